Source: an optimization exercise on an open RTL-to-GDS flow (aim: small area, a short achievable clock period and few clock cycles per item). Production flows keep margins and buffers that such runs may drop. At most, simulation tests tie the RTL to the original design; equivalence was not proved. Runs are listed by start time; runs that overlapped did not see each other's results, and the first one shown may already differ from the original design. Some runs may be left out. An edit can pass the tests and still lose a function that they never use. Function not checked in run 2: the RTL went through the layout flow alone. Power and IR drop assume default switching activity.

==> design/flow/design.v <==
module fp64_add (
    input  wire [63:0] a,
    input  wire [63:0] b,
    output reg  [63:0] y
);
    localparam [63:0] QNAN = 64'h7FF8000000000000;
    wire        sa = a[63];
    wire        sb = b[63];
    wire [10:0] ea = a[62:52];
    wire [10:0] eb = b[62:52];
    wire [51:0] fa = a[51:0];
    wire [51:0] fb = b[51:0];
    wire a_nan = (ea == 11'h7FF) && (fa != 0);
    wire b_nan = (eb == 11'h7FF) && (fb != 0);
    wire a_inf = (ea == 11'h7FF) && (fa == 0);
    wire b_inf = (eb == 11'h7FF) && (fb == 0);
    wire        swap = (b[62:0] > a[62:0]);
    wire        sx   = swap ? sb : sa;
    wire        sz   = swap ? sa : sb;
    wire [10:0] ex_r = swap ? eb : ea;
    wire [10:0] ez_r = swap ? ea : eb;
    wire [51:0] fx   = swap ? fb : fa;
    wire [51:0] fz   = swap ? fa : fb;
    wire [10:0] ex = (ex_r == 0) ? 11'd1 : ex_r;
    wire [10:0] ez = (ez_r == 0) ? 11'd1 : ez_r;
    wire [52:0] mx = {ex_r != 0, fx};
    wire [52:0] mz = {ez_r != 0, fz};
    wire [10:0]  d     = ex - ez;
    wire [5:0]   sh    = (d > 11'd63) ? 6'd63 : d[5:0];
    wire [119:0] wide  = {mz, 3'b000, 64'd0} >> sh;
    wire [55:0]  xa    = {mx, 3'b000};
    wire [55:0]  za    = {wide[119:65], wide[64] | (|wide[63:0])};
    wire         sub   = sx ^ sz;
    wire [56:0]  sum   = sub ? ({1'b0, xa} - {1'b0, za}) : ({1'b0, xa} + {1'b0, za});
    reg  [55:0] m;
    reg  [11:0] e;
    reg  [5:0]  lz;
    reg  [55:0] mn;
    reg  [11:0] en;
    reg  [10:0] be;
    reg         rnd;
    reg  [62:0] mag;
    integer     i;
    always @* begin
        if (sum[56]) begin
            m = {sum[56:2], sum[1] | sum[0]};
            e = {1'b0, ex} + 12'd1;
        end else begin
            m = sum[55:0];
            e = {1'b0, ex};
        end
        lz = 6'd56;
        for (i = 0; i < 56; i = i + 1)
            if (m[i]) lz = 6'd55 - i[5:0];
        if ({6'd0, lz} < e) begin
            mn = m << lz;
            en = e - {6'd0, lz};
        end else begin
            mn = m << (e[5:0] - 6'd1);
            en = 12'd1;
        end
        be = mn[55] ? en[10:0] : 11'd0;
        rnd = mn[2] & (mn[1] | mn[0] | mn[3]);
        mag = {be, mn[54:3]} + {62'd0, rnd};
        if (a_nan || b_nan || (a_inf && b_inf && (sa != sb)))
            y = QNAN;
        else if (a_inf)
            y = a;
        else if (b_inf)
            y = b;
        else if (m == 0)
            y = {sa & sb, 63'd0};
        else if (en >= 12'd2047)
            y = {sx, 11'h7FF, 52'd0};
        else
            y = {sx, mag};
    end
endmodule
module phase_accumulator (
    input  wire        clk,
    input  wire        rst,
    input  wire        cmd_valid,
    output wire        cmd_ready,
    input  wire [1:0]  cmd_op,
    input  wire [2:0]  cmd_k,
    input  wire [63:0] cmd_data,
    output reg         rsp_valid,
    output reg  [63:0] rsp_data
);
    localparam [63:0] TWO_PI     = 64'h401921FB54442D18;
    localparam [63:0] NEG_TWO_PI = 64'hC01921FB54442D18;
    localparam [1:0] OP_CLR = 2'd0, OP_ADV = 2'd1, OP_VAL = 2'd2;
    localparam [1:0] S_IDLE = 2'd0, S_EXEC = 2'd1, S_WRAP = 2'd2;
    reg [1:0]  state;
    reg [1:0]  op_r;
    reg [2:0]  k_r;
    reg [63:0] inc_r;
    reg [63:0] sum_r;
    reg [63:0] ph [0:4];
    wire       k_ok = (k_r <= 3'd4);
    reg [63:0] ph_k;
    always @* begin
        case (k_r)
            3'd0:    ph_k = ph[0];
            3'd1:    ph_k = ph[1];
            3'd2:    ph_k = ph[2];
            3'd3:    ph_k = ph[3];
            3'd4:    ph_k = ph[4];
            default: ph_k = 64'd0;
        endcase
    end
    wire [63:0] add_a = (state == S_WRAP) ? sum_r : ph_k;
    wire [63:0] add_b = (state == S_WRAP) ? NEG_TWO_PI : inc_r;
    wire [63:0] add_y;
    fp64_add u_add (.a(add_a), .b(add_b), .y(add_y));
    wire wrap = !sum_r[63] && (sum_r[62:0] >= TWO_PI[62:0]) &&
                !((sum_r[62:52] == 11'h7FF) && (sum_r[51:0] != 0));
    wire [63:0] new_ph = wrap ? add_y : sum_r;
    assign cmd_ready = (state == S_IDLE);
    integer j;
    always @(posedge clk) begin
        if (rst) begin
            state     <= S_IDLE;
            rsp_valid <= 1'b0;
            rsp_data  <= 64'd0;
            for (j = 0; j < 5; j = j + 1)
                ph[j] <= 64'd0;
        end else begin
            rsp_valid <= 1'b0;
            case (state)
                S_IDLE: begin
                    if (cmd_valid) begin
                        op_r  <= cmd_op;
                        k_r   <= cmd_k;
                        inc_r <= cmd_data;
                        state <= S_EXEC;
                    end
                end
                S_EXEC: begin
                    if (op_r == OP_ADV && k_ok) begin
                        sum_r <= add_y;
                        state <= S_WRAP;
                    end else begin
                        rsp_valid <= 1'b1;
                        rsp_data  <= (op_r == OP_VAL) ? ph_k : 64'd0;
                        if (op_r == OP_CLR)
                            for (j = 0; j < 5; j = j + 1)
                                ph[j] <= 64'd0;
                        state <= S_IDLE;
                    end
                end
                default: begin
                    for (j = 0; j < 5; j = j + 1)
                        if (k_r == j[2:0])
                            ph[j] <= new_ph;
                    rsp_valid <= 1'b1;
                    rsp_data  <= new_ph;
                    state     <= S_IDLE;
                end
            endcase
        end
    end
endmodule
==> design/flow/run.sh <==
#!/bin/bash
# synth_recipe.tcl (not shown) runs the flow's synth.tcl, then flattens the netlist and writes it again
# the make line also repeats each setting of config.mk as NAME=value (left out here)
make -C /OpenROAD-flow-scripts/flow DESIGN_CONFIG=/design/flow/config.mk WORK_HOME=/design/flow/orfs CLKGATE_MAP_FILE= SYNTH_SCRIPT=/design/flow/synth_recipe.tcl finish
==> design/flow/config.mk <==
export PLATFORM = sky130hd
export DESIGN_NAME = phase_accumulator
export DESIGN_NICKNAME = phase_accumulator
export VERILOG_FILES = /design/flow/design.v
export SDC_FILE = /design/flow/constraint.sdc
export NUM_CORES = 4
export LEC_CHECK = 0
export CAP_MARGIN = 20
export CORE_MARGIN = 2
export CORE_UTILIZATION = 40
export SLEW_MARGIN = 20
==> design/flow/constraint.sdc <==
create_clock -name core_clock -period 25.0 [get_ports {clk}]
set_input_delay 5.0000 -clock core_clock [delete_from_list [all_inputs] [get_ports {clk}]]
set_output_delay 5.0000 -clock core_clock [all_outputs]
set_load 0.01 [all_outputs]
==> flow_summary.yaml, run 1 <==
status:
  status: "timing/DRC/antenna clean"
critical_path:
  worst-path-max-fanout: 23
  max_stage_delay_ns: 0.93
  cp.arrival_ns: 24.70
  end_kind: "flip-flop"
  cp_slowest_cell: "nor4_2"
  path_common_cell: "buf_4"
  regToRegSetupSlack_ns: 0.85
  worstSetupPathType: "reg2reg"
  critPathRequiredTime_ns: 25.55
  cp-start-kind: "flip-flop"
drt:
  routedWlPerCell_um: 31.88
  vias: 65310
  viasPerCell: 6.669
  drc: 0
  routed_wl_um: 312200
  ant_nets: 0
  dr.pass1.iters: 9
  drt_iter0_drc: 9886
clocking:
  cts_buffer_depth: 3
  cts_hold_buf: 0
  clk_latency_ns: 0.70
  htree_num_levels: 2
  cts-root-buf: "clkbuf_16"
  cts_buffers: 57
  cts_tree: "done"
  clk_pin_slew_worst_paths_ns: 0.07
  cts_sinks: 520
global_route:
  track_usage_pct: 43.52
  grt_max_degree: 193
  grt_overflow: 0
  grt_pass1_wl_um: 439700
  grt_pass1_vias: 59960
  antenna_found_initial: 16
logic_synthesis:
  synth-async-reset-ratio_pct: 0
  ys_seq_elements: 520
  synth_common_cells: "nor2_1, nand2_1, a21oi_1"
  avgSynthCellArea_um2: 7.147
  synth_top_area_share_pct: 14.49
  synth_area_um2: 53470
  syn_inst: 7482
  ys_warn_count: 3
  synthTopCellsByArea: "dfxtp_1, a21oi_1, edfxtp_1, nor2_1, nand2_1"
  ys_types: 152
  yosysTopAreaCell: "dfxtp_1"
  yosysMostFrequentCell: "nor2_1"
  synth_edf_count: 133
  ys_seq_area_share_pct: 21.96
  synthFlopType: "dfxtp_1"
sta:
  setup_tns_ns: 0
  fin_ws_ns: 0.8511
  final-max-slew-violation-count: 0
  fin_crit_sh_pct: 96.60
  setup_viol: 0
  max_freq_ghz: 0.04141
  fin_skew_ns: 0.08279
  period_needed_ns: 24.15
  hold_viol: 0
  max_slew_margin_pct: 12.25
  worst_pin_slew_ns: 1.312
finish:
  utilization_pct: 47.40
  final_area_um2: 63110
  fin_nets: 8238
  area_growth_pct: 18.02
  drive_above_1_share_pct: 16.60
  final_cells: 9793
power:
  vdd_drop_max_mv: 0.06883
  powerDensity_nw_per_um2: 61.26
  leakage_nw: 24.57
placed_design:
  gp_congestion: 1.056
  dpl_worst_slack_ns: 0.7757
  placed_area_um2: 60760
  hpwl_um: 239600
  port_buffers: 137
  dpl.cell_count: 9655
die:
  num_io_pins: 138
  coreArea_um2: 133100
  die_h_um: 369.6
  design.die.area_um2: 136600
  start_util_pct: 40.17
  row_count: 134
  die_w_um: 369.6
flow_run:
  maxCapViolations: 0
min_path:
  hold_class: "reg2reg"
## cell usage in the layout, fill, tap and decap left out, types with 100 or more instances in the layout
| master | count |
|---|---|
| a211oi_1 | 115 |
| a21oi_1 | 802 |
| a22oi_1 | 118 |
| and2_1 | 100 |
| buf_4 | 856 |
| clkdlybuf4s50_1 | 136 |
| dfxtp_1 | 386 |
| edfxtp_1 | 133 |
| ha_1 | 188 |
| inv_1 | 198 |
| mux2i_1 | 146 |
| nand2_1 | 934 |
| nand3_1 | 189 |
| nor2_1 | 937 |
| nor3_1 | 200 |
| o21ai_0 | 379 |
## through the flow
step,power [mW],hold WS (ns)
after floorplan,1.914,0.4212
after global placement,2.877,0.4337
after detailed placement,2.869,0.4404
after CTS,3.782,0.4491
after global routing,3.966,0.4635
final,3.866,0.4497
## area by class of cell
type                    count  area (µm²)
flip-flops and latches    520       11740
clock inverters            32       354.1
fillers                 13680       70020
inverters                 203       764.5
repair buffers           1022        8361
multi-input cells        6169       38000
clock buffers              76        1665
well taps                1768        2212
diodes                      3       7.507
## per-layer routing
metal | GRT usage [%] | up-vias | routed length [µm]
met1 | 57.90 | 31490 | 127100
met5 | 0 | - | 137
li1 | - | 28630 | -
met3 | 9.556 | 873 | 33870
met4 | 24.89 | 20 | 21740
met2 | 64.58 | 4289 | 129400
## sequential cells by signal (all words and copies together), names as in the netlist
register and flops:
inc_r 64, state 2, rsp_data 64, rsp_valid 1
op_r 2, ph 320, sum_r 64, k_r 3
## worst max-delay path: cells and delay by family (launching register included)
| kind | cells | cell delay (ns) |
|---|---|---|
| buf+inv | 18 | 3.64 |
| mux | 4 | 1.22 |
| fa+ha+maj | 6 | 2.12 |
| compound gates | 34 | 8.77 |
| simple gates | 27 | 7.62 |
| flops | 1 | 0.54 |
## power breakdown
group / internal, mW / switching (mW) / leakage (nW)
logic: 0.728 / 1.31 / 19.2
clock network: 0.517 / 0.398 / 0.997
registers: 0.895 / 0.0145 / 4.35
total: 2.14 / 1.73 / 24.6
## timing repair
| item | 4_1_cts | 5_1_grt |
|---|---|---|
| setup buffers | 0 | 22 |
| endpoints found under the setup margin | 0 | 392 |
| resized for setup | 0 | 23 |
## cells by family (layout without fill, tap and decap cells)
| family | after synthesis | after routing | synth area share, % |
|---|---|---|---|
| other | 0 | 3 | 0 |
| adder cells (fa/ha/maj) | 193 | 193 | 4.558 |
| multiplexers | 252 | 252 | 5.022 |
| XOR/XNOR | 110 | 110 | 1.816 |
| flip-flops | 520 | 520 | 21.96 |
| AO/OA/AOI/OAI | 2598 | 2598 | 32.43 |
| AND/OR/NAND/NOR | 3012 | 3016 | 26.52 |
| buffers and inverters | 797 | 1333 | 7.691 |
## path summary, 6_finish.rpt
path | start | to | depth (start not counted)
min | ph[0][1]$_SDFFE_PP0P_ | ph[0][1]$_SDFFE_PP0P_ | 2
max reg2reg | k_r[0]$_DFFE_PP_ | ph[0][8]$_SDFFE_PP0P_ | 89
min reg2reg | ph[0][1]$_SDFFE_PP0P_ | ph[0][1]$_SDFFE_PP0P_ | 2
max | k_r[0]$_DFFE_PP_ | ph[0][8]$_SDFFE_PP0P_ | 89
Testbench counts, summed over its fixed seeds: cycles 65,866, items 24,000.
==> run 2, diff against run 1 <==
==> design/flow/design.v (replaced) <==
module fp64_add (
    input  wire [63:0] a,
    input  wire [63:0] b,
    output reg  [63:0] y
);
    localparam [63:0] QNAN = 64'h7FF8000000000000;
    wire        sa = a[63];
    wire        sb = b[63];
    wire [10:0] ea = a[62:52];
    wire [10:0] eb = b[62:52];
    wire [51:0] fa = a[51:0];
    wire [51:0] fb = b[51:0];
    wire a_max  = &ea;
    wire b_max  = &eb;
    wire a_fz   = ~|fa;
    wire b_fz   = ~|fb;
    wire a_nan  = a_max & ~a_fz;
    wire b_nan  = b_max & ~b_fz;
    wire a_inf  = a_max & a_fz;
    wire b_inf  = b_max & b_fz;
    wire        a_nrm = |ea;
    wire        b_nrm = |eb;
    wire [10:0] ea1 = {ea[10:1], ea[0] | ~a_nrm};
    wire [10:0] eb1 = {eb[10:1], eb[0] | ~b_nrm};
    wire [52:0] ma  = {a_nrm, fa};
    wire [52:0] mb  = {b_nrm, fb};
    wire        sub = sa ^ sb;
    wire [11:0] dab = {1'b0, ea1} - {1'b0, eb1};
    wire [11:0] dba = {1'b0, eb1} - {1'b0, ea1};
    wire        a_ge = ~dab[11];
    wire [10:0] d    = a_ge ? dab[10:0] : dba[10:0];
    wire        sx = a_ge ? sa  : sb;
    wire [10:0] ex = a_ge ? ea1 : eb1;
    wire [52:0] mx = a_ge ? ma  : mb;
    wire [52:0] mz = a_ge ? mb  : ma;
    wire [5:0]   sh    = (d > 11'd56) ? 6'd56 : d[5:0];
    wire [55:0]  zfull = {mz, 3'b000};
    wire [55:0]  zsh   = zfull >> sh;
    wire [55:0]  zlost = zfull & ~({56{1'b1}} << sh);
    wire [55:0]  za    = {zsh[55:1], zsh[0] | (|zlost)};
    wire [55:0]  xa    = {mx, 3'b000};
    wire [56:0]  f     = sub ? ({1'b0, xa} - {1'b0, za}) : ({1'b0, xa} + {1'b0, za});
    reg  [55:0] fn;
    reg  [11:0] fe;
    always @* begin
        if (f[56]) begin
            fn = {f[56:2], f[1] | f[0]};
            fe = {1'b0, ex} + 12'd1;
        end else if (f[55] | ~sub) begin
            fn = f[55:0];
            fe = {1'b0, ex};
        end else begin
            fn = {f[54:0], 1'b0};
            fe = {1'b0, ex} - 12'd1;
        end
    end
    wire [10:0] fef  = fn[55] ? fe[10:0] : 11'd0;
    wire        frnd = fn[2] & (fn[1] | fn[0] | fn[3]);
    wire [62:0] fmag = {fef, fn[54:3]} + {62'd0, frnd};
    wire        fovf = (fe >= 12'd2047);
    wire        e_eq  = (ea1 == eb1);
    wire        d1    = (d == 11'd1);
    wire        fa_ge = (ma >= mb);
    wire        pa    = e_eq ? fa_ge : a_ge;
    wire        sp    = pa ? sa : sb;
    wire [10:0] ep    = pa ? ea1 : eb1;
    wire [52:0] mp    = pa ? ma : mb;
    wire [52:0] mq    = pa ? mb : ma;
    wire [53:0] nq    = e_eq ? {mq, 1'b0} : {1'b0, mq};
    wire [53:0] nd    = {mp, 1'b0} - nq;
    reg  [5:0] lz;
    integer i;
    always @* begin
        lz = 6'd54;
        for (i = 0; i < 54; i = i + 1)
            if (nd[i]) lz = 6'd53 - i[5:0];
    end
    wire [10:0] epm1 = ep - 11'd1;
    wire        lim  = ({5'd0, lz} > epm1);
    wire [5:0]  nsh  = lim ? epm1[5:0] : lz;
    wire [53:0] nn   = nd << nsh;
    wire [10:0] nef  = nn[53] ? (ep - {5'd0, nsh}) : 11'd0;
    wire [62:0] nmag = {nef, nn[52:1]};
    wire        nzero = ~|nd;
    wire use_near = sub & (e_eq | (d1 & ~nd[53] & ~nd[52]));
    always @* begin
        if (a_nan | b_nan | (a_inf & b_inf & sub))
            y = QNAN;
        else if (a_inf)
            y = a;
        else if (b_inf)
            y = b;
        else if (use_near)
            y = nzero ? 64'd0 : {sp, nmag};
        else if (fovf)
            y = {sx, 11'h7FF, 52'd0};
        else
            y = {sx, fmag};
    end
endmodule
module phase_accumulator (
    input  wire        clk,
    input  wire        rst,
    input  wire        cmd_valid,
    output wire        cmd_ready,
    input  wire [1:0]  cmd_op,
    input  wire [2:0]  cmd_k,
    input  wire [63:0] cmd_data,
    output wire        rsp_valid,
    output wire [63:0] rsp_data
);
    localparam [63:0] TWO_PI     = 64'h401921FB54442D18;
    localparam [63:0] NEG_TWO_PI = 64'hC01921FB54442D18;
    localparam [1:0] OP_CLR = 2'd0, OP_ADV = 2'd1, OP_VAL = 2'd2;
    reg        c_v;
    reg [1:0]  c_op;
    reg [2:0]  c_k;
    reg [63:0] c_d;
    reg        r_v;
    reg        w_p;
    reg [2:0]  s_k;
    reg [63:0] s_r;
    reg [63:0] ph [0:4];
    wire s_nan    = (s_r[62:52] == 11'h7FF) && (s_r[51:0] != 0);
    wire wrap_now = w_p && !s_r[63] && (s_r[62:0] >= TWO_PI[62:0]) && !s_nan;
    wire exec = c_v && !wrap_now;
    wire c_ok = (c_k <= 3'd4);
    reg [63:0] ph_k;
    always @* begin
        case (c_k)
            3'd0:    ph_k = ph[0];
            3'd1:    ph_k = ph[1];
            3'd2:    ph_k = ph[2];
            3'd3:    ph_k = ph[3];
            3'd4:    ph_k = ph[4];
            default: ph_k = 64'd0;
        endcase
    end
    wire [63:0] add_a = wrap_now ? s_r : ph_k;
    wire [63:0] add_b = wrap_now ? NEG_TWO_PI : c_d;
    wire [63:0] add_y;
    fp64_add u_add (.a(add_a), .b(add_b), .y(add_y));
    assign cmd_ready = !(c_v && wrap_now);
    assign rsp_valid = r_v && !wrap_now;
    assign rsp_data  = s_r;
    wire adv = exec && (c_op == OP_ADV) && c_ok;
    integer j;
    always @(posedge clk) begin
        if (rst) begin
            c_v <= 1'b0;
            r_v <= 1'b0;
            w_p <= 1'b0;
            for (j = 0; j < 5; j = j + 1)
                ph[j] <= 64'd0;
        end else begin
            if (cmd_valid && cmd_ready) begin
                c_v  <= 1'b1;
                c_op <= cmd_op;
                c_k  <= cmd_k;
                c_d  <= cmd_data;
            end else if (exec) begin
                c_v <= 1'b0;
            end
            if (wrap_now) begin
                s_r <= add_y;
                w_p <= 1'b0;
                r_v <= 1'b1;
                for (j = 0; j < 5; j = j + 1)
                    if (s_k == j[2:0])
                        ph[j] <= add_y;
            end else if (exec) begin
                r_v <= 1'b1;
                w_p <= adv;
                s_k <= c_k;
                if (adv)
                    s_r <= add_y;
                else if (c_op == OP_VAL)
                    s_r <= ph_k;
                else
                    s_r <= 64'd0;
                for (j = 0; j < 5; j = j + 1)
                    if ((adv && c_k == j[2:0]) || c_op == OP_CLR)
                        ph[j] <= (c_op == OP_CLR) ? 64'd0 : add_y;
            end else begin
                r_v <= 1'b0;
                w_p <= 1'b0;
            end
        end
    end
endmodule
==> run 2 against run 1 <==
Compared with the run above: still clean on timing, DRC and antenna; cell area down 12%; clock power down 17%; critical path depth down 36; routed wire length down 8.6%; area after synthesis down 5.9%; worst hold slack about the same; fmax up 8.8%; count of clock-buffer cells in the layout down 6; critical endpoint is now s_r[61]$_DFFE_PP_.
==> flow_summary.yaml, run 2 <==
status:
  status: "timing/DRC/antenna clean"
drt:
  routed_wl_um: 285400
  ant_nets: 0
  dr.pass1.iters: 7
  drt_iter0_drc: 10170
  viasPerCell: 6.867
  routedWlPerCell_um: 32.79
  vias: 59780
  drc: 0
finish:
  largest_register_ffs: 320
  fin_nets: 7334
  top_regs: "ph (320), c_d (64), s_r (64)"
  layout_common_cells: "nand2_1, o21ai_0, nor2_1"
  final_common_cell: "nand2_1"
  top_register: "ph"
  area_growth_pct: 9.702
  fillers: 12950
  drive_above_1_share_pct: 7.267
clocking:
  clk_pin_slew_worst_paths_ns: 0.10
  cts-root-buf: "clkbuf_16"
  htree_num_levels: 2
  cts_hold_buf: 0
  post_cts_resized: 0
  clk_latency_ns: 0.69
  cts_tree: "done"
  post_cts_buffers: 0
  cts_buffers: 49
  cts_sinks: 459
  cts_buffer_depth: 3
global_route:
  antenna_found_initial: 16
  grt_pass1_wl_um: 395400
  grt_max_degree: 90
  track_usage_pct: 42.37
  grt_util_met3_pct: 13.94
  grt_util_met1_pct: 52.78
  grt_overflow: 0
  grt_pass1_vias: 53110
  grt.busiest_layer: "met2"
  grtUsageMet2_pct: 60.48
logic_synthesis:
  synth_edf_count: 136
  yosysTopAreaCell: "dfxtp_1"
  synth-async-reset-ratio_pct: 0
  synthFlopType: "dfxtp_1"
  ys_warn_count: 3
  synthXorXnorAreaFrac_pct: 2.784
  ys_types: 124
  synth_area_um2: 50340
  synth-adder-area-share_pct: 6.438
  synth_compound_area_share_pct: 29.90
  avgSynthCellArea_um2: 7.092
  synthTopCellsByArea: "dfxtp_1, edfxtp_1, nand2_1, mux2i_1, o21ai_0"
  ys_seq_area_share_pct: 20.96
  synth_comb_area_leader: "compound AO/OA/AOI/OAI gates"
  yosysMostFrequentCell: "nand2_1"
  synth_top_area_share_pct: 12.85
  synth-simple-area-share_pct: 25.39
  synthMuxAreaShare_pct: 8.737
  synth_common_cells: "nand2_1, nor2_1, o21ai_0"
  syn_inst: 7098
  ys_seq_elements: 459
die:
  start_util_pct: 40.19
  die_h_um: 358.7
  design.die.area_um2: 128700
  die_w_um: 358.7
  coreArea_um2: 125200
  num_io_pins: 138
  row_count: 130
sta:
  fin_ws_ns: 2.796
  worst_pin_slew_ns: 1.272
  fin_hold_ws_ns: 0.4499
  setup_viol: 0
  fin_crit_sh_pct: 88.82
  max_slew_margin_pct: 14.68
  final-max-slew-violation-count: 0
  setup_tns_ns: 0
  period_needed_ns: 22.20
  max_freq_ghz: 0.04504
  fin_skew_ns: 0.07081
  rsz0062_at_grt: "false"
  hold_viol: 0
critical_path:
  crit_family: "compound AO/OA/AOI/OAI gates"
  worstSetupPathType: "reg2reg"
  rr_worst_depth: 53
  rr_endpoint: "s_r[61]$_DFFE_PP_"
  crit_end: "s_r[61]$_DFFE_PP_"
  critPathRequiredTime_ns: 25.35
  cp.arrival_ns: 22.55
  reg2reg_from: "s_r[48]$_DFFE_PP_"
  end_kind: "flip-flop"
  cp-start-kind: "flip-flop"
  regToRegSetupSlack_ns: 2.80
  path_common_cell: "buf_4"
  max_stage_delay_ns: 1.08
  cp.depth: 53
  cp_slowest_cell: "mux2i_1"
  crit_start: "s_r[48]$_DFFE_PP_"
  worst-path-max-fanout: 74
  worst-path-buf-inv: 9
placed_design:
  hpwl_um: 221000
  port_buffers: 137
  dpl_worst_slack_ns: 4.557
  gp_congestion: 1.161
power:
  vdd_drop_max_mv: 0.05942
  leakage_nw: 21.43
  powerDensity_nw_per_um2: 44.06
flow_run:
  maxCapViolations: 0
min_path:
  hold_class: "reg2reg"
## run 2: cell type report
cell class | instances | area [µm²] | area share (%)
timing repair buffer | 335 | 2868 | 5.193
inverter | 248 | 930.9 | 1.686
clock inverter | 21 | 241.5 | 0.4373
sequential | 459 | 10550 | 19.11
multi-input combinational | 5913 | 37170 | 67.31
clock buffer | 70 | 1376 | 2.492
tap | 1650 | 2064 | 3.739
antenna | 9 | 22.52 | 0.04079
## run 2: worst min-delay path by stage
stage | to | slack, ns | cells past startpoint | startpoint
floorplan | ph[4][62]$_SDFFE_PP0P_ | 0.42 | 2 | ph[4][62]$_SDFFE_PP0P_
global placement | ph[4][62]$_SDFFE_PP0P_ | 0.43 | 2 | ph[4][62]$_SDFFE_PP0P_
detailed placement | ph[0][49]$_SDFFE_PP0P_ | 0.44 | 2 | ph[0][49]$_SDFFE_PP0P_
CTS | ph[0][49]$_SDFFE_PP0P_ | 0.45 | 2 | ph[0][49]$_SDFFE_PP0P_
global route | ph[0][63]$_SDFFE_PP0P_ | 0.46 | 2 | ph[0][63]$_SDFFE_PP0P_
finish | ph[0][49]$_SDFFE_PP0P_ | 0.45 | 2 | ph[0][49]$_SDFFE_PP0P_
## run 2: worst reg2reg max path: cells and delay by family (launching register included)
family	cells	cell delay, ns
AOI/OAI and AO/OA	24	7.52
xor gates and xnor gates	1	0.10
and+or+nand+nor	13	5.45
adders and majority gates	4	1.89
DFF	1	0.70
buffers and inverters	9	4.84
muxes	2	1.32
## run 2: routing by layer
layer	wire, µm	vias to the layer above
met3	38190	986
met5	179	-
met4	26670	8
met2	114300	4399
li1	-	25950
met1	106000	28430
## run 2: per-stage QoR
| stage | utilization [%] | total power [mW] | cell area [µm²] | std cells |
|---|---|---|---|---|
| floorplan | - | 1.306 | 50340 | 7098 |
| global placement | 42.73 | 1.629 | 53510 | 8605 |
| detailed placement | 42.73 | 1.627 | 53520 | 8605 |
| CTS | 44.02 | 2.379 | 55140 | 8696 |
| global route | 44.07 | 2.484 | 55200 | 8696 |
| finish | 44.09 | 2.433 | 55220 | 8705 |
## run 2: kinds of logic (layout without fill, tap and decap cells)
kind of cell    Yosys count  count (layout)
buf+inv                 726             674
other cells               0               9
fa+ha+maj               256             256
flops                   459             459
xor+xnor                160             160
mux                     417             417
simple gates           2728            2728
compound gates         2352            2352
## run 2: report_power, final
part           internal, mW  total (mW)  switching, mW
sequential            0.781       0.806         0.0247
clock                 0.419       0.762          0.343
combinational         0.255       0.864          0.610
==> run 3, diff against run 2 <==
==> design/flow/design.v (replaced) <==
module fp64_add_s1 (
    input  wire [63:0]       a,
    input  wire [63:0]       b,
    output wire [141-1:0]  m
);
    wire        sa = a[63];
    wire        sb = b[63];
    wire [10:0] ea = a[62:52];
    wire [10:0] eb = b[62:52];
    wire [51:0] fa = a[51:0];
    wire [51:0] fb = b[51:0];
    wire a_max  = &ea;
    wire b_max  = &eb;
    wire a_fz   = ~|fa;
    wire b_fz   = ~|fb;
    wire a_nan  = a_max & ~a_fz;
    wire b_nan  = b_max & ~b_fz;
    wire a_inf  = a_max & a_fz;
    wire b_inf  = b_max & b_fz;
    wire        a_nrm = |ea;
    wire        b_nrm = |eb;
    wire [10:0] ea1 = {ea[10:1], ea[0] | ~a_nrm};
    wire [10:0] eb1 = {eb[10:1], eb[0] | ~b_nrm};
    wire [52:0] ma  = {a_nrm, fa};
    wire [52:0] mb  = {b_nrm, fb};
    wire        sub = sa ^ sb;
    wire [11:0] dab = {1'b0, ea1} - {1'b0, eb1};
    wire [11:0] dba = {1'b0, eb1} - {1'b0, ea1};
    wire        a_ge = ~dab[11];
    wire [10:0] d    = a_ge ? dab[10:0] : dba[10:0];
    wire        sx = a_ge ? sa  : sb;
    wire [10:0] ex = a_ge ? ea1 : eb1;
    wire [52:0] mx = a_ge ? ma  : mb;
    wire [52:0] mz = a_ge ? mb  : ma;
    wire [5:0]   sh    = (d > 11'd56) ? 6'd56 : d[5:0];
    wire [55:0]  zfull = {mz, 3'b000};
    wire [55:0]  zsh   = zfull >> sh;
    wire [55:0]  zlost = zfull & ~({56{1'b1}} << sh);
    wire [55:0]  za    = {zsh[55:1], zsh[0] | (|zlost)};
    wire [55:0]  xa    = {mx, 3'b000};
    wire [56:0]  f;
    wire         f_co;
    pfx_add #(57) u_fadd (.a({1'b0, xa}), .b(sub ? ~{1'b0, za} : {1'b0, za}),
                          .cin(sub), .s(f), .cout(f_co));
    wire        e_eq  = (ea1 == eb1);
    wire        d1    = (d == 11'd1);
    wire        ma_ge;
    wire [52:0] ma_mb;
    pfx_add #(53) u_cmp (.a(ma), .b(~mb), .cin(1'b1), .s(ma_mb), .cout(ma_ge));
    wire        pa    = e_eq ? ma_ge : a_ge;
    wire        sp    = pa ? sa : sb;
    wire [10:0] ep    = pa ? ea1 : eb1;
    wire [52:0] mp    = pa ? ma : mb;
    wire [52:0] mq    = pa ? mb : ma;
    wire [53:0] nq    = e_eq ? {mq, 1'b0} : {1'b0, mq};
    wire [53:0] nd;
    wire        nd_co;
    pfx_add #(54) u_nsub (.a({mp, 1'b0}), .b(~nq), .cin(1'b1), .s(nd), .cout(nd_co));
    wire sp_nan = a_nan | b_nan | (a_inf & b_inf & sub);
    wire sp_inf = a_inf | b_inf;
    wire inf_s  = a_inf ? sa : sb;
    wire nearc  = sub & (e_eq | d1);
    assign m = {sp_nan, sp_inf, inf_s, nearc, e_eq,
                sx, sub, ex, f,
                sp, ep, nd};
endmodule
module fp64_add_s2 (
    input  wire [141-1:0] m,
    output reg  [63:0]      y,
    output reg              ge       
);
    localparam [62:0] TWO_PI_M = 63'h401921FB54442D18;
    localparam [63:0] QNAN = 64'h7FF8000000000000;
    wire        sp_nan = m[140];
    wire        sp_inf = m[139];
    wire        inf_s  = m[138];
    wire        nearc  = m[137];
    wire        e_eq   = m[136];
    wire        sx     = m[135];
    wire        sub    = m[134];
    wire [10:0] ex     = m[133:123];
    wire [56:0] f      = m[122:66];
    wire        sp     = m[65];
    wire [10:0] ep     = m[64:54];
    wire [53:0] nd     = m[53:0];
    reg  [55:0] fn;
    reg  [11:0] fe;
    always @* begin
        if (f[56]) begin
            fn = {f[56:2], f[1] | f[0]};
            fe = {1'b0, ex} + 12'd1;
        end else if (f[55] | ~sub) begin
            fn = f[55:0];
            fe = {1'b0, ex};
        end else begin
            fn = {f[54:0], 1'b0};
            fe = {1'b0, ex} - 12'd1;
        end
    end
    wire [10:0] fef  = fn[55] ? fe[10:0] : 11'd0;
    wire        frnd = fn[2] & (fn[1] | fn[0] | fn[3]);
    wire [62:0] fmag;
    wire        fmag_co;
    pfx_add #(63) u_rnd (.a({fef, fn[54:3]}), .b(63'd0), .cin(frnd), .s(fmag), .cout(fmag_co));
    wire        fovf = (fe >= 12'd2047);
    reg  [5:0] lz;
    integer i;
    always @* begin
        lz = 6'd54;
        for (i = 0; i < 54; i = i + 1)
            if (nd[i]) lz = 6'd53 - i[5:0];
    end
    wire [10:0] epm1 = ep - 11'd1;
    wire        lim  = ({5'd0, lz} > epm1);
    wire [5:0]  nsh  = lim ? epm1[5:0] : lz;
    wire [53:0] nn   = nd << nsh;
    wire [10:0] nef  = nn[53] ? (ep - {5'd0, nsh}) : 11'd0;
    wire [62:0] nmag = {nef, nn[52:1]};
    wire        nzero = ~|nd;
    wire use_near = nearc & (e_eq | (~nd[53] & ~nd[52]));
    wire [62:0] fpre = {fef, fn[54:3]};
    wire        f_ge0, f_ge1, n_ge;
    wire [62:0] unused0, unused1, unused2;
    pfx_add #(63) u_fge0 (.a(fpre), .b(~TWO_PI_M), .cin(1'b1), .s(unused0), .cout(f_ge0));
    pfx_add #(63) u_fge1 (.a(fpre), .b(~(TWO_PI_M - 63'd1)), .cin(1'b1), .s(unused1), .cout(f_ge1));
    pfx_add #(63) u_nge  (.a(nmag), .b(~TWO_PI_M), .cin(1'b1), .s(unused2), .cout(n_ge));
    always @* begin
        if (sp_nan)
            ge = 1'b0;
        else if (sp_inf)
            ge = ~inf_s;
        else if (use_near)
            ge = ~nzero & ~sp & n_ge;
        else
            ge = ~sx & (fovf | (frnd ? f_ge1 : f_ge0));
    end
    always @* begin
        if (sp_nan)
            y = QNAN;
        else if (sp_inf)
            y = {inf_s, 11'h7FF, 52'd0};
        else if (use_near)
            y = nzero ? 64'd0 : {sp, nmag};
        else if (fovf)
            y = {sx, 11'h7FF, 52'd0};
        else
            y = {sx, fmag};
    end
endmodule
module pfx_add #(parameter W = 8) (
    input  wire [W-1:0] a,
    input  wire [W-1:0] b,
    input  wire         cin,
    output wire [W-1:0] s,
    output wire         cout
);
    localparam N = W + 1;
    localparam L = (N <= 2) ? 1 : (N <= 4) ? 2 : (N <= 8) ? 3 : (N <= 16) ? 4 :
                   (N <= 32) ? 5 : (N <= 64) ? 6 : 7;
    wire [N-1:0] g [0:L];
    wire [N-1:0] p [0:L];
    assign g[0] = {a & b, cin};
    assign p[0] = {a ^ b, 1'b0};
    genvar l, i;
    generate
        for (l = 0; l < L; l = l + 1) begin : lv
            for (i = 0; i < N; i = i + 1) begin : bt
                if ((i >> l) & 1) begin : cmb
                    localparam integer J = ((i >> (l + 1)) << (l + 1)) + (1 << l) - 1;
                    assign g[l+1][i] = g[l][i] | (p[l][i] & g[l][J]);
                    assign p[l+1][i] = p[l][i] & p[l][J];
                end else begin : pas
                    assign g[l+1][i] = g[l][i];
                    assign p[l+1][i] = p[l][i];
                end
            end
        end
    endgenerate
    assign s    = p[0][N-1:1] ^ g[L][N-2:0];
    assign cout = g[L][N-1];
endmodule
module phase_accumulator (
    input  wire        clk,
    input  wire        rst,
    input  wire        cmd_valid,
    output wire        cmd_ready,
    input  wire [1:0]  cmd_op,
    input  wire [2:0]  cmd_k,
    input  wire [63:0] cmd_data,
    output wire        rsp_valid,
    output wire [63:0] rsp_data
);
    localparam [63:0] TWO_PI     = 64'h401921FB54442D18;
    localparam [63:0] NEG_TWO_PI = 64'hC01921FB54442D18;
    localparam [1:0] OP_CLR = 2'd0, OP_ADV = 2'd1, OP_VAL = 2'd2;
    reg        c_v;
    reg [1:0]  c_op;
    reg [2:0]  c_k;
    reg [4:0]  c_sel;    
    reg [63:0] c_d;
    reg               p_v;      
    reg               p_wr;     
    reg               p_first;  
    reg               p_mw;     
    reg               p_clr;
    reg               p_val;
    reg [2:0]         p_k;
    reg [141-1:0]   p_m;
    reg        r_v;
    reg        w_p;      
    reg        s_ge;     
    reg [2:0]  s_k;
    reg [63:0] s_r;
    reg [63:0] ph [0:4];
    reg [4:0]  zf;
    wire wrap_now = w_p && s_ge;
    wire c_adv  = (c_op == OP_ADV) && (c_k <= 3'd4);
    wire hazard = p_v && (p_mw || (c_adv && (p_clr || (p_wr && p_k == c_k))));
    wire issue  = c_v && !wrap_now && !hazard;
    assign cmd_ready = !c_v || issue;
    assign rsp_valid = r_v && !wrap_now;
    assign rsp_data  = s_r;
    wire [4:0] a_sel = c_sel & ~zf & {5{~wrap_now}};
    wire [63:0] add_a = ({64{a_sel[0]}} & ph[0]) | ({64{a_sel[1]}} & ph[1]) |
                        ({64{a_sel[2]}} & ph[2]) | ({64{a_sel[3]}} & ph[3]) |
                        ({64{a_sel[4]}} & ph[4]) | ({64{wrap_now}} & s_r);
    wire [63:0] add_b = wrap_now ? NEG_TWO_PI : c_d;
    wire [141-1:0] add_m;
    fp64_add_s1 u_s1 (.a(add_a), .b(add_b), .m(add_m));
    function [9:0] q64;
        input [63:0] v;
        begin
            if (v[63] || v[62:52] < 11'd1017)
                q64 = 10'd0;
            else
                q64 = {1'b0, 1'b1, v[51:44]} >> (4'd8 - (v[55:52] - 4'd9));
        end
    endfunction
    wire big_a = !add_a[63] && (add_a[62:52] >= 11'd1026);
    wire big_b = !add_b[63] && (add_b[62:52] >= 11'd1026);
    wire [10:0] qsum = {1'b0, q64(add_a)} + {1'b0, q64(add_b)};
    wire may_wrap = big_a || big_b || (qsum >= 11'd401);
    wire [63:0] add_y;
    wire        y_ge;
    fp64_add_s2 u_s2 (.m(p_m), .y(add_y), .ge(y_ge));
    reg [63:0] ph_p;
    always @* begin
        case (p_k)
            3'd0:    ph_p = zf[0] ? 64'd0 : ph[0];
            3'd1:    ph_p = zf[1] ? 64'd0 : ph[1];
            3'd2:    ph_p = zf[2] ? 64'd0 : ph[2];
            3'd3:    ph_p = zf[3] ? 64'd0 : ph[3];
            3'd4:    ph_p = zf[4] ? 64'd0 : ph[4];
            default: ph_p = 64'd0;
        endcase
    end
    wire [63:0] res = p_wr ? add_y : (p_val ? ph_p : 64'd0);
    integer j;
    always @(posedge clk) begin
        p_m <= add_m;
        if (rst) begin
            p_v <= 1'b0;
            p_mw <= 1'b0;
        end else if (wrap_now) begin
            p_v     <= 1'b1;
            p_wr    <= 1'b1;
            p_first <= 1'b0;
            p_mw    <= 1'b0;
            p_clr   <= 1'b0;
            p_val   <= 1'b0;
            p_k     <= s_k;
        end else begin
            p_v     <= issue;
            p_wr    <= c_adv;
            p_first <= c_adv;
            p_mw    <= issue && c_adv && may_wrap;
            p_clr   <= (c_op == OP_CLR);
            p_val   <= (c_op == OP_VAL) && (c_k <= 3'd4);
            p_k     <= c_k;
        end
        if (rst)
            c_v <= 1'b0;
        else if (cmd_ready)
            c_v <= cmd_valid;
        if (cmd_ready) begin
            c_op <= cmd_op;
            c_k  <= cmd_k;
            for (j = 0; j < 5; j = j + 1)
                c_sel[j] <= (cmd_k == j[2:0]);
            c_d  <= cmd_data;
        end
        if (rst) begin
            r_v <= 1'b0;
            w_p <= 1'b0;
        end else begin
            r_v <= p_v;
            w_p <= p_v && p_first;
        end
        s_r  <= res;
        s_ge <= y_ge;
        s_k  <= p_k;
        if (rst)
            zf <= 5'b11111;
        else if (p_v && p_clr)
            zf <= 5'b11111;
        else if (p_v && p_wr)
            for (j = 0; j < 5; j = j + 1)
                if (p_k == j[2:0])
                    zf[j] <= 1'b0;
        for (j = 0; j < 5; j = j + 1)
            if (p_v && p_wr && p_k == j[2:0])
                ph[j] <= add_y;
    end
endmodule
==> design/flow/flow/run.sh (new file) <==
#!/bin/bash
# The standard layout (standard.sh, all steps), with the timing repair
# asked to overfix setup by a margin, so that the achieved period shrinks,
# and with the number of repair passes bounded so that it ends in time.
# ORFS's scripts are copied here and util.tcl's repair_timing_helper gets
# -max_passes; nothing else in them changes. Logs stay in this folder.
set -o pipefail
W=$(pwd)
cp -r "$FLOW_HOME/scripts" "$W/scripts"
sed -i 's/^  lappend additional_args {\*}\$args -verbose$/  lappend additional_args {*}$args -verbose -max_passes $::env(RT_MAX_PASSES)/' "$W/scripts/util.tcl"
grep -n "max_passes" "$W/scripts/util.tcl" > patch.log 2>&1
export RT_MAX_PASSES=${RT_MAX_PASSES:-1500}
export SETUP_SLACK_MARGIN=${SETUP_MARGIN:-17.5}
export TNS_END_PERCENT=${TNS_PCT:-10}
bash standard.sh SCRIPTS_DIR="$W/scripts" finish > standard.log 2>&1
==> design/flow/standard.sh (new file) <==
#!/bin/bash
# synth_recipe.tcl (not shown) runs the flow's synth.tcl, then flattens the netlist and writes it again
# the make line also repeats each setting of config.mk as NAME=value (left out here)
make -C /OpenROAD-flow-scripts/flow DESIGN_CONFIG=/design/flow/config.mk WORK_HOME=/design/flow/orfs CLKGATE_MAP_FILE= SYNTH_SCRIPT=/design/flow/synth_recipe.tcl "${@:-finish}"
removed: design/flow/run.sh
==> run 3 against run 2 <==
Compared with the run above: largest power group is now registers; sequential cell count up 161; core utilization up 6.2 points; worst setup slack better by 13 ns; largest cell class unchanged; global-route usage down 5.8 points; critical path type unchanged; cell area up 4.4%; cell count down 16%; area after synthesis down 8.0%; via count down 19%; still clean.
==> flow_summary.yaml, run 3 <==
drt:
  dr.pass1.iters: 10
  wl_met1_um: 90200
  routed_wl_um: 225800
  dr_wl_met2_um: 94830
  ant_nets: 0
  highest_layer: "met5"
  viasPerCell: 6.624
  drc: 0
  routedWlPerCell_um: 30.83
  drt_iter0_drc: 6933
  vias: 48510
  wl_met3_um: 27600
finish:
  final_common_cell: "nor2_1"
  top_regs: "ph (320), p_m (141)"
  layout_common_cells: "nor2_1, nand2_1, a21oi_1"
  final_area_um2: 57630
  multi_input_area_um2: 30410
  fin_nets: 6042
  top_register: "ph"
  drive_above_1_share_pct: 18.85
  largest_register_ffs: 320
  regArea_um2: 16450
  fillers: 10750
  area_growth_pct: 24.47
sta:
  fin_skew_ns: 0.02448
  fin_ws_ns: 15.49
  fin_crit_sh_pct: 38.04
  setup_tns_ns: 0
  rsz0062_at_grt: "true"
  worst_pin_slew_ns: 1.211
  max_freq_ghz: 0.1051
  period_needed_ns: 9.511
  max_slew_margin_pct: 18.55
  setup_viol: 0
  final-max-slew-violation-count: 0
  hold_viol: 0
logic_synthesis:
  ys_seq_elements: 620
  avgSynthCellArea_um2: 8.523
  synthTopCellsByArea: "edfxtp_1, dfxtp_1, a21oi_1, ha_1, a22oi_1"
  synthFlopType: "edfxtp_1"
  synthXorXnorAreaFrac_pct: 4.275
  synth_area_um2: 46300
  synth-async-reset-ratio_pct: 0
  ys_types: 108
  syn_inst: 5432
  synth-adder-area-share_pct: 6.362
  yosysMostFrequentCell: "a21oi_1"
  yosysTopAreaCell: "edfxtp_1"
  ys_seq_area_share_pct: 35.48
  synth-simple-area-share_pct: 17.40
  ys_warn_count: 7
  synth_comb_area_leader: "compound AO/OA/AOI/OAI gates"
  synth_edf_count: 401
  synth_top_area_share_pct: 26.01
  synth_common_cells: "a21oi_1, nor2_1, nand2_1"
  synthMuxAreaShare_pct: 6.013
  synth_compound_area_share_pct: 25.90
global_route:
  grt_pass1_vias: 44210
  grt_overflow: 0
  grt_pass1_wl_um: 315800
  antenna_found_initial: 14
  grt_max_degree: 87
  track_usage_pct: 36.56
critical_path:
  worst-path-max-fanout: 60
  cp_slowest_cell: "mux2i_1"
  worstSetupPathType: "reg2reg"
  rr_worst_depth: 39
  end_kind: "flip-flop"
  path_common_cell: "a21oi_2"
  cp.arrival_ns: 10.05
  max_stage_delay_ns: 0.94
  cp-start-kind: "flip-flop"
  critPathRequiredTime_ns: 25.53
die:
  coreArea_um2: 114500
  die_w_um: 344.2
  row_count: 124
  design.die.area_um2: 118500
  die_h_um: 344.2
  num_io_pins: 138
  start_util_pct: 40.43
placed_design:
  placed_area_um2: 49570
  gp_congestion: 1.056
  port_buffers: 137
  hpwl_um: 158000
  dpl_worst_slack_ns: 12.98
clocking:
  cts_hold_buf: 0
  cts-root-buf: "clkbuf_16"
  cts_buffer_depth: 3
  clk_latency_ns: 0.66
  htree_num_levels: 3
  cts_buffers: 72
  cts_sinks: 620
  cts_tree: "done"
  clk_pin_slew_worst_paths_ns: 0.06
power:
  leakage_nw: 22.63
  powerDensity_nw_per_um2: 58.57
  vdd_drop_max_mv: 0.06173
status:
  status: "timing/DRC/antenna clean"
flow_run:
  maxCapViolations: 0
min_path:
  hold_class: "reg2reg"
  min_path_cells: 1
## run 3: changes by cell type after synthesis, sizes merged, moves of 78 or more
cell,change
nand2,-527
dfxtp,-104
edfxtp,+265
a22oi,+214
nand3,-78
o21ai,-427
mux2i,-133
nor2,-126
## run 3: worst paths after layout
check	slack, ns	from	to
hold / removal	0.44	p_first$_SDFFCE_PP0N_	w_p$_SDFF_PP0_
hold reg to reg	0.44	p_first$_SDFFCE_PP0N_	w_p$_SDFF_PP0_
setup / recovery	15.49	c_sel[3]$_DFFE_PP_	p_m[121]$_DFF_P_
setup reg to reg	15.49	c_sel[3]$_DFFE_PP_	p_m[121]$_DFF_P_
## run 3: repair_timing
| item | CTS | global route |
|---|---|---|
| setup buffers | 239 | 44 |
| pin swaps | 143 | 87 |
| cloned | 35 | 4 |
| endpoints found under the setup margin | 437 | 461 |
| resized for setup | 470 | 177 |
## run 3: per-stage QoR
| step | hold slack [ns] | total power [mW] | util [%] | std cells |
|---|---|---|---|---|
| final | 0.4412 | 3.375 | 50.33 | 7323 |
| after global routing | 0.4838 | 3.477 | 50.32 | 7317 |
| after CTS | 0.4443 | 3.308 | 49.27 | 7267 |
| after detailed placement | 0.4347 | 2.174 | 43.29 | 6860 |
| after global placement | 0.4361 | 2.175 | 43.29 | 6860 |
| after floorplan | 0.3462 | 1.807 | - | 5432 |
## run 3: area by class of cell
cell class	count	share of cell area [%]
Clock buffer	97	3.413
Multi-Input combinational cell	4281	52.77
Tap cell	1512	3.283
Timing Repair Buffer	587	10.02
Inverter	182	1.238
Clock inverter	36	0.6969
Antenna cell	8	0.03474
Sequential cell	620	28.54
## run 3: cells by family (layout without fill, tap and decap cells)
logic type               count (synthesis)  in the layout
buffers and inverters                  549            902
AO/OA/AOI/OAI                         1820           1821
multiplexers                           256            256
AND/OR/NAND/NOR                       1733           1750
XOR/XNOR                               226            226
flip-flops                             620            620
other                                    0              8
adder cells (fa/ha/maj)                228            228
## run 3: power breakdown
| group | total, mW | internal [mW] | switching [mW] |
|---|---|---|---|
| Clock | 1.07 | 0.622 | 0.448 |
| Combinational | 1.01 | 0.370 | 0.640 |
| Sequential | 1.30 | 1.20 | 0.0971 |
## run 3: critical path, delay by kind of cell (launching register included)
family	cells	cell delay (ns)
buf+inv	6	1.04
simple gates	11	1.97
mux	1	0.94
compound gates	17	4.02
flops	1	0.37
fa+ha+maj	2	0.68
xor+xnor	2	0.30
## run 3: per-layer routing
metal | track usage (%) | vias up
met5 | 0 | -
met4 | 17.89 | 12
met3 | 10.44 | 639
met2 | 53.62 | 3246
met1 | 49.21 | 23530
li1 | - | 21080
Testbench counts for the RTL of run 3, summed over its fixed seeds: cycles 28,304, items 24,000.
==> run 4, diff against run 3 <==
--- a/design/flow/design.v
+++ b/design/flow/design.v
@@ -1,7 +1,7 @@
 module fp64_add_s1 (
     input  wire [63:0]       a,
     input  wire [63:0]       b,
-    output wire [141-1:0]  m
+    output wire [130-1:0]  m
 );
     wire        sa = a[63];
     wire        sb = b[63];
@@ -49,7 +49,6 @@
     pfx_add #(53) u_cmp (.a(ma), .b(~mb), .cin(1'b1), .s(ma_mb), .cout(ma_ge));
     wire        pa    = e_eq ? ma_ge : a_ge;
     wire        sp    = pa ? sa : sb;
-    wire [10:0] ep    = pa ? ea1 : eb1;
     wire [52:0] mp    = pa ? ma : mb;
     wire [52:0] mq    = pa ? mb : ma;
     wire [53:0] nq    = e_eq ? {mq, 1'b0} : {1'b0, mq};
@@ -62,27 +61,27 @@
     wire nearc  = sub & (e_eq | d1);
     assign m = {sp_nan, sp_inf, inf_s, nearc, e_eq,
                 sx, sub, ex, f,
-                sp, ep, nd};
+                sp, nd};
 endmodule
 module fp64_add_s2 (
-    input  wire [141-1:0] m,
+    input  wire [130-1:0] m,
     output reg  [63:0]      y,
     output reg              ge       
 );
     localparam [62:0] TWO_PI_M = 63'h401921FB54442D18;
     localparam [63:0] QNAN = 64'h7FF8000000000000;
-    wire        sp_nan = m[140];
-    wire        sp_inf = m[139];
-    wire        inf_s  = m[138];
-    wire        nearc  = m[137];
-    wire        e_eq   = m[136];
-    wire        sx     = m[135];
-    wire        sub    = m[134];
-    wire [10:0] ex     = m[133:123];
-    wire [56:0] f      = m[122:66];
-    wire        sp     = m[65];
-    wire [10:0] ep     = m[64:54];
+    wire        sp_nan = m[129];
+    wire        sp_inf = m[128];
+    wire        inf_s  = m[127];
+    wire        nearc  = m[126];
+    wire        e_eq   = m[125];
+    wire        sx     = m[124];
+    wire        sub    = m[123];
+    wire [10:0] ex     = m[122:112];
+    wire [56:0] f      = m[111:55];
+    wire        sp     = m[54];
     wire [53:0] nd     = m[53:0];
+    wire [10:0] ep     = ex;
     reg  [55:0] fn;
     reg  [11:0] fe;
     always @* begin
@@ -103,13 +102,23 @@
     wire        fmag_co;
     pfx_add #(63) u_rnd (.a({fef, fn[54:3]}), .b(63'd0), .cin(frnd), .s(fmag), .cout(fmag_co));
     wire        fovf = (fe >= 12'd2047);
-    reg  [5:0] lz;
-    integer i;
-    always @* begin
-        lz = 6'd54;
-        for (i = 0; i < 54; i = i + 1)
-            if (nd[i]) lz = 6'd53 - i[5:0];
-    end
+    wire [63:0] lzv = {nd, 1'b1, 9'd0};
+    wire [7:0]  bnz;
+    wire [2:0]  bcl [0:7];
+    genvar g;
+    generate
+        for (g = 0; g < 8; g = g + 1) begin : lzb
+            wire [7:0] by = lzv[63-8*g -: 8];
+            assign bnz[g] = |by;
+            assign bcl[g] = by[7] ? 3'd0 : by[6] ? 3'd1 : by[5] ? 3'd2 :
+                            by[4] ? 3'd3 : by[3] ? 3'd4 : by[2] ? 3'd5 :
+                            by[1] ? 3'd6 : 3'd7;
+        end
+    endgenerate
+    wire [2:0] gi = bnz[0] ? 3'd0 : bnz[1] ? 3'd1 : bnz[2] ? 3'd2 :
+                    bnz[3] ? 3'd3 : bnz[4] ? 3'd4 : bnz[5] ? 3'd5 :
+                    bnz[6] ? 3'd6 : 3'd7;
+    wire [5:0] lz = {gi, bcl[gi]};
     wire [10:0] epm1 = ep - 11'd1;
     wire        lim  = ({5'd0, lz} > epm1);
     wire [5:0]  nsh  = lim ? epm1[5:0] : lz;
@@ -204,8 +213,9 @@
     reg               p_mw;     
     reg               p_clr;
     reg               p_val;
+    reg               p_fwd;    
     reg [2:0]         p_k;
-    reg [141-1:0]   p_m;
+    reg [130-1:0]   p_m;
     reg        r_v;
     reg        w_p;      
     reg        s_ge;     
@@ -215,7 +225,9 @@
     reg [4:0]  zf;
     wire wrap_now = w_p && s_ge;
     wire c_adv  = (c_op == OP_ADV) && (c_k <= 3'd4);
-    wire hazard = p_v && (p_mw || (c_adv && (p_clr || (p_wr && p_k == c_k))));
+    wire c_rd   = (c_op == OP_ADV || c_op == OP_VAL) && (c_k <= 3'd4);
+    wire c_hit  = p_wr && (p_k == c_k);
+    wire hazard = p_v && (p_mw || (c_rd && p_clr) || (c_adv && c_hit));
     wire issue  = c_v && !wrap_now && !hazard;
     assign cmd_ready = !c_v || issue;
     assign rsp_valid = r_v && !wrap_now;
@@ -224,8 +236,8 @@
     wire [63:0] add_a = ({64{a_sel[0]}} & ph[0]) | ({64{a_sel[1]}} & ph[1]) |
                         ({64{a_sel[2]}} & ph[2]) | ({64{a_sel[3]}} & ph[3]) |
                         ({64{a_sel[4]}} & ph[4]) | ({64{wrap_now}} & s_r);
-    wire [63:0] add_b = wrap_now ? NEG_TWO_PI : c_d;
-    wire [141-1:0] add_m;
+    wire [63:0] add_b = wrap_now ? NEG_TWO_PI : (c_op[1] ? 64'h8000000000000000 : c_d);
+    wire [130-1:0] add_m;
     fp64_add_s1 u_s1 (.a(add_a), .b(add_b), .m(add_m));
     function [9:0] q64;
         input [63:0] v;
@@ -243,18 +255,7 @@
     wire [63:0] add_y;
     wire        y_ge;
     fp64_add_s2 u_s2 (.m(p_m), .y(add_y), .ge(y_ge));
-    reg [63:0] ph_p;
-    always @* begin
-        case (p_k)
-            3'd0:    ph_p = zf[0] ? 64'd0 : ph[0];
-            3'd1:    ph_p = zf[1] ? 64'd0 : ph[1];
-            3'd2:    ph_p = zf[2] ? 64'd0 : ph[2];
-            3'd3:    ph_p = zf[3] ? 64'd0 : ph[3];
-            3'd4:    ph_p = zf[4] ? 64'd0 : ph[4];
-            default: ph_p = 64'd0;
-        endcase
-    end
-    wire [63:0] res = p_wr ? add_y : (p_val ? ph_p : 64'd0);
+    wire [63:0] res = p_fwd ? s_r : ((p_wr || p_val) ? add_y : 64'd0);
     integer j;
     always @(posedge clk) begin
         p_m <= add_m;
@@ -268,6 +269,7 @@
             p_mw    <= 1'b0;
             p_clr   <= 1'b0;
             p_val   <= 1'b0;
+            p_fwd   <= 1'b0;
             p_k     <= s_k;
         end else begin
             p_v     <= issue;
@@ -275,7 +277,8 @@
             p_first <= c_adv;
             p_mw    <= issue && c_adv && may_wrap;
             p_clr   <= (c_op == OP_CLR);
-            p_val   <= (c_op == OP_VAL) && (c_k <= 3'd4);
+            p_val   <= (c_op == OP_VAL);
+            p_fwd   <= (c_op == OP_VAL) && (c_k <= 3'd4) && p_v && c_hit;
             p_k     <= c_k;
         end
         if (rst)
--- a/design/flow/flow/run.sh
+++ b/design/flow/flow/run.sh
@@ -11,5 +11,5 @@
 grep -n "max_passes" "$W/scripts/util.tcl" > patch.log 2>&1
 export RT_MAX_PASSES=${RT_MAX_PASSES:-1500}
 export SETUP_SLACK_MARGIN=${SETUP_MARGIN:-17.5}
-export TNS_END_PERCENT=${TNS_PCT:-10}
+export TNS_END_PERCENT=${TNS_PCT:-0}
 bash standard.sh SCRIPTS_DIR="$W/scripts" finish > standard.log 2>&1
--- a/design/flow/config.mk
+++ b/design/flow/config.mk
@@ -7,5 +7,5 @@
 export LEC_CHECK = 0
 export CAP_MARGIN = 20
 export CORE_MARGIN = 2
-export CORE_UTILIZATION = 40
+export CORE_UTILIZATION = 55
 export SLEW_MARGIN = 20
==> run 4 against run 3 <==
Compared with the run above: clock skew increased by 0.027 ns; combinational power increased by 110%; synthesized cell count decreased by 6.8%; core utilization increased by 16 points; area after synthesis decreased by 3.8%; register-to-register slack improved by 0.13 ns; power increased by 39%; cell count decreased by 13%; die area decreased by 30%; worst hold slack improved by 0.040 ns; largest cell class unchanged; global-route usage increased by 9.0 points; highest routed layer unchanged; sequential power increased by 15%.
==> flow_summary.yaml, run 4 <==
sta:
  max_slew_margin_pct: 6.674
  fin_skew_ns: 0.05177
  setup_tns_ns: 0
  period_needed_ns: 9.381
  fin_crit_sh_pct: 37.52
  max_freq_ghz: 0.1066
  rsz0062_at_grt: "true"
  setup_viol: 0
  final-max-slew-violation-count: 0
  worst_pin_slew_ns: 1.387
  fin_hold_ws_ns: 0.4813
  hold_viol: 0
logic_synthesis:
  synthMuxAreaShare_pct: 7.419
  ys_seq_elements: 610
  synth-adder-area-share_pct: 6.616
  syn_inst: 5064
  ys_types: 110
  avgSynthCellArea_um2: 8.799
  synth_top_area_share_pct: 31.41
  yosysTopAreaCell: "edfxtp_1"
  synthTopCellsByArea: "edfxtp_1, dfxtp_1, mux2i_1, ha_1, a21oi_1"
  synth_common_cells: "nor2_1, nand2_1, a21oi_1"
  synth_area_um2: 44560
  synth_comb_area_leader: "compound AO/OA/AOI/OAI gates"
  ys_seq_area_share_pct: 37.88
  synth-simple-area-share_pct: 17.85
  synth_edf_count: 466
  ys_warn_count: 7
  synth_compound_area_share_pct: 21.17
  synth-async-reset-ratio_pct: 0
  yosysMostFrequentCell: "nor2_1"
  synthXorXnorAreaFrac_pct: 4.923
  synthFlopType: "edfxtp_1"
critical_path:
  worst-path-buf-inv: 6
  end_kind: "flip-flop"
  crit_family: "compound AO/OA/AOI/OAI gates"
  rr_endpoint: "p_m[91]$_DFF_P_"
  regToRegSetupSlack_ns: 15.62
  crit_start: "s_ge$_SDFF_PP0_"
  cp_slowest_cell: "or3b_4"
  worstSetupPathType: "reg2reg"
  cp-start-kind: "flip-flop"
  worst-path-max-fanout: 14
  cp.arrival_ns: 9.93
  max_stage_delay_ns: 0.47
  rr_worst_depth: 44
  critPathRequiredTime_ns: 25.55
  reg2reg_from: "s_ge$_SDFF_PP0_"
  crit_end: "p_m[91]$_DFF_P_"
  cp.depth: 44
power:
  vdd_drop_max_mv: 0.06448
  powerDensity_nw_per_um2: 88.48
  leakage_nw: 20.99
finish:
  regArea_um2: 16890
  top_regs: "ph (320), p_m (130)"
  fillers: 6583
  layout_common_cells: "nor2_1, nand2_1, edfxtp_1"
  final_common_cell: "nor2_1"
  drive_above_1_share_pct: 14.00
  largest_register_ffs: 320
  multi_input_area_um2: 27260
  top_register: "ph"
  final_area_um2: 52970
  fin_nets: 5581
  area_growth_pct: 18.88
die:
  coreArea_um2: 80420
  start_util_pct: 55.41
  design.die.area_um2: 83300
  num_io_pins: 138
  die_h_um: 288.6
  row_count: 104
  die_w_um: 288.6
drt:
  drc: 0
  routedWlPerCell_um: 30.77
  vias: 44400
  dr.pass1.iters: 9
  ant_nets: 0
  drt_iter0_drc: 7396
  routed_wl_um: 196900
  viasPerCell: 6.938
clocking:
  htree_num_levels: 3
  clk_pin_slew_worst_paths_ns: 0.06
  cts_tree: "done"
  cts_buffer_depth: 3
  cts_hold_buf: 0
  clk_latency_ns: 0.67
  cts_sinks: 610
  cts-root-buf: "clkbuf_16"
  cts_buffers: 68
min_path:
  hold_class: "reg2reg"
placed_design:
  hpwl_um: 140100
  placed_area_um2: 47560
  gp_congestion: 1.115
  port_buffers: 137
flow_run:
  maxCapViolations: 0
status:
  status: "timing/DRC/antenna clean"
global_route:
  track_usage_pct: 45.52
  grt_pass1_wl_um: 275600
  grt_pass1_vias: 39990
  grt_overflow: 0
  antenna_found_initial: 2
  grt_max_degree: 93
==> run 4: cell types whose count changed after synthesis, moves of 21 or more <==
cell	delta
a211oi_1	-38
a21o_1	-56
a21oi_1	-91
a222oi_1	-64
a22oi_1	-84
and2_1	-21
clkbuf_1	-80
dfxtp_1	-75
edfxtp_1	+65
inv_1	-21
mux2i_1	+62
nor2b_1	+21
xnor2_1	+30
==> run 4: layout make-up <==
class | count | share of cell area, %
flip-flops and latches | 610 | 31.88
inverters | 159 | 1.141
multi-input cells | 3995 | 51.46
clock buffers | 87 | 3.427
well taps | 1060 | 2.504
diodes | 2 | 0.009448
repair buffers | 448 | 8.626
clock inverters | 38 | 0.9496
==> run 4: per-stage QoR <==
step           setup slack [ns]  util (%)  std cells  total power, mW
2_1_floorplan             16.66         -       5064            2.737
3_3_place_gp              13.13     59.13       6110            3.478
3_5_place_dp              13.45     59.15       6111            3.486
4_1_cts                   16.07     64.87       6360            4.567
5_1_grt                   15.46     65.86       6397            4.826
6_report                  15.62     65.87       6399            4.687
==> run 4: repair_timing <==
action                                  4_1_cts  5_1_grt
endpoints found under the setup margin      470      465
cloned                                       28        6
resized for setup                           234       96
setup buffers                                96       31
pin swaps                                    77       60
==> run 4: routing by layer <==
layer  global-route usage [%]  part of all wire [%]  up-vias  wire length [µm]
li1                         -                     -    19270                 -
met1                    59.23                    37    20900             72590
met2                    65.59                    41     3424             80340
met3                    13.56                    14      801             27100
met4                    30.10                   8.6        2             16870
met5                        0                0.0056        -                11
==> run 4: report_power, final <==
| part | switching (mW) | internal, mW |
|---|---|---|
| Sequential | 0.169 | 1.32 |
| Clock | 0.451 | 0.580 |
| Combinational | 1.40 | 0.772 |
==> run 4: kinds of logic (layout without fill, tap and decap cells) <==
family                     Yosys count  in the layout
buffers and inverters              468            732
and+or+nand+nor                   1711           1719
xor gates and xnor gates           247            247
AOI/OAI and AO/OA                 1482           1483
adders and majority gates          228            228
muxes                              318            318
DFF                                610            610
other                                0              2
==> run 4: worst min-delay path by stage <==
stage	slack [ns]	startpoint	depth (start not counted)	end
6_report	0.48	p_first$_SDFFCE_PP0N_	1	w_p$_SDFF_PP0_
4_1_cts	0.48	p_first$_SDFFCE_PP0N_	1	w_p$_SDFF_PP0_
3_5_place_dp	0.46	zf[0]$_SDFFE_PP1P_	2	zf[0]$_SDFFE_PP1P_
3_3_place_gp	0.46	zf[4]$_SDFFE_PP1P_	2	zf[4]$_SDFFE_PP1P_
2_1_floorplan	0.45	zf[0]$_SDFFE_PP1P_	2	zf[0]$_SDFFE_PP1P_
5_1_grt	0.52	p_first$_SDFFCE_PP0N_	1	w_p$_SDFF_PP0_
Testbench counts for the RTL of run 4, summed over its fixed seeds: cycles 28,327, items 24,000.
==> run 5, diff against run 4 <==
--- a/design/flow/design.v
+++ b/design/flow/design.v
@@ -205,7 +205,8 @@
     reg        c_v;
     reg [1:0]  c_op;
     reg [2:0]  c_k;
-    reg [4:0]  c_sel;    
+    reg [4:0]  a_sel_r;
+    reg        wsel_r;   
     reg [63:0] c_d;
     reg               p_v;      
     reg               p_wr;     
@@ -228,15 +229,15 @@
     wire c_rd   = (c_op == OP_ADV || c_op == OP_VAL) && (c_k <= 3'd4);
     wire c_hit  = p_wr && (p_k == c_k);
     wire hazard = p_v && (p_mw || (c_rd && p_clr) || (c_adv && c_hit));
-    wire issue  = c_v && !wrap_now && !hazard;
+    wire issue  = c_v && !wsel_r && !hazard;
     assign cmd_ready = !c_v || issue;
     assign rsp_valid = r_v && !wrap_now;
     assign rsp_data  = s_r;
-    wire [4:0] a_sel = c_sel & ~zf & {5{~wrap_now}};
+    wire [4:0] a_sel = a_sel_r & ~zf;
     wire [63:0] add_a = ({64{a_sel[0]}} & ph[0]) | ({64{a_sel[1]}} & ph[1]) |
                         ({64{a_sel[2]}} & ph[2]) | ({64{a_sel[3]}} & ph[3]) |
-                        ({64{a_sel[4]}} & ph[4]) | ({64{wrap_now}} & s_r);
-    wire [63:0] add_b = wrap_now ? NEG_TWO_PI : (c_op[1] ? 64'h8000000000000000 : c_d);
+                        ({64{a_sel[4]}} & ph[4]);
+    wire [63:0] add_b = wsel_r ? NEG_TWO_PI : (c_op[1] ? 64'h8000000000000000 : c_d);
     wire [130-1:0] add_m;
     fp64_add_s1 u_s1 (.a(add_a), .b(add_b), .m(add_m));
     function [9:0] q64;
@@ -262,8 +263,8 @@
         if (rst) begin
             p_v <= 1'b0;
             p_mw <= 1'b0;
-        end else if (wrap_now) begin
-            p_v     <= 1'b1;
+        end else if (wsel_r) begin
+            p_v     <= wrap_now;
             p_wr    <= 1'b1;
             p_first <= 1'b0;
             p_mw    <= 1'b0;
@@ -288,10 +289,16 @@
         if (cmd_ready) begin
             c_op <= cmd_op;
             c_k  <= cmd_k;
-            for (j = 0; j < 5; j = j + 1)
-                c_sel[j] <= (cmd_k == j[2:0]);
             c_d  <= cmd_data;
         end
+        if (rst)
+            wsel_r <= 1'b0;
+        else
+            wsel_r <= p_v && p_mw;
+        for (j = 0; j < 5; j = j + 1)
+            a_sel_r[j] <= (p_v && p_mw) ? (p_k == j[2:0]) :
+                          cmd_ready     ? (cmd_k == j[2:0]) :
+                                          (c_k == j[2:0]);
         if (rst) begin
             r_v <= 1'b0;
             w_p <= 1'b0;
==> run 5 against run 4 <==
Compared with the run above: still clean; die area decreased by 0.17%; sequential power increased by 3%; non-clock buffer count decreased by 94; fmax decreased by 3.3%; highest routed layer unchanged.
==> flow_summary.yaml, run 5 <==
status:
  status: "timing/DRC/antenna clean"
drt:
  drt_iter0_drc: 6182
  vias: 42580
  drc: 0
  dr_wl_met2_um: 75120
  wl_met3_um: 22820
  viasPerCell: 6.748
  dr.pass1.iters: 9
  highest_layer: "met5"
  routed_wl_um: 179700
  wl_met1_um: 68880
  routedWlPerCell_um: 28.48
  ant_nets: 0
sta:
  rsz0062_at_grt: "true"
  setup_tns_ns: 0
  hold_viol: 0
  final-max-slew-violation-count: 0
  max_freq_ghz: 0.1031
  worst_pin_slew_ns: 1.238
  period_needed_ns: 9.704
  fin_skew_ns: 0.05810
  fin_crit_sh_pct: 38.82
  max_slew_margin_pct: 15.14
  setup_viol: 0
clocking:
  cts_tree: "done"
  clk_pin_slew_worst_paths_ns: 0.06
  cts_buffers: 66
  cts_buffer_depth: 3
  cts_hold_buf: 0
  cts-root-buf: "clkbuf_16"
  htree_num_levels: 3
  cts_sinks: 611
  clk_latency_ns: 0.66
critical_path:
  cp_slowest_cell: "a21oi_1"
  cp.arrival_ns: 10.23
  cp-start-kind: "flip-flop"
  crit_end: "p_m[111]$_DFF_P_"
  worstSetupPathType: "reg2reg"
  regToRegSetupSlack_ns: 15.30
  worst-path-max-fanout: 14
  rr_worst_depth: 46
  crit_start: "a_sel_r[1]$_DFF_P_"
  path_common_cell: "buf_4"
  end_kind: "flip-flop"
  critPathRequiredTime_ns: 25.53
  max_stage_delay_ns: 0.49
  reg2reg_from: "a_sel_r[1]$_DFF_P_"
  rr_endpoint: "p_m[111]$_DFF_P_"
logic_synthesis:
  ys_warn_count: 7
  synth_edf_count: 461
  yosysMostFrequentCell: "nand2_1"
  synth_comb_area_leader: "compound AO/OA/AOI/OAI gates"
  synthFlopType: "edfxtp_1"
  synth-adder-area-share_pct: 6.605
  avgSynthCellArea_um2: 8.766
  synth_top_area_share_pct: 31.12
  ys_seq_elements: 611
  synthMuxAreaShare_pct: 7.649
  synth-async-reset-ratio_pct: 0
  yosysTopAreaCell: "edfxtp_1"
  ys_types: 113
  synth_compound_area_share_pct: 21.47
  synth-simple-area-share_pct: 17.51
  ys_seq_area_share_pct: 37.87
  syn_inst: 5074
  synthTopCellsByArea: "edfxtp_1, dfxtp_1, ha_1, mux2i_1, a21oi_1"
  synth_area_um2: 44480
  synthXorXnorAreaFrac_pct: 4.487
  synth_common_cells: "nand2_1, nor2_1, a21oi_1"
flow_run:
  maxCapViolations: 0
global_route:
  grt_max_degree: 77
  grt_overflow: 0
  track_usage_pct: 42.12
  grt_pass1_vias: 38290
  grt_pass1_wl_um: 257900
  antenna_found_initial: 10
placed_design:
  port_buffers: 137
  dpl.cell_count: 6083
  placed_area_um2: 47150
  gp_congestion: 1.092
  hpwl_um: 131000
die:
  die_h_um: 288.4
  coreArea_um2: 80290
  start_util_pct: 55.40
  design.die.area_um2: 83160
  row_count: 104
  die_w_um: 288.4
  num_io_pins: 138
finish:
  fin_nets: 5493
  fillers: 6789
  final_cells: 6310
  top_register: "ph"
  drive_above_1_share_pct: 10.92
  largest_register_ffs: 320
  area_growth_pct: 15.09
  final_area_um2: 51190
  final_common_cell: "nand2_1"
  layout_common_cells: "nand2_1, nor2_1, a21oi_1"
  top_regs: "ph (320), p_m (130)"
power:
  powerDensity_nw_per_um2: 95.85
  vdd_drop_max_mv: 0.06847
  leakage_nw: 20.22
min_path:
  hold_class: "reg2reg"
run 5: changes by cell type after synthesis, moves of 14 or more:
cell | previous run | this run
a211oi_1 | 31 | 66
a21oi_1 | 470 | 498
a221oi_1 | 33 | 52
a222oi_1 | 3 | 17
a22oi_1 | 202 | 81
and3_1 | 62 | 34
inv_1 | 152 | 170
nand2_1 | 505 | 569
nand3_1 | 139 | 114
nor2b_1 | 72 | 94
nor3_1 | 126 | 96
run 5: what timing repair did:
item / in CTS / in global routing
endpoints found under the setup margin: 276 / 466
pin swaps: 34 / 29
resized for setup: 138 / 50
cloned: 21 / 1
setup buffers: 62 / 17
run 5: layer usage:
metal / up-vias / GRT usage (%)
met4: 6 / 25.00
met2: 2912 / 61.58
met5: - / 0
met1: 20050 / 56.08
li1: 19010 / -
met3: 603 / 11.09
run 5: stage by stage:
step / power, mW / utilization [%] / setup slack, ns / hold WS (ns)
floorplan: 2.993 / - / 15.92 / 0.3462
global placement: 3.764 / 58.73 / 13.56 / 0.4414
detailed placement: 3.777 / 58.73 / 13.40 / 0.4502
CTS: 4.817 / 63.28 / 15.68 / 0.4654
global route: 5.119 / 63.75 / 14.96 / 0.4777
finish: 4.906 / 63.76 / 15.30 / 0.4605
run 5: cell type report:
type / count / area [µm²] / share of cell area [%]
clock inverter: 36 / 424.2 / 0.8286
inverter: 177 / 674.4 / 1.317
tap: 1060 / 1326 / 2.591
multi-input combinational: 3984 / 26700 / 52.16
clock buffer: 83 / 1778 / 3.473
antenna: 5 / 12.51 / 0.02444
sequential: 611 / 16880 / 32.97
timing repair buffer: 354 / 3395 / 6.631
run 5: critical path, delay by kind of cell, from the launching register on:
| kind | cells | cell delay, ns |
|---|---|---|
| buf+inv | 11 | 1.45 |
| compound gates | 20 | 4.48 |
| xor+xnor | 1 | 0.32 |
| fa+ha+maj | 3 | 0.82 |
| simple gates | 11 | 2.11 |
| flops | 1 | 0.38 |
run 5: how the worst min path moves through the flow:
stage	from	endpoint	slack [ns]	cells past startpoint
detailed placement	p_first$_SDFFCE_PP0N_	w_p$_SDFF_PP0_	0.45	1
CTS	p_first$_SDFFCE_PP0N_	w_p$_SDFF_PP0_	0.47	1
global route	p_first$_SDFFCE_PP0N_	w_p$_SDFF_PP0_	0.48	1
floorplan	p_k[0]$_DFFE_PN_	s_k[0]$_DFF_P_	0.35	0
finish	p_first$_SDFFCE_PP0N_	w_p$_SDFF_PP0_	0.46	1
global placement	p_first$_SDFFCE_PP0N_	w_p$_SDFF_PP0_	0.44	1
run 5: cells by family (layout without fill, tap and decap cells):
family / count (synthesis) / count (layout)
simple gates: 1694 / 1707
buf+inv: 492 / 650
other cells: 0 / 5
compound gates: 1497 / 1497
xor+xnor: 227 / 227
flops: 611 / 611
fa+ha+maj: 227 / 227
mux: 326 / 326
run 5: report_power, final:
group / internal (mW) / switching (mW) / total (mW) / leakage (nW)
combinational: 0.855 / 1.51 / 2.36 / 13.5
clock: 0.567 / 0.436 / 1.00 / 1.07
sequential: 1.37 / 0.174 / 1.54 / 5.61
total: 2.79 / 2.12 / 4.91 / 20.2
Testbench counts for the RTL of run 5, summed over its fixed seeds: cycles 28,356, items 24,000.
==> run 6, diff against run 5 <==
--- a/design/flow/config.mk
+++ b/design/flow/config.mk
@@ -7,5 +7,5 @@
 export LEC_CHECK = 0
 export CAP_MARGIN = 20
 export CORE_MARGIN = 2
-export CORE_UTILIZATION = 55
+export CORE_UTILIZATION = 50
 export SLEW_MARGIN = 20
==> run 6 against run 5 <==
Compared with the run above: first-iteration DRC count down 0.21%; sequential power about the same; count of clock-buffer cells in the layout up 5; area after synthesis unchanged; register-to-register slack better by 0.16 ns; sequential cell count unchanged; clock power down about 10%; die area up 9.9%; critical path type unchanged; largest cell class unchanged.
==> flow_summary.yaml, run 6 <==
critical_path:
  worst-path-max-fanout: 31
  cp_slowest_cell: "a211oi_1"
  worstSetupPathType: "reg2reg"
  cp.arrival_ns: 10.13
  max_stage_delay_ns: 0.61
  cp-start-kind: "flip-flop"
  end_kind: "flip-flop"
  critPathRequiredTime_ns: 25.58
logic_synthesis:
  synth_compound_area_share_pct: 21.47
  ys_seq_area_share_pct: 37.87
  synth_area_um2: 44480
  synth_edf_count: 461
  avgSynthCellArea_um2: 8.766
  ys_types: 113
  synth_common_cells: "nand2_1, nor2_1, a21oi_1"
  synth-simple-area-share_pct: 17.51
  synthMuxAreaShare_pct: 7.649
  yosysMostFrequentCell: "nand2_1"
  ys_seq_elements: 611
  synth_comb_area_leader: "compound AO/OA/AOI/OAI gates"
  ys_warn_count: 7
  synth-async-reset-ratio_pct: 0
  syn_inst: 5074
  synth-adder-area-share_pct: 6.605
  yosysTopAreaCell: "edfxtp_1"
  synthTopCellsByArea: "edfxtp_1, dfxtp_1, ha_1, mux2i_1, a21oi_1"
  synthXorXnorAreaFrac_pct: 4.487
  synth_top_area_share_pct: 31.12
  synthFlopType: "edfxtp_1"
die:
  row_count: 109
  num_io_pins: 138
  design.die.area_um2: 91360
  coreArea_um2: 88240
  die_h_um: 302.3
  die_w_um: 302.3
  start_util_pct: 50.41
clocking:
  cts_sinks: 611
  cts_tree: "done"
  cts-root-buf: "clkbuf_16"
  htree_num_levels: 2
  cts_hold_buf: 0
  clk_latency_ns: 0.68
  clk_pin_slew_worst_paths_ns: 0.07
  cts_buffer_depth: 3
  cts_buffers: 61
drt:
  routed_wl_um: 191100
  viasPerCell: 6.631
  drt_iter0_drc: 6169
  routedWlPerCell_um: 29.71
  drc: 0
  dr.pass1.iters: 7
  vias: 42650
  ant_nets: 0
global_route:
  antenna_found_initial: 9
  track_usage_pct: 40.88
  grt_max_degree: 79
  grt_overflow: 0
  grt_pass1_wl_um: 272900
  grt_pass1_vias: 38880
finish:
  top_register: "ph"
  largest_register_ffs: 320
  drive_above_1_share_pct: 10.82
  layout_common_cells: "nand2_1, nor2_1, a21oi_1"
  area_growth_pct: 15.22
  final_common_cell: "nand2_1"
  top_regs: "ph (320), p_m (130)"
  n_antenna_cell: 0
  fin_nets: 5517
  utilization_pct: 58.08
sta:
  period_needed_ns: 9.546
  rsz0062_at_grt: "true"
  setup_tns_ns: 0
  fin_skew_ns: 0.04667
  hold_viol: 0
  max_slew_margin_pct: 19.23
  worst_pin_slew_ns: 1.212
  setup_viol: 0
  max_freq_ghz: 0.1048
  final-max-slew-violation-count: 0
  fin_crit_sh_pct: 38.18
power:
  p_sw_mw: 2.165
  leakage_nw: 20.30
  power_frac_comb_pct: 50.3
  seq_power_share_pct: 31.4
  vdd_drop_max_mv: 0.06404
  powerDensity_nw_per_um2: 95.64
  p_int_mw: 2.736
  pwr-share-clk_pct: 18.3
  switching_share_pct: 44.18
flow_run:
  maxCapViolations: 0
placed_design:
  hpwl_um: 141600
  gp_congestion: 1.095
  port_buffers: 137
status:
  status: "timing/DRC/antenna clean"
min_path:
  hold_class: "reg2reg"
==> run 6: timing repair <==
action	CTS	global route
endpoints found under the setup margin	292	428
pin swaps	42	37
setup buffers	66	11
gates cloned	23	0
resized for setup	129	20
endpoints found under the hold margin	0	0
==> run 6: layout make-up <==
cell class	count	area (µm²)
clock inverters	24	257.7
clock buffers	88	1658
multi-input cells	3979	26560
repair buffers	387	3784
flip-flops and latches	611	16850
well taps	1165	1458
fillers	7886	36990
repair inverters	1	5.005
inverters	177	670.6
==> run 6: power by group through the flow <==
stage               registers (mW)  clock network [mW]  logic [mW]
floorplan                     1.49                   0        1.51
global placement              1.55                   0        2.32
detailed placement            1.55                   0        2.32
CTS                           1.53               0.904        2.38
global route                  1.55               0.945        2.61
finish                        1.54               0.897        2.47
==> run 6: cell families after synthesis <==
| kind of cell | after synthesis |
|---|---|
| AND/OR/NAND/NOR | 1694 |
| XOR/XNOR | 227 |
| adder cells (fa/ha/maj) | 227 |
| AO/OA/AOI/OAI | 1497 |
| flip-flops | 611 |
| multiplexers | 326 |
| buffers and inverters | 492 |
==> run 6: worst paths after layout <==
| path | start | end | slack (ns) | cells after the start |
|---|---|---|---|---|
| min reg2reg | p_first$_SDFFCE_PP0N_ | w_p$_SDFF_PP0_ | 0.45 | 1 |
| max | a_sel_r[4]$_DFF_P_ | p_m[77]$_DFF_P_ | 15.45 | 43 |
| max reg2reg | a_sel_r[4]$_DFF_P_ | p_m[77]$_DFF_P_ | 15.45 | 43 |
| min | p_first$_SDFFCE_PP0N_ | w_p$_SDFF_PP0_ | 0.45 | 1 |
==> run 6: layer usage <==
metal,part of all wire [%],routed length (µm),vias up,global-route usage (%)
li1,-,-,19070,-
met1,39,75390,20090,54.89
met2,42,79790,2829,59.92
met3,11,20900,659,8.683
met4,7.9,15010,6,25.93
met5,0.016,30,-,0
==> run 6: critical path, delay by kind of cell, from the launching register on <==
| family | cells | cell delay [ns] |
|---|---|---|
| AOI/OAI and AO/OA | 18 | 4.49 |
| and+or+nand+nor | 13 | 1.95 |
| adders and majority gates | 3 | 1.02 |
| buffers and inverters | 6 | 0.97 |
| xor gates and xnor gates | 2 | 0.43 |
| DFF | 1 | 0.30 |
| muxes | 1 | 0.28 |
==> run 6: through the flow <==
stage	cells	power [mW]	setup slack (ns)	cell area (µm²)	hold slack [ns]
3_5_place_dp	6219	3.871	13.65	47530	0.4360
6_report	6432	4.901	15.45	51250	0.4457
5_1_grt	6432	5.101	14.95	51250	0.4572
2_1_floorplan	5074	2.993	15.92	44720	0.3462
4_1_cts	6420	4.811	15.57	51060	0.4498
3_3_place_gp	6218	3.872	13.90	47530	0.4276
==> run 7, diff against run 6 <==
--- a/design/flow/design.v
+++ b/design/flow/design.v
@@ -45,8 +45,7 @@
     wire        e_eq  = (ea1 == eb1);
     wire        d1    = (d == 11'd1);
     wire        ma_ge;
-    wire [52:0] ma_mb;
-    pfx_add #(53) u_cmp (.a(ma), .b(~mb), .cin(1'b1), .s(ma_mb), .cout(ma_ge));
+    pfx_ge #(53) u_cmp (.a(ma), .b(mb), .ge(ma_ge));
     wire        pa    = e_eq ? ma_ge : a_ge;
     wire        sp    = pa ? sa : sb;
     wire [52:0] mp    = pa ? ma : mb;
@@ -100,7 +99,7 @@
     wire        frnd = fn[2] & (fn[1] | fn[0] | fn[3]);
     wire [62:0] fmag;
     wire        fmag_co;
-    pfx_add #(63) u_rnd (.a({fef, fn[54:3]}), .b(63'd0), .cin(frnd), .s(fmag), .cout(fmag_co));
+    assign {fmag_co, fmag} = {1'b0, fef, fn[54:3]} + {63'd0, frnd};
     wire        fovf = (fe >= 12'd2047);
     wire [63:0] lzv = {nd, 1'b1, 9'd0};
     wire [7:0]  bnz;
@@ -129,10 +128,9 @@
     wire use_near = nearc & (e_eq | (~nd[53] & ~nd[52]));
     wire [62:0] fpre = {fef, fn[54:3]};
     wire        f_ge0, f_ge1, n_ge;
-    wire [62:0] unused0, unused1, unused2;
-    pfx_add #(63) u_fge0 (.a(fpre), .b(~TWO_PI_M), .cin(1'b1), .s(unused0), .cout(f_ge0));
-    pfx_add #(63) u_fge1 (.a(fpre), .b(~(TWO_PI_M - 63'd1)), .cin(1'b1), .s(unused1), .cout(f_ge1));
-    pfx_add #(63) u_nge  (.a(nmag), .b(~TWO_PI_M), .cin(1'b1), .s(unused2), .cout(n_ge));
+    assign f_ge0 = (fpre >= TWO_PI_M);
+    assign f_ge1 = (fpre >= TWO_PI_M - 63'd1);
+    assign n_ge  = (nmag >= TWO_PI_M);
     always @* begin
         if (sp_nan)
             ge = 1'b0;
@@ -188,6 +186,35 @@
     assign s    = p[0][N-1:1] ^ g[L][N-2:0];
     assign cout = g[L][N-1];
 endmodule
+module pfx_ge #(parameter W = 8) (
+    input  wire [W-1:0] a,
+    input  wire [W-1:0] b,
+    output wire         ge
+);
+    localparam N = W + 1;
+    localparam L = (N <= 2) ? 1 : (N <= 4) ? 2 : (N <= 8) ? 3 : (N <= 16) ? 4 :
+                   (N <= 32) ? 5 : (N <= 64) ? 6 : 7;
+    wire [N-1:0] g [0:L];
+    wire [N-1:0] p [0:L];
+    assign g[0] = {a & ~b, 1'b1};
+    assign p[0] = {a ^ ~b, 1'b0};
+    genvar l, i;
+    generate
+        for (l = 0; l < L; l = l + 1) begin : lv
+            for (i = 0; i < N; i = i + 1) begin : bt
+                if ((i >> l) & 1) begin : cmb
+                    localparam integer J = ((i >> (l + 1)) << (l + 1)) + (1 << l) - 1;
+                    assign g[l+1][i] = g[l][i] | (p[l][i] & g[l][J]);
+                    assign p[l+1][i] = p[l][i] & p[l][J];
+                end else begin : pas
+                    assign g[l+1][i] = g[l][i];
+                    assign p[l+1][i] = p[l][i];
+                end
+            end
+        end
+    endgenerate
+    assign ge = g[L][N-1];
+endmodule
 module phase_accumulator (
     input  wire        clk,
     input  wire        rst,
--- a/design/flow/config.mk
+++ b/design/flow/config.mk
@@ -9,3 +9,4 @@
 export CORE_MARGIN = 2
 export CORE_UTILIZATION = 50
 export SLEW_MARGIN = 20
+export SYNTH_HIERARCHICAL = 1
==> run 7 against run 6 <==
Compared with the run above: cell count is 7.5% higher; fmax increased by 9.5%; count of clock-buffer cells in the layout rose by 4; sequential share of layout area down 2.5 points; clock skew is essentially flat; critical path type unchanged; largest power group unchanged.
==> flow_summary.yaml, run 7 <==
status:
  status: "timing/DRC/antenna clean"
finish:
  final_common_cell: "nand2_1"
  top_register: "ph"
  layout_common_cells: "nand2_1, edfxtp_1, nor2_1"
  drive_above_1_share_pct: 13.59
  largest_register_ffs: 320
  top_regs: "ph (320), p_m (130)"
  multi_input_area_um2: 30050
  regArea_um2: 16850
  area_growth_pct: 16.20
  fillers: 8519
  fin_nets: 5891
critical_path:
  crit_start: "p_m[52]$_DFF_P_"
  cp_slowest_cell: "o41ai_4"
  path_common_cell: "a211oi_1"
  crit_chain: "nor4_4, and4_1, o21ai_2, or3_1, a31oi_1, ha_1, o21a_1, o21ai_0, nand2_1, o2111ai_4, nor2_4, o41ai_2, or3_4, o21ai_4, buf_6, mux2i_1, a22o_1, a21oi_1, o41ai_1, o31ai_1, a211oi_1, a211oi_1, o41a_1, o41ai_4"
  end_kind: "flip-flop"
  cp.arrival_ns: 9.18
  worstSetupPathType: "reg2reg"
  cp-start-kind: "flip-flop"
  reg2reg_from: "p_m[52]$_DFF_P_"
  max_stage_delay_ns: 0.74
  critPathRequiredTime_ns: 25.47
  worst-path-max-fanout: 64
die:
  coreArea_um2: 94730
  die_w_um: 312.9
  die_h_um: 312.9
  start_util_pct: 50.36
  design.die.area_um2: 97900
  row_count: 113
  num_io_pins: 138
placed_design:
  port_buffers: 137
  hpwl_um: 159500
  gp_congestion: 1.063
power:
  p_int_mw: 2.486
  pwr-share-clk_pct: 22.3
  seq_power_share_pct: 32.3
  p_sw_mw: 1.965
  vdd_drop_max_mv: 0.05181
  powerDensity_nw_per_um2: 80.28
  switching_share_pct: 44.14
  leakage_nw: 21.21
  power_frac_comb_pct: 45.5
global_route:
  grt_pass1_wl_um: 318500
  antenna_found_initial: 6
  track_usage_pct: 44.77
  grt_overflow: 0
  grt_pass1_vias: 44200
  grt_max_degree: 89
logic_synthesis:
  ys_warn_count: 12
  synth_area_um2: 47710
  syn_inst: 5467
  avgSynthCellArea_um2: 8.726
clocking:
  cts_buffers: 68
  htree_num_levels: 3
  cts-root-buf: "clkbuf_16"
  clk_latency_ns: 0.66
  cts_tree: "done"
  cts_hold_buf: 0
  cts_sinks: 611
  clk_pin_slew_worst_paths_ns: 0.07
  cts_buffer_depth: 3
drt:
  ant_nets: 0
  drc: 0
  drt_iter0_drc: 7075
  dr.pass1.iters: 7
  vias: 48120
  routed_wl_um: 225700
  routedWlPerCell_um: 32.65
  viasPerCell: 6.962
sta:
  fin_skew_ns: 0.04650
  setup_tns_ns: 0
  hold_viol: 0
  fin_crit_sh_pct: 34.87
  setup_viol: 0
  worst_pin_slew_ns: 1.299
  period_needed_ns: 8.716
  max_freq_ghz: 0.1147
  fin_hold_ws_ns: 0.4597
  rsz0062_at_grt: "true"
  max_slew_margin_pct: 12.45
  final-max-slew-violation-count: 0
min_path:
  min_from: "p_first$_SDFFCE_PP0N_"
  hold_class: "reg2reg"
flow_run:
  maxCapViolations: 0
run 7: timing repair:
| action | CTS | global route |
|---|---|---|
| endpoints found under the setup margin | 482 | 267 |
| pin swaps | 98 | 25 |
| gates resized for setup | 250 | 22 |
| gates cloned | 27 | 0 |
| setup buffers | 116 | 8 |
run 7: layout make-up:
type	count	area share [%]
Antenna cell	3	0.01354
Multi-Input combinational cell	4346	54.20
Inverter	177	1.219
Tap cell	1265	2.855
Clock buffer	92	3.277
Timing Repair Buffer	387	7.337
Sequential cell	611	30.40
Clock inverter	31	0.6906
run 7: power groups by stage:
| stage | Combinational, mW | Sequential [mW] | Clock (mW) |
|---|---|---|---|
| after CTS | 1.93 | 1.42 | 0.995 |
| final | 2.02 | 1.44 | 0.990 |
| after detailed placement | 1.85 | 1.44 | 0 |
| after floorplan | 1.16 | 1.37 | 0 |
| after global placement | 1.86 | 1.44 | 0 |
| after global routing | 2.10 | 1.44 | 1.04 |
run 7: stage by stage:
stage / cell area (µm²) / power, mW / utilization, % / cells / setup slack [ns]
finish: 55440 / 4.451 / 58.52 / 6912 / 16.28
detailed placement: 50220 / 3.289 / 53.02 / 6635 / 14.31
CTS: 55230 / 4.345 / 58.30 / 6901 / 16.75
global placement: 50220 / 3.294 / 53.01 / 6635 / 14.42
floorplan: 47870 / 2.528 / - / 5472 / 17.27
global route: 55430 / 4.571 / 58.51 / 6909 / 16.13
run 7: worst paths after layout:
path                         end  cells past startpoint  slack, ns
setup / recovery    s_ge$_DFF_P_                     24      16.28
hold / removal    w_p$_SDFF_PP0_                      1       0.46
setup reg to reg    s_ge$_DFF_P_                     24      16.28
hold reg to reg   w_p$_SDFF_PP0_                      1       0.46
run 7: critical path, delay by kind of cell, from the launching register on:
kind                       cells  cell delay, ns
DFF                            1            0.44
buffers and inverters          1            0.51
muxes                          1            0.63
and+or+nand+nor                6            2.33
adders and majority gates      1            0.24
AOI/OAI and AO/OA             15            4.28
run 7: per-layer routing:
metal  global-route usage (%)  part of all wire (%)  vias to the layer above
li1                         -                     -                    20690
met1                    56.96                    37                    22960
met4                    32.68                   9.1                        6
met2                    64.69                    41                     3513
met5                        0                 0.015                        -
met3                    13.07                    13                      944
Testbench counts for the RTL of run 7, summed over its fixed seeds: cycles 28,356, items 24,000.
==> run 8, diff against run 7 <==
--- a/design/flow/config.mk
+++ b/design/flow/config.mk
@@ -7,6 +7,6 @@
 export LEC_CHECK = 0
 export CAP_MARGIN = 20
 export CORE_MARGIN = 2
-export CORE_UTILIZATION = 50
+export CORE_UTILIZATION = 55
 export SLEW_MARGIN = 20
 export SYNTH_HIERARCHICAL = 1
==> run 8 against run 7 <==
Compared with the run above: routed wire length decreased by 1.8%; core utilization increased by 5.4 points; sequential cell count unchanged; first-iteration DRC count is 11% higher; worst hold slack worse by 0.0060 ns; count of clock-buffer cells in the layout shrank 15; area after synthesis did not move; via count rose by 0.76%; combinational power about the same; cell area decreased by 0.46%.
==> flow_summary.yaml, run 8 <==
critical_path:
  critPathRequiredTime_ns: 25.55
  worstSetupPathType: "reg2reg"
  max_stage_delay_ns: 0.50
  cp_slowest_cell: "a222oi_1"
  cp.arrival_ns: 9.15
  worst-path-max-fanout: 27
  end_kind: "flip-flop"
  cp-start-kind: "flip-flop"
global_route:
  grt_max_degree: 92
  grt_pass1_vias: 44420
  grt_pass1_wl_um: 313800
  track_usage_pct: 48.21
  grt_overflow: 0
  antenna_found_initial: 11
clocking:
  cts_buffer_depth: 3
  htree_num_levels: 2
  clk_pin_slew_worst_paths_ns: 0.06
  cts_sinks: 611
  cts_buffers: 61
  clk_latency_ns: 0.69
  cts_tree: "done"
  cts-root-buf: "clkbuf_16"
  cts_hold_buf: 0
die:
  coreArea_um2: 86350
  die_h_um: 298.5
  num_io_pins: 138
  row_count: 108
  die_w_um: 298.5
  start_util_pct: 55.25
  design.die.area_um2: 89110
finish:
  utilization_pct: 63.91
  final_area_um2: 55180
  layout_common_cells: "nand2_1, edfxtp_1, nor2_1"
  fin_nets: 5884
  area_growth_pct: 15.67
  largest_register_ffs: 320
  top_register: "ph"
  final_common_cell: "nand2_1"
  top_regs: "ph (320), p_m (130)"
  drive_above_1_share_pct: 13.48
sta:
  final-max-slew-violation-count: 0
  fin_ws_ns: 16.40
  setup_tns_ns: 0
  fin_crit_sh_pct: 34.42
  rsz0062_at_grt: "true"
  worst_pin_slew_ns: 1.222
  max_freq_ghz: 0.1162
  period_needed_ns: 8.605
  fin_skew_ns: 0.03705
  max_slew_margin_pct: 16.20
  setup_viol: 0
  hold_viol: 0
drt:
  viasPerCell: 7.136
  drc: 0
  dr.pass1.iters: 10
  ant_nets: 0
  routedWlPerCell_um: 32.63
  drt_iter0_drc: 7878
  vias: 48490
  routed_wl_um: 221700
status:
  status: "timing/DRC/antenna clean"
power:
  leakage_nw: 21.12
  pwr-share-clk_pct: 21.4
  seq_power_share_pct: 32.5
  vdd_drop_max_mv: 0.06868
  p_int_mw: 2.472
  powerDensity_nw_per_um2: 79.63
  power_frac_comb_pct: 46.1
  switching_share_pct: 43.75
  p_sw_mw: 1.923
placed_design:
  gp_congestion: 1.132
  hpwl_um: 153800
  placed_area_um2: 50060
  dpl_worst_slack_ns: 14.65
  port_buffers: 137
logic_synthesis:
  synth_area_um2: 47710
  ys_warn_count: 12
  avgSynthCellArea_um2: 8.726
  syn_inst: 5467
min_path:
  hold_class: "reg2reg"
flow_run:
  maxCapViolations: 0
-- run 8: path summary, 6_finish.rpt --
check                           cells after the start                  start  slack (ns)          endpoint
worst max-delay path                               32     a_sel_r[2]$_DFF_P_       16.40  p_m[108]$_DFF_P_
worst min-delay path                                1  p_first$_SDFFCE_PP0N_        0.45    w_p$_SDFF_PP0_
worst max register to register                     32     a_sel_r[2]$_DFF_P_       16.40  p_m[108]$_DFF_P_
worst min register to register                      1  p_first$_SDFFCE_PP0N_        0.45    w_p$_SDFF_PP0_
-- run 8: layer usage --
layer | global-route usage, % | vias to the layer above | wire length (µm)
li1 | - | 20670 | -
met1 | 59.26 | 22750 | 77390
met2 | 69.72 | 3904 | 90490
met3 | 16.15 | 1163 | 31470
met4 | 36.87 | 6 | 22280
met5 | 1.376 | - | 74
-- run 8: worst max-delay path: cells and delay by family, from the launching register on --
family                     cells  cell delay, ns
DFF                            1            0.31
AOI/OAI and AO/OA             14            3.65
and+or+nand+nor                9            2.35
muxes                          1            0.19
adders and majority gates      2            0.71
buffers and inverters          4            0.85
xor gates and xnor gates       2            0.36
-- run 8: layout make-up --
type / count / area, µm²
Clock inverter: 38 / 435.4
Fill cell: 7174 / 31160
Inverter: 177 / 684.4
Sequential cell: 611 / 16860
Tap cell: 1155 / 1445
Clock buffer: 77 / 1628
Antenna cell: 4 / 10.01
Timing Repair Buffer: 387 / 4086
Multi-Input combinational cell: 4346 / 30040
-- run 8: repair_timing --
item	in CTS	in global routing
pin swaps	70	35
gates resized for setup	209	60
setup buffers	105	16
gates cloned	29	2
endpoints found under the setup margin	434	397
-- run 8: through the flow --
stage	hold slack (ns)	power (mW)	instances
floorplan	0.3427	2.528	5472
global placement	0.4297	3.263	6524
detailed placement	0.4485	3.266	6524
CTS	0.4549	4.250	6773
global route	0.4659	4.493	6793
finish	0.4537	4.394	6795
-- run 8: power by group through the flow --
stage	Combinational [mW]	Clock, mW	Sequential [mW]
final	2.03	0.941	1.43
after global routing	2.09	0.979	1.43
after CTS	1.90	0.937	1.41
after detailed placement	1.83	0	1.43
after global placement	1.83	0	1.43
after floorplan	1.16	0	1.37

[what the ideal ports hide]
In the flow no input, the clock included, has a driving cell. The finished layouts below were timed again as built, in two steps. Step 1: set_driving_cell puts a clkbuf_16 on clk and a buf_2 on each other input, an assumption about the parent block. Step 2, shift: input delay + t, output delay - t, t = (earliest + latest rising clock arrival at the registers) / 2. This alone moves slack from input paths to output paths. Slacks: ideal ports / drivers / drivers and shift; pairs: ideal ports / drivers.
run | t, ns | slack for setup (ns) | worst setup path after step 2 | latest minus earliest clock arrival (ns) | worst register clock-pin slew, ns
run 1 | 0.737 | 0.851 / 0.851 / 0.851 | register to register | 0.087 / 0.086 | 0.08 / 0.08
run 2 | 0.736 | 2.796 / 2.796 / 2.796 | register to register | 0.071 / 0.070 | 0.10 / 0.10
run 3 | 0.721 | 15.489 / 15.489 / 15.489 | register to register | 0.027 / 0.026 | 0.07 / 0.07
run 4 | 0.724 | 15.619 / 15.619 / 15.619 | register to register | 0.055 / 0.055 | 0.06 / 0.06
run 5 | 0.706 | 15.296 / 15.296 / 15.296 | register to register | 0.058 / 0.058 | 0.08 / 0.08
run 6 | 0.734 | 15.454 / 15.454 / 15.454 | register to register | 0.046 / 0.047 | 0.08 / 0.08
run 7 | 0.718 | 16.284 / 16.284 / 16.284 | register to register | 0.047 / 0.047 | 0.07 / 0.07
run 8 | 0.746 | 16.395 / 16.395 / 16.395 | register to register | 0.037 / 0.037 | 0.07 / 0.07
After both steps every run listed still meets setup and hold.
